From an optimization exercise on the open Yosys and OpenROAD flow, aimed at small area; shortcuts taken in it are not production practice. At most, simulation tests tie the RTL to the original design; equivalence was not proved. Order is by start time. A run may have started before the one above it ended, and the first run may already hold edits. Not every run is shown, and edits may drop behaviour that the tests do not exercise. The RTL of runs 2 to 4 was laid out without a check of its function.

### design/flow/design.v
module prt_agc (
    input  wire        clk,
    input  wire        rst,
    input  wire        bus_valid,
    input  wire        bus_wr,
    input  wire [7:0]  bus_addr,
    input  wire [31:0] bus_wdata,
    output reg  [31:0] bus_rdata,
    output wire        mem_req,
    output wire        mem_we,
    output wire [31:0] mem_addr,
    output wire [1:0]  mem_size,
    output wire [31:0] mem_wdata,
    input  wire        mem_ack,
    input  wire [31:0] mem_rdata,
    input  wire        cad_tick,
    input  wire        agc_tick,
    input  wire        cmp_in,
    output wire [5:0]  vref_code,
    output wire        ind_out,
    output wire        irq
);
    localparam [5:0] THR_RESET = 6'd32;
    localparam [5:0] THR_MAX   = 6'd63;
    localparam [7:0] A_TX_SRC     = 8'h00;
    localparam [7:0] A_TX_DST     = 8'h04;
    localparam [7:0] A_TX_CFG     = 8'h08;
    localparam [7:0] A_TX_COUNT   = 8'h0C;
    localparam [7:0] A_TX_WRAP    = 8'h10;
    localparam [7:0] A_TX_CMD     = 8'h14;
    localparam [7:0] A_TX_STATUS  = 8'h18;
    localparam [7:0] A_TX_POS     = 8'h1C;
    localparam [7:0] A_CAD_TOP    = 8'h20;
    localparam [7:0] A_CAD_CNT    = 8'h24;
    localparam [7:0] A_AGC_CTRL   = 8'h28;
    localparam [7:0] A_AGC_TOP    = 8'h2C;
    localparam [7:0] A_AGC_CNT    = 8'h30;
    localparam [7:0] A_AGC_THR    = 8'h34;
    localparam [7:0] A_AGC_STATUS = 8'h38;
    localparam [7:0] A_IF         = 8'h3C;
    localparam [7:0] A_IEN        = 8'h40;
    localparam [7:0] A_ERR        = 8'h44;
    localparam E_CFG = 0, E_REARM = 1, E_BUSYWR = 2, E_ORDER = 3,
               E_OVR = 4, E_CMD = 5, E_THRWR = 6;
    reg [31:0] tx_src, tx_dst, tx_count, tx_wrap;
    reg [1:0]  cfg_size;
    reg        cfg_exh;
    reg        armed, run, done, req, phase_wr, idle_pend;
    reg [31:0] off;
    reg [31:0] latch;           
    reg [31:0] cad_top, cad_cnt;
    reg        agc_en, agc_idle;
    reg [31:0] agc_top, agc_cnt;
    reg [5:0]  thr;
    reg        st_cmp, st_ind, st_mism;
    reg        if_done, if_tick, ien_done, ien_tick;
    reg [6:0]  err;
    wire [2:0]  w_bytes  = (cfg_size == 2'd0) ? 3'd1 :
                           (cfg_size == 2'd1) ? 3'd2 : 3'd4;
    wire [31:0] w_mask   = (cfg_size == 2'd0) ? 32'h0000_00FF :
                           (cfg_size == 2'd1) ? 32'h0000_FFFF : 32'hFFFF_FFFF;
    wire eng_write = phase_wr;
    wire eng_idle  = !phase_wr && idle_pend;
    wire eng_fetch = !phase_wr && !idle_pend && req && armed && !done;
    assign mem_req   = eng_write || eng_idle || eng_fetch;
    assign mem_we    = eng_write || eng_idle;
    assign mem_addr  = eng_fetch ? (tx_src + off) : tx_dst;
    assign mem_size  = cfg_size;
    assign mem_wdata = eng_write ? (latch & w_mask) : 32'd0;
    wire fetch_go = eng_fetch && mem_ack;
    wire write_go = eng_write && mem_ack;
    wire idle_go  = eng_idle  && mem_ack;
    wire [31:0] off_inc   = off + {29'd0, w_bytes};
    wire [31:0] off_next  = (off_inc == tx_wrap) ? 32'd0 : off_inc;
    wire [31:0] count_dec = tx_count - 32'd1;
    wire        exhaust   = write_go && (count_dec == 32'd0) && !cfg_exh;
    wire run_e  = run && !exhaust;
    wire done_e = done || exhaust;
    wire req_e  = req && !fetch_go && !exhaust;
    wire cad_step   = cad_tick && run_e;
    wire cad_expire = cad_step && (cad_cnt == 32'd0);
    wire cad_req    = cad_expire && armed && !done_e;
    wire cad_ovr    = cad_req && req_e;
    wire agc_step = agc_tick && agc_en;
    wire agc_fire = agc_step && (agc_cnt == 32'd0);
    wire agc_mism = (cmp_in != agc_idle);
    wire [5:0] thr_up   = (thr == THR_MAX) ? THR_MAX : thr + 6'd1;
    wire [5:0] thr_down = (thr == 6'd0)    ? 6'd0    : thr - 6'd1;
    wire host_wr = bus_valid && bus_wr;
    wire host_rd = bus_valid && !bus_wr;
    wire [2:0] cmd       = bus_wdata[2:0];
    wire       wr_cmd    = host_wr && (bus_addr == A_TX_CMD);
    wire       cmd_arm   = wr_cmd && (cmd == 3'b001);
    wire       cmd_start = wr_cmd && (cmd == 3'b010);
    wire       cmd_stop  = wr_cmd && (cmd == 3'b100);
    wire       cmd_bad   = wr_cmd && (cmd == 3'b011 || cmd == 3'b101 ||
                                      cmd == 3'b110 || cmd == 3'b111);
    wire wr_locked = host_wr && (bus_addr == A_TX_SRC  || bus_addr == A_TX_DST ||
                                 bus_addr == A_TX_CFG  || bus_addr == A_TX_COUNT ||
                                 bus_addr == A_TX_WRAP);
    reg cfg_valid;
    always @(*) begin
        case (cfg_size)
            2'd0: cfg_valid = (tx_wrap != 32'd0);
            2'd1: cfg_valid = (tx_src[0] == 1'b0) && (tx_dst[0] == 1'b0) &&
                              (tx_wrap != 32'd0) && (tx_wrap[0] == 1'b0);
            2'd2: cfg_valid = (tx_src[1:0] == 2'b00) && (tx_dst[1:0] == 2'b00) &&
                              (tx_wrap != 32'd0) && (tx_wrap[1:0] == 2'b00);
            default: cfg_valid = 1'b0;
        endcase
        if (!cfg_exh && tx_count == 32'd0)
            cfg_valid = 1'b0;
    end
    wire busy = phase_wr || idle_pend;
    reg [31:0] rd_val;
    always @(*) begin
        case (bus_addr)
            A_TX_SRC:     rd_val = tx_src;
            A_TX_DST:     rd_val = tx_dst;
            A_TX_CFG:     rd_val = {29'd0, cfg_exh, cfg_size};
            A_TX_COUNT:   rd_val = tx_count;
            A_TX_WRAP:    rd_val = tx_wrap;
            A_TX_CMD:     rd_val = 32'd0;
            A_TX_STATUS:  rd_val = {27'd0, req, done, busy, run, armed};
            A_TX_POS:     rd_val = off;
            A_CAD_TOP:    rd_val = cad_top;
            A_CAD_CNT:    rd_val = cad_cnt;
            A_AGC_CTRL:   rd_val = {30'd0, agc_idle, agc_en};
            A_AGC_TOP:    rd_val = agc_top;
            A_AGC_CNT:    rd_val = agc_cnt;
            A_AGC_THR:    rd_val = {26'd0, thr};
            A_AGC_STATUS: rd_val = {29'd0, st_mism, st_ind, st_cmp};
            A_IF:         rd_val = {30'd0, if_tick, if_done};
            A_IEN:        rd_val = {30'd0, ien_tick, ien_done};
            A_ERR:        rd_val = {25'd0, err};
            default:      rd_val = 32'd0;
        endcase
    end
    always @(posedge clk) begin
        if (rst)
            bus_rdata <= 32'd0;
        else if (host_rd)
            bus_rdata <= rd_val;
    end
    always @(posedge clk) begin
        if (fetch_go)
            latch <= mem_rdata;
    end
    always @(posedge clk) begin
        if (rst) begin
            tx_src    <= 32'd0;
            tx_dst    <= 32'd0;
            tx_count  <= 32'd0;
            tx_wrap   <= 32'd0;
            cfg_size  <= 2'd0;
            cfg_exh   <= 1'b0;
            armed     <= 1'b0;
            run       <= 1'b0;
            done      <= 1'b0;
            req       <= 1'b0;
            phase_wr  <= 1'b0;
            idle_pend <= 1'b0;
            off       <= 32'd0;
            cad_top   <= 32'd0;
            cad_cnt   <= 32'd0;
            agc_en    <= 1'b0;
            agc_idle  <= 1'b0;
            agc_top   <= 32'd0;
            agc_cnt   <= 32'd0;
            thr       <= THR_RESET;
            st_cmp    <= 1'b0;
            st_ind    <= 1'b0;
            st_mism   <= 1'b0;
            if_done   <= 1'b0;
            if_tick   <= 1'b0;
            ien_done  <= 1'b0;
            ien_tick  <= 1'b0;
            err       <= 7'd0;
        end else begin
            if (fetch_go) begin
                req      <= 1'b0;
                phase_wr <= 1'b1;
            end
            if (write_go) begin
                phase_wr <= 1'b0;
                off      <= off_next;
                tx_count <= count_dec;
                if (exhaust) begin
                    done      <= 1'b1;
                    run       <= 1'b0;
                    req       <= 1'b0;
                    idle_pend <= 1'b1;
                    if_done   <= 1'b1;
                end
            end
            if (idle_go)
                idle_pend <= 1'b0;
            if (cad_step) begin
                if (cad_cnt == 32'd0)
                    cad_cnt <= cad_top;
                else
                    cad_cnt <= cad_cnt - 32'd1;
            end
            if (cad_ovr)
                err[E_OVR] <= 1'b1;
            else if (cad_req)
                req <= 1'b1;
            if (agc_step) begin
                if (agc_cnt == 32'd0)
                    agc_cnt <= agc_top;
                else
                    agc_cnt <= agc_cnt - 32'd1;
            end
            if (agc_fire) begin
                thr     <= agc_mism ? thr_up : thr_down;
                st_ind  <= !st_ind;
                st_cmp  <= cmp_in;
                st_mism <= agc_mism;
                if_tick <= 1'b1;
            end
            if (wr_locked && armed) begin
                err[E_BUSYWR] <= 1'b1;
            end else if (wr_locked) begin
                case (bus_addr)
                    A_TX_SRC:   tx_src   <= bus_wdata;
                    A_TX_DST:   tx_dst   <= bus_wdata;
                    A_TX_CFG:   begin
                                    cfg_size <= bus_wdata[1:0];
                                    cfg_exh  <= bus_wdata[2];
                                end
                    A_TX_COUNT: tx_count <= bus_wdata;
                    default:    tx_wrap  <= bus_wdata;
                endcase
            end
            if (cmd_arm) begin
                if (armed)
                    err[E_REARM] <= 1'b1;
                else if (!cfg_valid)
                    err[E_CFG] <= 1'b1;
                else begin
                    armed     <= 1'b1;
                    done      <= 1'b0;
                    off       <= 32'd0;
                    req       <= 1'b0;
                    idle_pend <= 1'b1;
                end
            end
            if (cmd_start) begin
                if (!armed)
                    err[E_ORDER] <= 1'b1;
                else begin
                    cad_cnt <= cad_top;
                    run     <= 1'b1;
                end
            end
            if (cmd_stop) begin
                run <= 1'b0;
                req <= 1'b0;
                if (armed)
                    idle_pend <= 1'b1;
            end
            if (cmd_bad)
                err[E_CMD] <= 1'b1;
            if (host_wr && bus_addr == A_CAD_TOP)
                cad_top <= bus_wdata;
            if (host_wr && bus_addr == A_AGC_TOP)
                agc_top <= bus_wdata;
            if (host_wr && bus_addr == A_AGC_CTRL) begin
                agc_idle <= bus_wdata[1];
                agc_en   <= bus_wdata[0];
                if (!agc_en && bus_wdata[0])
                    agc_cnt <= agc_top;
            end
            if (host_wr && bus_addr == A_AGC_THR) begin
                if (agc_en)
                    err[E_THRWR] <= 1'b1;
                else
                    thr <= bus_wdata[5:0];    
            end
            if (host_wr && bus_addr == A_IF) begin
                if (bus_wdata[0]) if_done <= 1'b0;
                if (bus_wdata[1]) if_tick <= 1'b0;
            end
            if (host_wr && bus_addr == A_IEN) begin
                ien_done <= bus_wdata[0];
                ien_tick <= bus_wdata[1];
            end
        end
    end
    assign vref_code = thr;
    assign ind_out   = st_ind;
    assign irq       = (if_done && ien_done) || (if_tick && ien_tick);
endmodule
### design/flow/config.mk
export PLATFORM = sky130hd
export DESIGN_NAME = prt_agc
export DESIGN_NICKNAME = prt_agc
export VERILOG_FILES = /design/flow/design.v
export SDC_FILE = /design/flow/constraint.sdc
export NUM_CORES = 4
export LEC_CHECK = 0
export CAP_MARGIN = 20
export CORE_MARGIN = 2
export CORE_UTILIZATION = 40
export SLEW_MARGIN = 20
### design/flow/run.sh
#!/bin/bash
# synth_recipe.tcl (not shown) runs the flow's synth.tcl, then flattens the netlist and writes it again
# the make line also repeats each setting of config.mk as NAME=value (left out here)
make -C /OpenROAD-flow-scripts/flow DESIGN_CONFIG=/design/flow/config.mk WORK_HOME=/design/flow/orfs CLKGATE_MAP_FILE= SYNTH_SCRIPT=/design/flow/synth_recipe.tcl finish
### design/flow/constraint.sdc
create_clock -name core_clock -period 10.0 [get_ports {clk}]
set_input_delay 2.0000 -clock core_clock [delete_from_list [all_inputs] [get_ports {clk}]]
set_output_delay 2.0000 -clock core_clock [all_outputs]
set_load 0.01 [all_outputs]
==> results of run 1 <==
==> how the worst max path moves through the flow <==
| stage | to | slack [ns] | cells past startpoint |
|---|---|---|---|
| after floorplan | mem_addr[30] | 5.24 | 12 |
| after global placement | mem_addr[29] | 3.87 | 11 |
| after detailed placement | tx_dst[16]$_SDFFE_PP0P_ | 3.74 | 10 |
| after CTS | mem_addr[29] | 3.19 | 11 |
| after global routing | mem_addr[22] | 2.85 | 13 |
| final | mem_addr[29] | 3.15 | 11 |
==> Yosys cell counts, types with 8 or more instances <==
library cell | count | share of area (%)
nand2_1 | 518 | 8.9
dfxtp_1 | 351 | 32
a21oi_1 | 302 | 6.9
nor2_1 | 252 | 4.3
clkbuf_1 | 180 | 3.1
nand3_1 | 91 | 2.1
xnor2_1 | 91 | 3.7
o21ai_0 | 90 | 2.1
nor3_1 | 82 | 1.9
a211oi_1 | 75 | 2.6
a22oi_1 | 64 | 2.2
xor2_1 | 62 | 2.5
nand4_1 | 44 | 1.3
ha_1 | 43 | 2.5
nor4_1 | 41 | 1.2
a222oi_1 | 39 | 1.8
a221oi_1 | 38 | 1.5
inv_1 | 34 | 0.59
edfxtp_1 | 32 | 4.4
and2_1 | 31 | 0.89
and3_1 | 30 | 0.86
a31oi_1 | 27 | 0.78
nor2b_1 | 20 | 0.58
nand2b_1 | 17 | 0.49
a21o_1 | 16 | 0.55
buf_2 | 14 | 0.32
a22o_1 | 13 | 0.52
nand3b_1 | 12 | 0.41
or3_1 | 12 | 0.35
or4_1 | 12 | 0.41
nor2_2 | 10 | 0.29
nor3b_1 | 10 | 0.35
o211ai_1 | 10 | 0.35
or2_2 | 10 | 0.29
a311oi_1 | 8 | 0.32
==> cell type report <==
| cell class | instances | area [um^2] | share of cell area (%) |
|---|---|---|---|
| clock buffer | 67 | 1353 | 5.310 |
| clock inverter | 15 | 145.1 | 0.5698 |
| inverter | 34 | 127.6 | 0.5010 |
| multi-input combinational | 2202 | 12890 | 50.62 |
| sequential | 383 | 7988 | 31.36 |
| tap | 696 | 870.8 | 3.419 |
| timing repair buffer | 216 | 2095 | 8.222 |
==> sequential cells by signal, indices dropped and copies added, names as in the netlist, 2 cells and up <==
| signal | flops |
|---|---|
| cad_top | 32 |
| err | 7 |
| agc_top | 32 |
| bus_rdata | 32 |
| tx_src | 32 |
| agc_cnt | 32 |
| latch | 32 |
| off | 32 |
| tx_wrap | 32 |
| tx_count | 32 |
| cfg_size | 2 |
| tx_dst | 32 |
| cad_cnt | 32 |
| thr | 6 |
==> routing by layer <==
layer / GRT usage [%] / up-vias / wire length (um)
li1: - / 10340 / -
met1: 39.45 / 10750 / 37030
met2: 51.92 / 1119 / 42380
met3: 4.843 / 265 / 6545
met4: 20.37 / 0 / 6513
met5: 0 / - / 0
==> kinds of logic after synthesis <==
logic type / after synthesis / share of synthesized area, %
xor gates and xnor gates: 153 / 6.159
DFF: 383 / 36.71
buffers and inverters: 241 / 4.497
and+or+nand+nor: 1227 / 26.38
muxes: 7 / 0.3278
adders and majority gates: 46 / 2.703
AOI/OAI and AO/OA: 769 / 23.23
==> worst min-delay path: stages, from the launching register on <==
cell	delay, ns
dfxtp_1	0.32
nand2_1	0.05
a21oi_1	0.05
==> metrics by stage <==
stage          std cells  util (%)  area [um^2]
6_report            3613     47.34        25470
3_5_place_dp        3531     44.52        23960
2_1_floorplan       2826         -        21760
4_1_cts             3613     47.30        25450
3_3_place_gp        3531     44.51        23950
5_1_grt             3613     47.34        25470
==> run summary, run 1 <==
- Status: timing/DRC/antenna clean
- Tmin final: approximately 6.9 ns
- Slew Viols, Final: 0
- CP Capture Type: output pin
- Detailed Route WL: slightly above 90 mm
- Num ports: about 190
- Drt initial violations: around 2400
- Max Cap Violations: 0
- Max clock buf depth: 3
- GRT Util Overall: between 30% and 40%
- TritonCTS clock tree: done
- Hold Path Origin: agc_top[13]$_SDFFE_PP0P_
- Syn nets: approximately 3000
- Post-DP HPWL: around 67 mm
- Post-synth ARST share: 0%
- DRC viols: 0
- Sequential fraction of the synthesis area: between 30% and 40%
- Worst R2R Path Depth: 10
- Die area: ~0.056 mm^2
- Mapped Avg Cell Area: between 7 and 8 um^2
- Gate Count Post-Synth: about 2800
- Wire per inst: 25.59 um
- First-pass GRT wire length: roughly 140 mm
- Gr ovfl total: 0
- Synth Warn #: 1
- Vias: 22470
- Number of fill cells: 5331
- Tcrit/Tclk final: a little under 70%
- Arrival @ worst endpoint: between 4 and 5 ns
- CP required: roughly 8 ns
- Starting Density: roughly 40%
- CP Launch Point: off[4]$_SDFF_PP0_
- Final worst slack: between 3 and 4 ns
- CP startpoint kind: flip-flop
- Synthesis-to-layout area growth: 17.07%
- Worst path top cell family by delay: compound AO/OA/AOI/OAI gates
- CTS H-Tree Depth: 2
- Post-Synthesis Cell Area: roughly 0.022 mm^2
- Commonest non-fill, non-tap cells in the layout: nand2_1, dfxtp_1, a21oi_1, nor2_1, clkdlybuf4s50_1
- IO buf count: approximately 190
- Post-synth EDFFs: 32
- HP Class: flip-flop to flip-flop
- Postcts setup bufs: 0
- Launch point of the worst reg-to-reg path: cfg_size[0]$_SDFFE_PP0P_
- Critical path type: flip-flop to output pin
- Distinct cell type count after synthesis: between 90 and 100
- Hold_ws: roughly 0.47 ns
- Die H: between 200 and 250 um
- Slowest Stage Delay on Critical Path: about 0.63 ns
- Setup TNS: 0 ns
- CP Buf/Inv Count: 1
- Primary FF master, synth: dfxtp_1
- Most common cell after layout, fill and taps aside: nand2_1
- Resize count post-CTS: 0
- Worst hold path depth: 2
- Root buf cell: clkbuf_16
- Pre-antenna DRT Iters: 7
- Core area: ~0.054 mm^2
- # diodes: 0
- Worst skew pair latency: between 0.5 and 0.6 ns
- Share of layout cells above drive strength 1: 5.896%
- Final hold violations: 0
- Slew margin rel.: around 29%
- Final setup fails: 0
- Die width: ~240 um
- Post-Place Worst Slack: about 3.7 ns
- Max frequency: 146.0 MHz
- CP max FO: 10
- FF-to-FF End: off[13]$_SDFF_PP0_
- Remaining antenna violation count: 0
- Nets: about 3000
- Final RePlAce weighted congestion: 0.9456
- TritonCTS Sinks: approximately 380
- FF-to-FF setup slack: 5.07 ns
- Vias in the first global route: about 21000
- Worst Tran Pin Value: 1.067 ns
- Hold path endpoint: agc_top[13]$_SDFFE_PP0P_
- TritonCTS buffer count: 45
- RSZ-0062 raised after global routing: no
- Slowest CP cell: o31ai_1
- Flops & latches, synth: roughly 380
- Hold_buf cts: 0
- Post-Route Skew: a little over 0.02 ns
- Top cell by count, worst path: nand3_1
- Pin count of the biggest net entering global routing: between 100 and 150
- Initial antenna violation count: 1
- Vias per cell: 6.219
- Reg clk slew, reported paths: approximately 0.06 ns
- Cells along the critical path: ha_1 -> and3_1 -> a221oi_1 -> o32ai_1 -> o31ai_1 -> a31oi_1 -> nand3_1 -> a21boi_0 -> or4_1 -> nand3_1 -> clkdlybuf4s50_1
- FP Rows: 85
Power of run 1 is not shown: the default activity estimate is doubtful for this run.
==> run 2: changes to the inputs <==
==> design/flow/design.v (replaced) <==
module prt_agc (
    input  wire        clk,
    input  wire        rst,
    input  wire        bus_valid,
    input  wire        bus_wr,
    input  wire [7:0]  bus_addr,
    input  wire [31:0] bus_wdata,
    output reg  [31:0] bus_rdata,
    output wire        mem_req,
    output wire        mem_we,
    output wire [31:0] mem_addr,
    output wire [1:0]  mem_size,
    output wire [31:0] mem_wdata,
    input  wire        mem_ack,
    input  wire [31:0] mem_rdata,
    input  wire        cad_tick,
    input  wire        agc_tick,
    input  wire        cmp_in,
    output wire [5:0]  vref_code,
    output wire        ind_out,
    output wire        irq
);
    reg [31:0] tx_src, tx_dst, tx_count, tx_wrap;
    reg [1:0]  cfg_size;
    reg        cfg_exh;
    reg        armed, run, done, req, phase_wr, idle_pend;
    reg [31:0] off;
    reg [31:0] latch;           
    reg [31:0] cad_top, cad_cnt;
    reg        cad_ld;          
    reg        agc_en, agc_idle;
    reg [31:0] agc_top, agc_cnt;
    reg        agc_ld;          
    reg [5:0]  thr;
    reg        st_cmp, st_ind, st_mism;
    reg        if_done, if_tick, ien_done, ien_tick;
    reg [6:0]  err;
    function [31:0] dec32(input [31:0] a);
        integer i;
        reg b;
        begin
            b = 1'b1;
            for (i = 0; i < 32; i = i + 1) begin
                dec32[i] = a[i] ^ b;
                b = b & !a[i];
            end
        end
    endfunction
    function [31:0] add32(input [31:0] a, input [31:0] c);
        integer i;
        reg k;
        begin
            k = 1'b0;
            for (i = 0; i < 32; i = i + 1) begin
                add32[i] = a[i] ^ c[i] ^ k;
                k = (a[i] & c[i]) | (k & (a[i] ^ c[i]));
            end
        end
    endfunction
    wire host_wr  = bus_valid && bus_wr;
    wire a_ok     = (bus_addr[1:0] == 2'b00);
    wire [4:0] ai = bus_addr[6:2];
    wire a_lo     = a_ok && !bus_addr[7] && !bus_addr[6];    
    wire a_hi     = a_ok && !bus_addr[7] &&  bus_addr[6] && (bus_addr[5:3] == 3'b000);  
    wire [31:0] wdm = bus_wdata & {32{!rst}};      
    wire w_src   = host_wr && a_lo && (ai[3:0] == 4'd0);
    wire w_dst   = host_wr && a_lo && (ai[3:0] == 4'd1);
    wire w_cfg   = host_wr && a_lo && (ai[3:0] == 4'd2);
    wire w_cnt   = host_wr && a_lo && (ai[3:0] == 4'd3);
    wire w_wrap  = host_wr && a_lo && (ai[3:0] == 4'd4);
    wire w_cmd   = host_wr && a_lo && (ai[3:0] == 4'd5);
    wire w_cadt  = host_wr && a_lo && (ai[3:0] == 4'd8);
    wire w_actl  = host_wr && a_lo && (ai[3:0] == 4'd10);
    wire w_agct  = host_wr && a_lo && (ai[3:0] == 4'd11);
    wire w_thr   = host_wr && a_lo && (ai[3:0] == 4'd13);
    wire w_if    = host_wr && a_lo && (ai[3:0] == 4'd15);
    wire w_ien   = host_wr && a_hi && !bus_addr[2];
    wire w_locked = host_wr && a_lo && !ai[3] && ((ai[2:0] <= 3'd4));
    wire [2:0] cmd = bus_wdata[2:0];
    wire cmd_arm   = w_cmd && (cmd == 3'b001);
    wire cmd_start = w_cmd && (cmd == 3'b010);
    wire cmd_stop  = w_cmd && (cmd == 3'b100);
    wire cmd_bad   = w_cmd && ((cmd[0] && cmd[1]) || (cmd[2] && (cmd[0] || cmd[1])));
    wire eng_fetch = !phase_wr && !idle_pend && req;
    wire busy      = phase_wr || idle_pend;
    assign mem_req   = busy || req;
    assign mem_we    = busy;
    assign mem_size  = cfg_size;
    assign mem_wdata = latch;
    wire fetch_go = eng_fetch && mem_ack;
    wire write_go = phase_wr && mem_ack;
    wire idle_go  = !phase_wr && idle_pend && mem_ack;
    wire [31:0] add_b = phase_wr ? {29'd0, cfg_size[1], cfg_size[0], !cfg_size[1] && !cfg_size[0]}
                                 : tx_src;
    wire [31:0] sum   = add32(off, add_b);
    assign mem_addr   = busy ? tx_dst : sum;
    wire cnt_one  = (tx_count == 32'd1);
    wire exhaust  = write_go && cnt_one && !cfg_exh;
    wire off_clr  = rst || (sum == tx_wrap);
    wire run_e      = run && !exhaust;
    wire cad_step   = cad_tick && run_e;
    wire cad_zero   = (cad_cnt == 32'd0);
    wire cad_req    = cad_step && cad_zero && !(done || exhaust);
    wire req_e      = req && !fetch_go && !exhaust;
    wire cad_ovr    = cad_req && req_e;
    wire agc_step = agc_tick && agc_en;
    wire agc_zero = (agc_cnt == 32'd0);
    wire agc_fire = agc_step && agc_zero;
    wire agc_mism = (cmp_in != agc_idle);
    wire agc_load = w_actl && !agc_en && bus_wdata[0];
    wire cfg_valid = (cfg_size != 2'd3) &&
                     !(cfg_size[0] && (tx_src[0] || tx_dst[0] || tx_wrap[0])) &&
                     !(cfg_size[1] && ((|tx_src[1:0]) || (|tx_dst[1:0]) || (|tx_wrap[1:0]))) &&
                     (tx_wrap != 32'd0) && (cfg_exh || tx_count != 32'd0);
    wire arm_ok   = cmd_arm && !armed && cfg_valid;
    wire start_ok = cmd_start && armed;
    reg [31:0] rd_val;
    always @(*) begin
        rd_val = 32'd0;
        if (a_lo) begin
            case (ai[3:0])
                4'd0:  rd_val = tx_src;
                4'd1:  rd_val = tx_dst;
                4'd2:  rd_val = {29'd0, cfg_exh, cfg_size};
                4'd3:  rd_val = tx_count;
                4'd4:  rd_val = tx_wrap;
                4'd6:  rd_val = {27'd0, req, done, busy, run, armed};
                4'd7:  rd_val = off;
                4'd8:  rd_val = cad_top;
                4'd9:  rd_val = cad_cnt & {32{cad_ld}};
                4'd10: rd_val = {30'd0, agc_idle, agc_en};
                4'd11: rd_val = agc_top;
                4'd12: rd_val = agc_cnt & {32{agc_ld}};
                4'd13: rd_val = {26'd0, thr};
                4'd14: rd_val = {29'd0, st_mism, st_ind, st_cmp};
                4'd15: rd_val = {30'd0, if_tick, if_done};
                default: rd_val = 32'd0;
            endcase
        end else if (a_hi) begin
            rd_val = bus_addr[2] ? {25'd0, err} : {30'd0, ien_tick, ien_done};
        end
    end
    always @(posedge clk)
        bus_rdata <= rd_val;
    always @(posedge clk) begin
        if (!phase_wr || mem_ack)
            latch <= mem_rdata & {32{fetch_go}};
        if (rst || (w_src && !armed))  tx_src  <= wdm;
        if (rst || (w_dst && !armed))  tx_dst  <= wdm;
        if (rst || (w_wrap && !armed)) tx_wrap <= wdm;
        if (rst || (w_cfg && !armed)) begin
            cfg_size <= wdm[1:0];
            cfg_exh  <= wdm[2];
        end
        if (rst || (w_cnt && !armed) || write_go)
            tx_count <= (armed && !rst) ? dec32(tx_count) : wdm;
        if (rst || write_go)
            off <= sum & {32{!off_clr}};
        if (rst || w_cadt) cad_top <= wdm;
        if (rst || w_agct) agc_top <= wdm;
        if (start_ok || cad_step)
            cad_cnt <= (start_ok || cad_zero) ? cad_top : dec32(cad_cnt);
        if (agc_load || agc_step)
            agc_cnt <= (agc_load || agc_zero) ? agc_top : dec32(agc_cnt);
    end
    always @(posedge clk) begin
        if (rst) begin
            armed     <= 1'b0;
            run       <= 1'b0;
            done      <= 1'b0;
            req       <= 1'b0;
            phase_wr  <= 1'b0;
            idle_pend <= 1'b0;
            cad_ld    <= 1'b0;
            agc_ld    <= 1'b0;
            agc_en    <= 1'b0;
            agc_idle  <= 1'b0;
            thr       <= 6'd32;
            st_cmp    <= 1'b0;
            st_ind    <= 1'b0;
            st_mism   <= 1'b0;
            if_done   <= 1'b0;
            if_tick   <= 1'b0;
            ien_done  <= 1'b0;
            ien_tick  <= 1'b0;
            err       <= 7'd0;
        end else begin
            armed     <= armed || arm_ok;
            phase_wr  <= (phase_wr && !mem_ack) || fetch_go;
            idle_pend <= (idle_pend && !idle_go) || exhaust || arm_ok || (cmd_stop && armed);
            req       <= !cmd_stop && (req_e || cad_req);
            run       <= !cmd_stop && (run_e || start_ok);
            done      <= done || exhaust;
            cad_ld    <= cad_ld || start_ok;
            agc_ld    <= agc_ld || agc_load;
            if (agc_fire) begin
                thr     <= agc_mism ? ((thr == 6'd63) ? thr : thr + 6'd1)
                                    : ((thr == 6'd0)  ? thr : thr - 6'd1);
                st_ind  <= !st_ind;
                st_cmp  <= cmp_in;
                st_mism <= agc_mism;
            end else if (w_thr && !agc_en) begin
                thr <= bus_wdata[5:0];
            end
            if (w_actl) begin
                agc_idle <= bus_wdata[1];
                agc_en   <= bus_wdata[0];
            end
            if (w_ien) begin
                ien_done <= bus_wdata[0];
                ien_tick <= bus_wdata[1];
            end
            if_done <= (if_done || exhaust)  && !(w_if && bus_wdata[0]);
            if_tick <= (if_tick || agc_fire) && !(w_if && bus_wdata[1]);
            err <= err | {w_thr && agc_en,
                          cmd_bad,
                          cad_ovr,
                          cmd_start && !armed,
                          w_locked && armed,
                          cmd_arm && armed,
                          cmd_arm && !armed && !cfg_valid};
        end
    end
    assign vref_code = thr;
    assign ind_out   = st_ind;
    assign irq       = (if_done && ien_done) || (if_tick && ien_tick);
endmodule
==> run summary, run 2 <==
- Status: failed layout checks (was timing/DRC/antenna clean)
- Failed Checks: setup timing
- Mapped Avg Cell Area: 11.74 um^2 (was 7.699 um^2)
- Die width: 223.0 um (was 237.2 um)
- Gate Count Post-Synth: 1635 (was 2826)
- Critical path type: flip-flop to output pin (unchanged)
- Pre-antenna DRT Iters: 5 (was 7)
- Slew Viols, Final: 0 (unchanged)
- Reg clk slew, reported paths: 0.06 ns (about the same)
- Hold_buf cts: 0 (unchanged)
- Vias: 14050 (was 22470)
- Die H: 223.0 um (was 237.2 um)
- TritonCTS Sinks: 385 (was 383)
- Initial antenna violation count: 3 (was 1)
- Max Cap Violations: 0 (unchanged)
- Post-synth EDFFs: 323 (was 32)
- Share of layout cells above drive strength 1: 12.60% (was 5.896%)
- Post-Route Skew: 0.02995 ns (was 0.02032 ns)
- DRC viols: 0 (unchanged)
- Worst Tran Pin Value: 0.8638 ns (was 1.067 ns)
- Final RePlAce weighted congestion: 0.9032 (was 0.9456)
- Synthesis-to-layout area growth: 23.88% (was 17.07%)
- CP Capture Type: output pin (unchanged)
- FP Rows: 80 (was 85)
- Distinct cell type count after synthesis: 68 (was 91)
- TritonCTS buffer count: 44 (was 45)
- Layout Cells excl Fill: 2521 (was 3613)
- Gr ovfl total: 0 (unchanged)
- CTS H-Tree Depth: 2 (unchanged)
- HP Class: flip-flop to flip-flop (unchanged)
- RSZ-0062 raised after global routing: yes (was no)
- Share of the synthesized area in the top cell type: 50.54% (was 32.29%)
- CP max FO: 2 (was 10)
- Largest area contributor in the netlist: edfxtp_1 (was dfxtp_1)
- Most common cell after layout, fill and taps aside: edfxtp_1 (was nand2_1)
- Nets: 2081 (was 3007)
- Slowest Stage Delay on Critical Path: 0.41 ns (was 0.63 ns)
- Count leader, synth: edfxtp_1 (was nand2_1)
- Post-Synthesis Cell Area: 0.01919 mm^2 (was 0.02176 mm^2)
- Flops & latches, synth: 385 (was 383)
- Tcrit/Tclk final: 146.2% (was 68.51%)
- Vias per cell: 5.573 (was 6.219)
- Num ports: 188 (unchanged)
- Core area: 0.04755 mm^2 (was 0.05381 mm^2)
- CP startpoint kind: flip-flop (unchanged)
- Final worst slack: -4.620 ns (was 3.149 ns)
- GRT Util Overall: 24.20% (was 31.88%)
- Pin count of the biggest net entering global routing: 68 (was 144)
- CP required: 8.00 ns (about the same)
- Slowest CP cell: fa_2 (was o31ai_1)
- TritonCTS clock tree: done (unchanged)
- Number of fill cells: 4213 (was 5331)
- Final hold violations: 0 (unchanged)
- Commonest non-fill, non-tap cells in the layout: edfxtp_1, clkdlybuf4s50_1, inv_1, nand2_1, nor2_1 (was nand2_1, dfxtp_1, a21oi_1, nor2_1, clkdlybuf4s50_1)
- IO buf count: 187 (unchanged)
- Die area: 0.04975 mm^2 (was 0.05628 mm^2)
- Detailed Route WL: 60.20 mm (was 92.47 mm)
- Syn nets: 1842 (was 2951)
- First-pass GRT wire length: 89.13 mm (was 136.1 mm)
- Max frequency: 68.40 MHz (was 146.0 MHz)
- Tmin final: 14.62 ns (was 6.851 ns)
- Starting Density: 40.37% (was 40.43%)
- Arrival @ worst endpoint: 12.62 ns (was 4.85 ns)
- Post-synth ARST share: 0% (unchanged)
- Synth Warn #: 1 (unchanged)
- Synth area leaders: edfxtp_1, dfxtp_1, ha_1, fa_1, inv_1 (was dfxtp_1, nand2_1, a21oi_1, edfxtp_1, nor2_1)
- Root buf cell: clkbuf_16 (unchanged)
- Vias in the first global route: 13660 (was 20920)
- Top cells by count, synth: edfxtp_1, inv_1, nand2_1, nor2_1, o21ai_0 (was nand2_1, dfxtp_1, a21oi_1, nor2_1, clkbuf_1)
- Top cell by count, worst path: fa_2 (was nand3_1)
- Post-DP HPWL: 43.99 mm (was 66.89 mm)
- Slew margin rel.: 42.00% (was 28.72%)
- Drt initial violations: 1718 (was 2449)
- Worst skew pair latency: 0.58 ns (was 0.59 ns)
- Sequential fraction of the synthesis area: 57.01% (was 36.71%)
- Primary FF master, synth: edfxtp_1 (was dfxtp_1)
- Max clock buf depth: 3 (unchanged)
- Placed insts: 2428 (was 3531)
- Final setup fails: 48 (was 0)
- Wire per inst: 23.88 um (was 25.59 um)
- Remaining antenna violation count: 0 (unchanged)
run 2: layout make-up:
cell class                 count  area, um^2  area share, %
multi-input combinational   1001        7495          31.52
inverter                     163       611.8          2.573
sequential                   385       10940          46.02
clock buffer                  69        1281          5.389
antenna                        1       2.502        0.01053
timing repair buffer         279        2604          10.95
tap                          615       769.5          3.237
clock inverter                 8       70.07         0.2947
run 2: timing repair:
item,CTS,global route
gates cloned,2,1
gates resized for setup,58,3
pin swaps,5,2
setup buffers,9,3
endpoints found under the setup margin,48,49
run 2: worst paths after layout:
path,start,end,slack [ns],cells after the start
hold / removal,err[2]$_SDFF_PP0_,bus_rdata[2]$_DFF_P_,0.47,2
setup reg to reg,cfg_size[0]$_DFFE_PP_,off[9]$_DFFE_PP_,-2.97,45
setup / recovery,cfg_size[0]$_DFFE_PP_,mem_addr[31],-4.62,40
hold reg to reg,err[2]$_SDFF_PP0_,bus_rdata[2]$_DFF_P_,0.47,2
run 2: per-stage QoR:
| stage | utilization [%] | setup TNS, ns | area (um^2) | hold WS, ns | setup WS, ns |
|---|---|---|---|---|---|
| floorplan | - | -97.55 | 19360 | 0.4258 | -3.572 |
| global placement | 46.81 | -122.45 | 22260 | 0.4455 | -4.449 |
| detailed placement | 46.81 | -123.97 | 22260 | 0.4545 | -4.383 |
| CTS | 49.87 | -129.68 | 23710 | 0.4553 | -4.582 |
| global route | 50.00 | -145.80 | 23770 | 0.4949 | -4.914 |
| finish | 50.01 | -130.80 | 23780 | 0.4744 | -4.620 |
run 2: cell families (layout without fill, tap and decap cells):
family          after synthesis  after routing  synth area share [%]
other cells                   0              1                     0
fa+ha+maj                   128            128                 9.544
compound gates              325            325                 11.78
xor+xnor                     44             44                 2.008
buf+inv                     249            519                 5.124
flops                       385            385                 57.01
simple gates                458            458                 12.03
mux                          46             46                 2.503
run 2: critical path, delay by kind of cell, from the launching register on:
kind	cells	cell delay, ns
buf+inv	4	0.32
compound gates	1	0.19
mux	1	0.17
simple gates	1	0.13
fa+ha+maj	31	10.58
flops	1	0.38
xor+xnor	2	0.30
run 2: per-layer routing:
| metal | GRT usage [%] | vias up | share of wire, % |
|---|---|---|---|
| met1 | 36.52 | 6821 | 45 |
| met4 | 7.469 | 4 | 2.9 |
| met3 | 5.953 | 96 | 10 |
| met2 | 34.04 | 648 | 42 |
| met5 | 0 | - | 0.045 |
| li1 | - | 6480 | - |
Power of run 2 is not shown: the default activity estimate is doubtful for this run.
==> run 3: changes to the inputs <==
--- a/design/flow/design.v
+++ b/design/flow/design.v
@@ -38,21 +38,37 @@
     function [31:0] dec32(input [31:0] a);
         integer i;
-        reg b;
+        reg o, g;
         begin
-            b = 1'b1;
+            o = 1'b0;
+            g = 1'b0;
             for (i = 0; i < 32; i = i + 1) begin
-                dec32[i] = a[i] ^ b;
-                b = b & !a[i];
+                if (i % 4 == 0) begin
+                    o = o | g;
+                    g = 1'b0;
+                end
+                dec32[i] = !(a[i] ^ (o | g));
+                g = g | a[i];
             end
         end
     endfunction
     function [31:0] add32(input [31:0] a, input [31:0] c);
-        integer i;
-        reg k;
+        integer i, j;
+        reg k, kb, gb, pb;
+        reg [31:0] g, p;
         begin
-            k = 1'b0;
-            for (i = 0; i < 32; i = i + 1) begin
-                add32[i] = a[i] ^ c[i] ^ k;
-                k = (a[i] & c[i]) | (k & (a[i] ^ c[i]));
+            g = a & c;
+            p = a ^ c;
+            kb = 1'b0;
+            for (i = 0; i < 32; i = i + 8) begin
+                k = kb;
+                gb = 1'b0;
+                pb = 1'b1;
+                for (j = i; j < i + 8; j = j + 1) begin
+                    add32[j] = p[j] ^ k;
+                    k = g[j] | (p[j] & k);
+                    gb = g[j] | (p[j] & gb);
+                    pb = pb & p[j];
+                end
+                kb = gb | (pb & kb);
             end
         end
@@ -109,4 +125,14 @@
     wire agc_mism = (cmp_in != agc_idle);
     wire agc_load = w_actl && !agc_en && bus_wdata[0];
+    reg [5:0] thr_step;
+    reg [6:0] thr_p;
+    integer ti;
+    always @(*) begin
+        thr_p[0] = 1'b1;
+        for (ti = 0; ti < 6; ti = ti + 1)
+            thr_p[ti+1] = thr_p[ti] && (thr[ti] == agc_mism);
+        for (ti = 0; ti < 6; ti = ti + 1)
+            thr_step[ti] = thr[ti] ^ (thr_p[ti] && !thr_p[6]);
+    end
     wire cfg_valid = (cfg_size != 2'd3) &&
                      !(cfg_size[0] && (tx_src[0] || tx_dst[0] || tx_wrap[0])) &&
@@ -115,30 +141,31 @@
     wire arm_ok   = cmd_arm && !armed && cfg_valid;
     wire start_ok = cmd_start && armed;
-    reg [31:0] rd_val;
-    always @(*) begin
-        rd_val = 32'd0;
-        if (a_lo) begin
-            case (ai[3:0])
-                4'd0:  rd_val = tx_src;
-                4'd1:  rd_val = tx_dst;
-                4'd2:  rd_val = {29'd0, cfg_exh, cfg_size};
-                4'd3:  rd_val = tx_count;
-                4'd4:  rd_val = tx_wrap;
-                4'd6:  rd_val = {27'd0, req, done, busy, run, armed};
-                4'd7:  rd_val = off;
-                4'd8:  rd_val = cad_top;
-                4'd9:  rd_val = cad_cnt & {32{cad_ld}};
-                4'd10: rd_val = {30'd0, agc_idle, agc_en};
-                4'd11: rd_val = agc_top;
-                4'd12: rd_val = agc_cnt & {32{agc_ld}};
-                4'd13: rd_val = {26'd0, thr};
-                4'd14: rd_val = {29'd0, st_mism, st_ind, st_cmp};
-                4'd15: rd_val = {30'd0, if_tick, if_done};
-                default: rd_val = 32'd0;
-            endcase
-        end else if (a_hi) begin
-            rd_val = bus_addr[2] ? {25'd0, err} : {30'd0, ien_tick, ien_done};
-        end
-    end
+    wire [15:0] rs;
+    genvar gi;
+    generate
+        for (gi = 0; gi < 16; gi = gi + 1) begin : g_rs
+            assign rs[gi] = a_lo && (ai[3:0] == gi);
+        end
+    endgenerate
+    wire rs_ien = a_hi && !bus_addr[2];
+    wire rs_err = a_hi &&  bus_addr[2];
+    wire [31:0] rd_val =
+          ({32{rs[0]}}  & tx_src)
+        | ({32{rs[1]}}  & tx_dst)
+        | ({32{rs[2]}}  & {29'd0, cfg_exh, cfg_size})
+        | ({32{rs[3]}}  & tx_count)
+        | ({32{rs[4]}}  & tx_wrap)
+        | ({32{rs[6]}}  & {27'd0, req, done, busy, run, armed})
+        | ({32{rs[7]}}  & off)
+        | ({32{rs[8]}}  & cad_top)
+        | ({32{rs[9]  && cad_ld}} & cad_cnt)
+        | ({32{rs[10]}} & {30'd0, agc_idle, agc_en})
+        | ({32{rs[11]}} & agc_top)
+        | ({32{rs[12] && agc_ld}} & agc_cnt)
+        | ({32{rs[13]}} & {26'd0, thr})
+        | ({32{rs[14]}} & {29'd0, st_mism, st_ind, st_cmp})
+        | ({32{rs[15]}} & {30'd0, if_tick, if_done})
+        | ({32{rs_ien}} & {30'd0, ien_tick, ien_done})
+        | ({32{rs_err}} & {25'd0, err});
     always @(posedge clk)
         bus_rdata <= rd_val;
@@ -195,6 +222,5 @@
             agc_ld    <= agc_ld || agc_load;
             if (agc_fire) begin
-                thr     <= agc_mism ? ((thr == 6'd63) ? thr : thr + 6'd1)
-                                    : ((thr == 6'd0)  ? thr : thr - 6'd1);
+                thr     <= thr_step;
                 st_ind  <= !st_ind;
                 st_cmp  <= cmp_in;
==> design/flow/flow/run.sh (new file) <==
#!/bin/bash
# The standard ORFS layout, with three changes:
#  * synthesis maps the logic with an area-oriented ABC script
#    (flow/abc_area.script) instead of ORFS's speed script; the registers
#    are mapped before ABC runs, so they are the standard synthesis's;
#  * every port is still buffered, with sky130_fd_sc_hd__buf_1;
#  * the clock tree uses larger sink clusters and no dummy loads.
set -euo pipefail
here=$(pwd)
rm -rf "$here/orfs_scripts"
cp -r "$FLOW_HOME/scripts" "$here/orfs_scripts"
cp "$here/flow/abc_area.script" "$here/orfs_scripts/abc_speed.script"

export BUFFER_PORTS_ARGS="-buffer_cell sky130_fd_sc_hd__buf_1"
export CTS_ARGS="-sink_clustering_enable -repair_clock_nets -dont_use_dummy_load -buf_list sky130_fd_sc_hd__clkbuf_16 -sink_clustering_size 20 -sink_clustering_max_diameter 80"

bash standard.sh SCRIPTS_DIR="$here/orfs_scripts" synth > "$here/synth.log" 2>&1
bash standard.sh > "$here/layout.log" 2>&1
==> design/flow/flow/abc_area.script (new file) <==
&get -n
&st
&dch -f
&nf -R 1000 -p
&put
topo
stime -c
==> design/flow/standard.sh (new file) <==
#!/bin/bash
# synth_recipe.tcl (not shown) runs the flow's synth.tcl, then flattens the netlist and writes it again
# the make line also repeats each setting of config.mk as NAME=value (left out here)
make -C /OpenROAD-flow-scripts/flow DESIGN_CONFIG=/design/flow/config.mk WORK_HOME=/design/flow/orfs CLKGATE_MAP_FILE= SYNTH_SCRIPT=/design/flow/synth_recipe.tcl "${@:-finish}"
removed: design/flow/run.sh
==> run summary, run 3 <==
- Status: failed layout checks (unchanged)
- Failed Checks: setup timing (unchanged)
- Slowest Stage Delay on Critical Path: 0.44 ns (was 0.41 ns)
- Largest area contributor in the netlist: edfxtp_1 (unchanged)
- Post-Synthesis Cell Area: 0.01843 mm^2 (was 0.01919 mm^2)
- Tcrit/Tclk final: 108.1% (was 146.2%)
- Share of layout cells above drive strength 1: 7.099% (was 12.60%)
- CTS H-Tree Depth: 1 (was 2)
- Post-DP HPWL: 40.72 mm (was 43.99 mm)
- TritonCTS buffer count: 25 (was 44)
- Gate Count Post-Synth: 1540 (was 1635)
- Tmin final: 10.81 ns (was 14.62 ns)
- Starting Density: 40.60% (was 40.37%)
- CP Buf/Inv Count: 4 (unchanged)
- HP Class: flip-flop to flip-flop (unchanged)
- Synthesis-to-layout area growth: 14.29% (was 23.88%)
- Core area: 0.04538 mm^2 (was 0.04755 mm^2)
- Pin count of the biggest net entering global routing: 66 (was 68)
- Sequential fraction of the synthesis area: 59.38% (was 57.01%)
- Slowest CP cell: fa_2 (unchanged)
- Commonest non-fill, non-tap cells in the layout: edfxtp_1, buf_1, nor2_1, nand2_1, a222oi_1 (was edfxtp_1, clkdlybuf4s50_1, inv_1, nand2_1, nor2_1)
- Top cell by count, worst path: fa_2 (unchanged)
- Post-synth ARST share: 0% (unchanged)
- # diodes: 0 (was 1)
- First-pass GRT wire length: 88.33 mm (was 89.13 mm)
- Max clock buf depth: 3 (unchanged)
- Drt initial violations: 1965 (was 1718)
- Mapped Avg Cell Area: 11.96 um^2 (was 11.74 um^2)
- Flops & latches, synth: 385 (unchanged)
- CP startpoint kind: flip-flop (unchanged)
- Post-synth EDFFs: 323 (unchanged)
- Synth area leaders: edfxtp_1, dfxtp_1, a222oi_1, ha_1, nor2_1 (was edfxtp_1, dfxtp_1, ha_1, fa_1, inv_1)
- Wire per inst: 24.79 um (was 23.88 um)
- Launch point of the worst reg-to-reg path: cfg_size[0]$_DFFE_PP_ (unchanged)
- Vias per cell: 5.849 (was 5.573)
- Share of the synthesized area in the top cell type: 52.64% (was 50.54%)
- FF-to-FF setup slack: 0.76 ns (was -2.97 ns)
- CP Launch Point: cfg_size[0]$_DFFE_PP_ (unchanged)
- Final hold violations: 0 (unchanged)
- Most common cell after layout, fill and taps aside: edfxtp_1 (unchanged)
- Die width: 218.6 um (was 223.0 um)
- Max frequency: 92.52 MHz (was 68.40 MHz)
- CP Capture Type: output pin (unchanged)
- Primary FF master, synth: edfxtp_1 (unchanged)
- Worst skew pair latency: 0.58 ns (about the same)
- Critical path type: flip-flop to output pin (unchanged)
- Arrival @ worst endpoint: 8.81 ns (was 12.62 ns)
- Max Cap Violations: 0 (unchanged)
- Worst path top cell family by delay: adder cells (unchanged)
- Synth Warn #: 1 (unchanged)
- FP Rows: 78 (was 80)
- Die H: 218.6 um (was 223.0 um)
- Vias in the first global route: 13930 (was 13660)
- Reg clk slew, reported paths: 0.09 ns (was 0.06 ns)
- Distinct cell type count after synthesis: 48 (was 68)
- Gr ovfl total: 0 (unchanged)
- Die area: 0.04779 mm^2 (was 0.04975 mm^2)
- FF-to-FF End: off[8]$_DFFE_PP_ (was off[9]$_DFFE_PP_)
- Remaining antenna violation count: 0 (unchanged)
- GRT Util Overall: 24.78% (was 24.20%)
- Detailed Route WL: 59.57 mm (was 60.20 mm)
- Count leader, synth: edfxtp_1 (unchanged)
- Hold_buf cts: 0 (unchanged)
- Num ports: 188 (unchanged)
- Root buf cell: clkbuf_16 (unchanged)
- Initial antenna violation count: 2 (was 3)
- DRC viols: 0 (unchanged)
- Worst Tran Pin Value: 1.055 ns (was 0.8638 ns)
- Levels on crit path: 35 (was 40)
- Nets: 1961 (was 2081)
- RSZ-0062 raised after global routing: yes (unchanged)
- IO buf count: 187 (unchanged)
- Post-Place Worst Slack: -0.7811 ns (was -4.383 ns)
- Slew Viols, Final: 0 (unchanged)
- Top cells by count, synth: edfxtp_1, nor2_1, nand2_1, a222oi_1, o21ai_0 (was edfxtp_1, inv_1, nand2_1, nor2_1, o21ai_0)
- CP max FO: 2 (unchanged)
- Worst R2R Path Depth: 37 (was 45)
- Critical path endpoint: mem_addr[31] (unchanged)
- Final worst slack: -0.8084 ns (was -4.620 ns)
- TritonCTS Sinks: 385 (unchanged)
- Pre-antenna DRT Iters: 10 (was 5)
- Syn nets: 1696 (was 1842)
- Post-Route Skew: 0.03392 ns (was 0.02995 ns)
- Final setup fails: 7 (was 48)
- Vias: 14060 (was 14050)
- Final RePlAce weighted congestion: 0.8758 (was 0.9032)
- TritonCTS clock tree: done (unchanged)
- Slew margin rel.: 28.73% (was 42.00%)
- CP required: 8.00 ns (about the same)
-- run 3: cell count changes in the layout (fill, tap and decap cells not counted), sizes merged, moves of 32 or more --
cell / delta
clkdlybuf4s50: -173
inv: -162
buf: +131
clkinv: +75
a222oi: +58
nor2: +49
ha: -48
clkbuf: -43
a22oi: -35
a21oi: +32
-- run 3: logic make-up after synthesis --
group	synth area share, %
multiplexers	1.582
AO/OA/AOI/OAI	11.70
XOR/XNOR	3.898
adder cells (fa/ha/maj)	6.356
AND/OR/NAND/NOR	15.39
flip-flops	59.38
buffers and inverters	1.691
-- run 3: area by class of cell --
cell class                      instances  area [um^2]
Tap cell                              600        750.7
Sequential cell                       385        10940
Multi-Input combinational cell       1072         7313
Inverter                               83        314.1
Fill cell                            4192        24320
Clock buffer                           25        625.6
Timing Repair Buffer                  238         1114
-- run 3: stage by stage --
step	TNS (ns)	util (%)	hold slack [ns]	cells	instance area (um^2)
finish	-2.259	46.40	0.4735	2403	21060
global route	-4.726	46.40	0.5020	2403	21060
CTS	-2.886	46.20	0.4756	2398	20970
detailed placement	-1.603	44.66	0.4590	2369	20270
global placement	-1.654	44.66	0.4481	2369	20270
floorplan	0	-	0.4318	1540	18450
-- run 3: worst min-delay path by stage --
stage	depth (start not counted)	start	end	slack (ns)
after floorplan	2	agc_ld$_SDFF_PP0_	agc_ld$_SDFF_PP0_	0.43
after global placement	2	agc_ld$_SDFF_PP0_	agc_ld$_SDFF_PP0_	0.45
after detailed placement	2	if_tick$_SDFF_PP0_	if_tick$_SDFF_PP0_	0.46
after CTS	2	if_tick$_SDFF_PP0_	if_tick$_SDFF_PP0_	0.48
after global routing	2	if_tick$_SDFF_PP0_	if_tick$_SDFF_PP0_	0.50
final	2	if_tick$_SDFF_PP0_	if_tick$_SDFF_PP0_	0.47
-- run 3: worst reg2reg max path, delay by kind of cell (launching register included) --
kind / cells / cell delay (ns)
AND/OR/NAND/NOR: 6 / 0.93
flip-flops: 1 / 0.39
adder cells (fa/ha/maj): 15 / 5.69
AO/OA/AOI/OAI: 11 / 1.23
XOR/XNOR: 1 / 0.21
buffers and inverters: 4 / 0.53
-- run 3: repair_timing --
item,4_1_cts,5_1_grt
setup buffers,4,4
endpoints found under the setup margin,9,10
resized for setup,22,13
pin swaps,11,14
-- run 3: metal layers --
| layer | vias to the layer above | share of wire, % | track usage (%) | wire [um] |
|---|---|---|---|---|
| li1 | 6356 | - | - | - |
| met1 | 6926 | 42 | 33.80 | 24760 |
| met2 | 692 | 48 | 40.42 | 28360 |
| met3 | 79 | 8.6 | 4.315 | 5139 |
| met4 | 2 | 2.2 | 7.302 | 1307 |
| met5 | - | 0.015 | 0 | 9 |
Power of run 3 is not shown: the default activity estimate is doubtful for this run.
==> run 4: changes to the inputs <==
--- a/design/flow/design.v
+++ b/design/flow/design.v
@@ -24,5 +24,5 @@
     reg [1:0]  cfg_size;
     reg        cfg_exh;
-    reg        armed, run, done, req, phase_wr, idle_pend;
+    reg        armed, run, req, phase_wr, idle_pend;
     reg [31:0] off;
     reg [31:0] latch;           
@@ -60,9 +60,9 @@
             p = a ^ c;
             kb = 1'b0;
-            for (i = 0; i < 32; i = i + 8) begin
+            for (i = 0; i < 32; i = i + 4) begin
                 k = kb;
                 gb = 1'b0;
                 pb = 1'b1;
-                for (j = i; j < i + 8; j = j + 1) begin
+                for (j = i; j < i + 4; j = j + 1) begin
                     add32[j] = p[j] ^ k;
                     k = g[j] | (p[j] & k);
@@ -111,5 +111,8 @@
     wire [31:0] sum   = add32(off, add_b);
     assign mem_addr   = busy ? tx_dst : sum;
-    wire cnt_one  = (tx_count == 32'd1);
+    wire cnt_hi0  = (tx_count[31:1] == 31'd0);
+    wire cnt_one  = cnt_hi0 && tx_count[0];
+    wire cnt_zero = cnt_hi0 && !tx_count[0];
+    wire done     = armed && !cfg_exh && cnt_zero;
     wire exhaust  = write_go && cnt_one && !cfg_exh;
     wire off_clr  = rst || (sum == tx_wrap);
@@ -138,5 +141,5 @@
                      !(cfg_size[0] && (tx_src[0] || tx_dst[0] || tx_wrap[0])) &&
                      !(cfg_size[1] && ((|tx_src[1:0]) || (|tx_dst[1:0]) || (|tx_wrap[1:0]))) &&
-                     (tx_wrap != 32'd0) && (cfg_exh || tx_count != 32'd0);
+                     (tx_wrap != 32'd0) && (cfg_exh || !cnt_zero);
     wire arm_ok   = cmd_arm && !armed && cfg_valid;
     wire start_ok = cmd_start && armed;
@@ -195,5 +198,4 @@
             armed     <= 1'b0;
             run       <= 1'b0;
-            done      <= 1'b0;
             req       <= 1'b0;
             phase_wr  <= 1'b0;
@@ -218,5 +220,4 @@
             req       <= !cmd_stop && (req_e || cad_req);
             run       <= !cmd_stop && (run_e || start_ok);
-            done      <= done || exhaust;
             cad_ld    <= cad_ld || start_ok;
             agc_ld    <= agc_ld || agc_load;
==> design/flow/flow/run.sh (replaced) <==
#!/bin/bash
# The standard ORFS layout (standard.sh), with these changes:
#  * synthesis maps the logic with an area-oriented ABC script
#    (flow/abc_area.script) instead of ORFS's speed script, and without the
#    half-adder cells, so that ABC maps the counters' decrementers itself;
#    the registers are mapped before ABC runs, so they are the standard
#    synthesis's;
#  * every port is still buffered, with sky130_fd_sc_hd__buf_1;
#  * the clock tree uses larger sink clusters and no dummy loads.
set -euo pipefail
here=$(pwd)
rm -rf "$here/orfs_scripts"
cp -r "$FLOW_HOME/scripts" "$here/orfs_scripts"
cp "$here/flow/abc_area.script" "$here/orfs_scripts/abc_speed.script"

# the platform's don't-use list, plus the half adders (synthesis only)
du=$(sed -n '/^export DONT_USE_CELLS += \\/,/^#/p' "$FLOW_HOME/platforms/sky130hd/config.mk" \
     | grep -o 'sky130_fd_sc_hd__[a-z0-9_]*' | tr '\n' ' ')
du="$du sky130_fd_sc_hd__ha_1 sky130_fd_sc_hd__ha_2 sky130_fd_sc_hd__ha_4"

export BUFFER_PORTS_ARGS="-buffer_cell sky130_fd_sc_hd__buf_1"
export CTS_ARGS="-sink_clustering_enable -repair_clock_nets -dont_use_dummy_load -buf_list sky130_fd_sc_hd__clkbuf_16 -sink_clustering_size 26 -sink_clustering_max_diameter 90"

bash standard.sh SCRIPTS_DIR="$here/orfs_scripts" DONT_USE_CELLS="$du" synth > "$here/synth.log" 2>&1
bash standard.sh > "$here/layout.log" 2>&1
--- a/design/flow/config.mk
+++ b/design/flow/config.mk
@@ -6,6 +6,6 @@
 export NUM_CORES = 4
 export LEC_CHECK = 0
-export CAP_MARGIN = 20
+export CAP_MARGIN = 10
 export CORE_MARGIN = 2
 export CORE_UTILIZATION = 40
-export SLEW_MARGIN = 20
+export SLEW_MARGIN = 10
==> run summary, run 4 <==
- Status: timing/DRC/antenna clean (was failed layout checks)
- Synth Warn #: 1 (unchanged)
- Pre-antenna DRT Iters: 8 (was 10)
- Synthesis-to-layout area growth: 12.47% (was 14.29%)
- Hold Path Origin: st_mism$_SDFFE_PP0P_ (was if_tick$_SDFF_PP0_)
- Hold_buf cts: 0 (unchanged)
- CP required: 8.00 ns (about the same)
- Final RePlAce weighted congestion: 0.8993 (was 0.8758)
- Worst Tran Pin Value: 1.075 ns (was 1.055 ns)
- Initial antenna violation count: 0 (was 2)
- Post-Synthesis Cell Area: 0.01784 mm^2 (was 0.01843 mm^2)
- Num ports: 188 (unchanged)
- Slowest Stage Delay on Critical Path: 0.48 ns (was 0.44 ns)
- DRC viols: 0 (unchanged)
- Pin count of the biggest net entering global routing: 67 (was 66)
- Placed insts: 2283 (was 2369)
- Top cell by count, worst path: fa_1 (was fa_2)
- Root buf cell: clkbuf_16 (unchanged)
- Post-DP HPWL: 38.34 mm (was 40.72 mm)
- Post-synth ARST share: 0% (unchanged)
- Syn nets: 1579 (was 1696)
- Critical path type: flip-flop to output pin (unchanged)
- Post-Route Skew: 0.06538 ns (was 0.03392 ns)
- Vias: 13780 (was 14060)
- Gr ovfl total: 0 (unchanged)
- Drt initial violations: 2097 (was 1965)
- Top cells by count, synth: edfxtp_1, nor2_1, nand2_1, a222oi_1, o21ai_0 (unchanged)
- Max Cap Violations: 0 (unchanged)
- Distinct cell type count after synthesis: 51 (was 48)
- Tcrit/Tclk final: 94.69% (was 108.1%)
- Launch point of the worst reg-to-reg path: cfg_size[1]$_DFFE_PP_ (was cfg_size[0]$_DFFE_PP_)
- TritonCTS Sinks: 384 (was 385)
- Share of the synthesized area in the top cell type: 54.38% (was 52.64%)
- FP Rows: 77 (was 78)
- Synth area leaders: edfxtp_1, dfxtp_1, a222oi_1, nor2_1, xnor2_1 (was edfxtp_1, dfxtp_1, a222oi_1, ha_1, nor2_1)
- TritonCTS buffer count: 20 (was 25)
- Wire per inst: 24.53 um (was 24.79 um)
- Final setup fails: 0 (was 7)
- CP max FO: 6 (was 2)
- Die width: 215.2 um (was 218.6 um)
- Worst skew pair latency: 0.56 ns (was 0.58 ns)
- Share of layout cells above drive strength 1: 3.799% (was 7.099%)
- Layout Cells excl Fill: 2303 (was 2403)
- FF-to-FF End: off[19]$_DFFE_PP_ (was off[8]$_DFFE_PP_)
- Largest area contributor in the netlist: edfxtp_1 (unchanged)
- Setup TNS: 0 ns (was -2.259 ns)
- Remaining antenna violation count: 0 (unchanged)
- Sequential fraction of the synthesis area: 61.22% (was 59.38%)
- First-pass GRT wire length: 84.30 mm (was 88.33 mm)
- CP startpoint kind: flip-flop (unchanged)
- Detailed Route WL: 56.48 mm (was 59.57 mm)
- Reg clk slew, reported paths: 0.10 ns (was 0.09 ns)
- IO buf count: 187 (unchanged)
- CTS H-Tree Depth: 1 (unchanged)
- RSZ-0062 raised after global routing: no (was yes)
- GRT Util Overall: 23.83% (was 24.78%)
- Hold path endpoint: st_mism$_SDFFE_PP0P_ (was if_tick$_SDFF_PP0_)
- Arrival @ worst endpoint: 7.47 ns (was 8.81 ns)
- Tmin final: 9.469 ns (was 10.81 ns)
- Vias in the first global route: 13360 (was 13930)
- Flops & latches, synth: 384 (was 385)
- Max frequency: 105.6 MHz (was 92.52 MHz)
- Worst hold path depth: 2 (unchanged)
- Worst R2R Path Depth: 29 (was 37)
- Core area: 0.04412 mm^2 (was 0.04538 mm^2)
- Slew Viols, Final: 0 (unchanged)
- FF-to-FF setup slack: 1.13 ns (was 0.76 ns)
- Final hold violations: 0 (unchanged)
- Slew margin rel.: 27.80% (was 28.73%)
- Die area: 0.04630 mm^2 (was 0.04779 mm^2)
- CP Capture Type: output pin (unchanged)
- # diodes: 0 (unchanged)
- Post-synth EDFFs: 323 (unchanged)
- HP Class: flip-flop to flip-flop (unchanged)
- Most common cell after layout, fill and taps aside: edfxtp_1 (unchanged)
- Die H: 215.2 um (was 218.6 um)
- Starting Density: 40.42% (was 40.60%)
- Mapped Avg Cell Area: 12.09 um^2 (was 11.96 um^2)
- Commonest non-fill, non-tap cells in the layout: edfxtp_1, buf_1, nor2_1, nand2_1, a222oi_1 (unchanged)
- Primary FF master, synth: edfxtp_1 (unchanged)
- Nets: 1817 (was 1961)
- TritonCTS clock tree: done (unchanged)
- Slowest CP cell: edfxtp_1 (was fa_2)
- Max clock buf depth: 3 (unchanged)
- Gate Count Post-Synth: 1475 (was 1540)
- Vias per cell: 5.985 (was 5.849)
- Cells along the critical path: o21ai_0 -> o21ai_0 -> nand2b_1 -> fa_1 -> fa_1 -> fa_1 -> maj3_1 -> a31oi_1 -> a22o_1 -> maj3_1 -> a221oi_1 -> o2bb2ai_1 -> a22oi_1 -> o31ai_2 -> clkinv_1 -> o31a_1 -> o31a_1 -> fa_1 -> fa_1 -> fa_1 -> xor2_1 -> xnor2_1 -> o21ai_0 -> buf_1
- Count leader, synth: edfxtp_1 (unchanged)
run 4: what timing repair did:
| item | CTS | global route |
|---|---|---|
| gates resized for setup | 0 | 2 |
| setup buffers | 0 | 0 |
| endpoints found under the setup margin | 0 | 2 |
run 4: through the flow:
| step | util, % | setup slack (ns) | hold WS, ns | area, um^2 |
|---|---|---|---|---|
| after CTS | 45.45 | 0.2459 | 0.4724 | 20060 |
| after floorplan | - | 1.619 | 0.4255 | 17840 |
| final | 45.47 | 0.5313 | 0.4683 | 20060 |
| after global placement | 44.32 | 0.9539 | 0.4516 | 19560 |
| after global routing | 45.47 | 0.05488 | 0.4934 | 20060 |
| after detailed placement | 44.32 | 0.8711 | 0.4620 | 19560 |
run 4: worst max-delay path, delay by kind of cell (launching register included):
kind | cells | cell delay (ns)
AOI/OAI and AO/OA | 11 | 2.33
and+or+nand+nor | 1 | 0.19
adders and majority gates | 8 | 3.16
xor gates and xnor gates | 2 | 0.33
DFF | 1 | 0.48
buffers and inverters | 2 | 0.42
run 4: how the worst max path moves through the flow:
stage	start	endpoint	slack (ns)	cells past startpoint
after floorplan	flip-flop	mem_addr[31]	1.62	22
after global placement	flip-flop	mem_addr[31]	0.95	23
after detailed placement	flip-flop	mem_addr[31]	0.87	23
after CTS	flip-flop	mem_addr[31]	0.25	23
after global routing	cfg_size[1]$_DFFE_PP_	mem_addr[31]	0.05	24
final	cfg_size[1]$_DFFE_PP_	mem_addr[31]	0.53	24
run 4: per-layer routing:
layer | global-route usage [%] | part of all wire (%)
met1 | 33.64 | 42
met2 | 38.86 | 48
met3 | 2.534 | 7.6
met4 | 7.218 | 3.0
met5 | 0 | 0
run 4: cell families (layout without fill, tap and decap cells):
family	count (synthesis)	after routing	share of synthesized area, %
compound gates	351	351	13.90
xor+xnor	102	102	5.008
fa+ha+maj	27	27	2.862
buf+inv	44	280	0.9259
flops	384	384	61.22
mux	22	22	1.368
simple gates	545	545	14.71
run 4: layout make-up:
class,count,area (um^2)
Timing Repair Buffer,216,920.9
Clock buffer,20,500.5
Tap cell,592,740.7
Inverter,44,165.2
Multi-Input combinational cell,1047,6813
Sequential cell,384,10920
Fill cell,4183,24060
Power of run 4 is not shown: the default activity estimate is doubtful for this run.
==> run 5: changes to the inputs <==
--- a/design/flow/design.v
+++ b/design/flow/design.v
@@ -216,5 +216,5 @@
         end else begin
             armed     <= armed || arm_ok;
-            phase_wr  <= (phase_wr && !mem_ack) || fetch_go;
+            phase_wr  <= phase_wr ? !mem_ack : fetch_go;
             idle_pend <= (idle_pend && !idle_go) || exhaust || arm_ok || (cmd_stop && armed);
             req       <= !cmd_stop && (req_e || cad_req);
@@ -223,5 +223,6 @@
             agc_ld    <= agc_ld || agc_load;
             if (agc_fire) begin
-                thr     <= thr_step;
+                thr     <= agc_mism ? ((thr == 6'd63) ? thr : thr + 6'd1)
+                                    : ((thr == 6'd0)  ? thr : thr - 6'd1);
                 st_ind  <= !st_ind;
                 st_cmp  <= cmp_in;
==> run summary, run 5 <==
- Status: timing/DRC/antenna clean (unchanged)
- Pre-antenna DRT Iters: 9 (was 8)
- Die area: 0.04647 mm^2 (was 0.04630 mm^2)
- Remaining antenna violation count: 0 (unchanged)
- Reg clk slew, reported paths: 0.11 ns (was 0.10 ns)
- Synthesis-to-layout area growth: 12.74% (was 12.47%)
- Slew Viols, Final: 0 (unchanged)
- Count leader, synth: edfxtp_1 (unchanged)
- Setup TNS: 0 ns (unchanged)
- Post-Synthesis Cell Area: 0.01790 mm^2 (was 0.01784 mm^2)
- FF-to-FF setup slack: 1.40 ns (was 1.13 ns)
- Final setup fails: 0 (unchanged)
- Post-DP HPWL: 39.28 mm (was 38.34 mm)
- IO buf count: 187 (unchanged)
- Max frequency: 104.4 MHz (was 105.6 MHz)
- Detailed Route WL: 57.28 mm (was 56.48 mm)
- Tcrit/Tclk final: 95.78% (was 94.69%)
- Root buf cell: clkbuf_16 (unchanged)
- Vias: 13790 (was 13780)
- Critical path type: flip-flop to output pin (unchanged)
- DRC viols: 0 (unchanged)
- Drt initial violations: 1964 (was 2097)
- Syn nets: 1581 (was 1579)
- Die width: 215.6 um (was 215.2 um)
- Starting Density: 40.49% (was 40.42%)
- Arrival @ worst endpoint: 7.58 ns (was 7.47 ns)
- Post-synth ARST share: 0% (unchanged)
- RSZ-0062 raised after global routing: no (unchanged)
- Mapped Avg Cell Area: 12.13 um^2 (was 12.09 um^2)
- Post-synth EDFFs: 323 (unchanged)
- TritonCTS Sinks: 384 (unchanged)
- Final RePlAce weighted congestion: 0.9291 (was 0.8993)
- Tmin final: 9.578 ns (was 9.469 ns)
- Vias per cell: 5.965 (was 5.985)
- Worst Tran Pin Value: 0.9872 ns (was 1.075 ns)
- TritonCTS buffer count: 20 (unchanged)
- Die H: 215.6 um (was 215.2 um)
- Max clock buf depth: 3 (unchanged)
- Slew margin rel.: 33.68% (was 27.80%)
- Initial antenna violation count: 0 (unchanged)
- Share of layout cells above drive strength 1: 4.072% (was 3.799%)
- Max Cap Violations: 0 (unchanged)
- TritonCTS clock tree: done (unchanged)
- Sequential fraction of the synthesis area: 60.99% (was 61.22%)
- Gr ovfl total: 0 (unchanged)
- CP Capture Type: output pin (unchanged)
- Pin count of the biggest net entering global routing: 64 (was 67)
- Distinct cell type count after synthesis: 50 (was 51)
- Most common cell after layout, fill and taps aside: edfxtp_1 (unchanged)
- Primary FF master, synth: edfxtp_1 (unchanged)
- GRT Util Overall: 24.33% (was 23.83%)
- First-pass GRT wire length: 85.64 mm (was 84.30 mm)
- Vias in the first global route: 13450 (was 13360)
- Hold_buf cts: 0 (unchanged)
- # diodes: 0 (unchanged)
- Share of the synthesized area in the top cell type: 54.17% (was 54.38%)
- CTS H-Tree Depth: 1 (unchanged)
- Wire per inst: 24.78 um (was 24.53 um)
- Worst skew pair latency: 0.55 ns (was 0.56 ns)
- Top cells by count, synth: edfxtp_1, nor2_1, nand2_1, a222oi_1, o21ai_0 (unchanged)
- Gate Count Post-Synth: 1476 (was 1475)
- Commonest non-fill, non-tap cells in the layout: edfxtp_1, buf_1, nor2_1, nand2_1, a222oi_1 (unchanged)
- Flops & latches, synth: 384 (unchanged)
- Final hold violations: 0 (unchanged)
- Synth Warn #: 1 (unchanged)
- Num ports: 188 (unchanged)
- CP max FO: 5 (was 6)
- Core area: 0.04422 mm^2 (was 0.04412 mm^2)
- FP Rows: 77 (unchanged)
- CP startpoint kind: flip-flop (unchanged)
- Synth area leaders: edfxtp_1, dfxtp_1, a222oi_1, nor2_1, xnor2_1 (unchanged)
- Nets: 1826 (was 1817)
- Post-Route Skew: 0.04795 ns (was 0.06538 ns)
- CP required: 8.00 ns (about the same)
- HP Class: flip-flop to flip-flop (unchanged)
- Largest area contributor in the netlist: edfxtp_1 (unchanged)
[run 5: cell count changes in the layout (fill, tap and decap cells not counted), moves of 5 or more]
cell / change
mux2i_1: +5
buf_4: +5
a22oi_1: -11
xor2_1: -5
nand3_1: +9
a22o_1: +9
nand4_1: -12
clkinv_1: +7
nand2_1: -21
nor3_1: +5
[run 5: layer usage]
metal  wire length, um  GRT usage (%)
met1             24610          34.36
met2             27310          40.40
met3              3756          1.804
met4              1601          7.172
met5                 0              0
[run 5: critical path, cell delays in order, from the launching register on]
cell	delay [ns]
edfxtp_1	0.48
o21ai_0	0.17
o21ai_0	0.14
nand2b_1	0.19
fa_1	0.42
fa_1	0.45
fa_1	0.51
a21oi_1	0.19
a21oi_1	0.06
o221ai_1	0.10
a22o_1	0.22
maj3_1	0.17
a221oi_1	0.05
o2bb2ai_1	0.16
clkinv_1	0.14
o31a_1	0.36
nor4_1	0.29
a31o_1	0.26
a22oi_1	0.17
nor4_1	0.29
a21oi_1	0.11
fa_1	0.44
fa_1	0.45
fa_1	0.42
xor2_1	0.16
xnor2_1	0.17
o21ai_1	0.28
buf_1	0.19
[run 5: logic make-up after synthesis]
group,count (synthesis),synth area share (%)
AOI/OAI and AO/OA,361,14.26
xor gates and xnor gates,100,4.892
adders and majority gates,26,2.851
buffers and inverters,51,1.069
DFF,384,60.99
muxes,28,1.705
and+or+nand+nor,526,14.23
[run 5: final cells by class]
cell class	instances	area (um^2)
fillers	4091	24040
flip-flops and latches	384	10920
multi-input cells	1041	6854
repair buffers	223	978.4
well taps	592	740.7
clock buffers	20	500.5
inverters	51	191.4
[run 5: final timing paths]
path | startpoint | to | cells past startpoint
max reg2reg | cfg_size[0]$_DFFE_PP_ | off[8]$_DFFE_PP_ | 32
min | ien_done$_SDFFE_PP0P_ | ien_done$_SDFFE_PP0P_ | 2
max | cfg_size[0]$_DFFE_PP_ | mem_addr[31] | 27
min reg2reg | ien_done$_SDFFE_PP0P_ | ien_done$_SDFFE_PP0P_ | 2
[run 5: stage by stage]
stage / hold WS, ns / setup slack, ns / util (%) / instance area, um^2 / instances
2_1_floorplan: 0.4357 / 1.597 / - / 17900 / 1476
3_3_place_gp: 0.4559 / 1.006 / 44.42 / 19640 / 2286
3_5_place_dp: 0.4641 / 0.9700 / 44.42 / 19640 / 2286
6_report: 0.4914 / 0.4222 / 45.65 / 20190 / 2311
4_1_cts: 0.4893 / 0.3422 / 45.55 / 20140 / 2306
5_1_grt: 0.5166 / 0.01594 / 45.65 / 20190 / 2311
[run 5: what timing repair did]
action                                  4_1_cts  5_1_grt
endpoints found under the setup margin        0        1
gates resized for setup                       0        1
setup buffers                                 0        3
Power of run 5 is not shown: the default activity estimate is doubtful for this run.
==> run 6: changes to the inputs <==
--- a/design/flow/config.mk
+++ b/design/flow/config.mk
@@ -6,6 +6,7 @@
 export NUM_CORES = 4
 export LEC_CHECK = 0
-export CAP_MARGIN = 10
+export CAP_MARGIN = 5
 export CORE_MARGIN = 2
-export CORE_UTILIZATION = 40
-export SLEW_MARGIN = 10
+export CORE_UTILIZATION = 55
+export GPL_TIMING_DRIVEN = 0
+export SLEW_MARGIN = 5
==> run summary, run 6 <==
- RSZ-0062 raised after global routing: no (unchanged)
- Vias in the first global route: 13120 (was 13450)
- Top cell by count, worst path: fa_1 (unchanged)
- Gate Count Post-Synth: 1476 (unchanged)
- Number of fill cells: 2598 (was 4091)
- IO buf count: 187 (unchanged)
- Final RePlAce weighted congestion: 0.8891 (was 0.9291)
- Largest area contributor in the netlist: edfxtp_1 (unchanged)
- Top cells by count, synth: edfxtp_1, nor2_1, nand2_1, a222oi_1, o21ai_0 (unchanged)
- Pin count of the biggest net entering global routing: 48 (was 64)
- Slew Viols, Final: 0 (unchanged)
- Synth Warn #: 1 (unchanged)
- Syn nets: 1581 (unchanged)
- Post-Place Worst Slack: 0.6730 ns (was 0.9700 ns)
- TritonCTS Sinks: 384 (unchanged)
- Distinct cell type count after synthesis: 50 (unchanged)
- Die area: 0.03401 mm^2 (was 0.04647 mm^2)
- Pre-antenna DRT Iters: 8 (was 9)
- CP startpoint kind: flip-flop (unchanged)
- HP Class: flip-flop to flip-flop (unchanged)
- Remaining antenna violation count: 0 (unchanged)
- Post-synth EDFFs: 323 (unchanged)
- Arrival @ worst endpoint: 7.50 ns (was 7.58 ns)
- Share of layout cells above drive strength 1: 5.440% (was 4.072%)
- Final setup fails: 0 (unchanged)
- Post-Route Skew: 0.01801 ns (was 0.04795 ns)
- TritonCTS clock tree: done (unchanged)
- Post-synth ARST share: 0% (unchanged)
- Mapped Avg Cell Area: 12.13 um^2 (unchanged)
- Area of the multi-input gates: 0.006892 mm^2 (was 0.006854 mm^2)
- CTS H-Tree Depth: 1 (unchanged)
- CP Capture Type: output pin (unchanged)
- DRC viols: 0 (unchanged)
- Sequential fraction of the synthesis area: 60.99% (unchanged)
- Max frequency: 105.2 MHz (was 104.4 MHz)
- Slowest Stage Delay on Critical Path: 0.49 ns (was 0.51 ns)
- Num ports: 188 (unchanged)
- Post-DP HPWL: 38.22 mm (was 39.28 mm)
- Slowest CP cell: edfxtp_1 (was fa_1)
- Worst Tran Pin Value: 1.173 ns (was 0.9872 ns)
- GRT Util Overall: 31.48% (was 24.33%)
- Setup TNS: 0 ns (unchanged)
- Status: timing/DRC/antenna clean (unchanged)
- CP max FO: 5 (unchanged)
- Vias per cell: 6.429 (was 5.965)
- Final hold violations: 0 (unchanged)
- Hold_ws: 0.4889 ns (was 0.4914 ns)
- Synthesis-to-layout area growth: 13.38% (was 12.74%)
- Detailed Route WL: 53.33 mm (was 57.28 mm)
- Vias: 13950 (was 13790)
- Slew margin rel.: 21.11% (was 33.68%)
- Layout Cells excl Fill: 2170 (was 2311)
- Root buf cell: clkbuf_16 (unchanged)
- Reg clk slew, reported paths: 0.10 ns (was 0.11 ns)
- Tmin final: 9.504 ns (was 9.578 ns)
- Final worst slack: 0.4960 ns (was 0.4222 ns)
- Max clock buf depth: 3 (unchanged)
- # diodes: 0 (unchanged)
- First-pass GRT wire length: 79.52 mm (was 85.64 mm)
- Primary FF master, synth: edfxtp_1 (unchanged)
- Placed insts: 2147 (was 2286)
- Starting Density: 55.45% (was 40.49%)
- Count leader, synth: edfxtp_1 (unchanged)
- Worst skew pair latency: 0.54 ns (was 0.55 ns)
- Share of the synthesized area in the top cell type: 54.17% (unchanged)
- Synth area leaders: edfxtp_1, dfxtp_1, a222oi_1, nor2_1, xnor2_1 (unchanged)
- Core area: 0.03229 mm^2 (was 0.04422 mm^2)
- Nets: 1835 (was 1826)
- Most common cell after layout, fill and taps aside: edfxtp_1 (unchanged)
- Die H: 184.4 um (was 215.6 um)
- TritonCTS buffer count: 18 (was 20)
- Wire per inst: 24.58 um (was 24.78 um)
- Critical path type: flip-flop to output pin (unchanged)
- Initial antenna violation count: 0 (unchanged)
- CP required: 8.00 ns (about the same)
- Max Cap Violations: 0 (unchanged)
- Post-Synthesis Cell Area: 0.01790 mm^2 (unchanged)
- Tcrit/Tclk final: 95.04% (was 95.78%)
- Die width: 184.4 um (was 215.6 um)
- Storage cell area: 0.01092 mm^2 (about the same)
- Hold_buf cts: 0 (unchanged)
- Commonest non-fill, non-tap cells in the layout: edfxtp_1, buf_1, nor2_1, nand2_1, a222oi_1 (unchanged)
- Gr ovfl total: 0 (unchanged)
- Flops & latches, synth: 384 (unchanged)
- Drt initial violations: 1930 (was 1964)
- FP Rows: 66 (was 77)
run 6: cell families after synthesis:
family,Yosys count,synth area share [%]
xor gates and xnor gates,100,4.892
AOI/OAI and AO/OA,361,14.26
DFF,384,60.99
adders and majority gates,26,2.851
and+or+nand+nor,526,14.23
muxes,28,1.705
buffers and inverters,51,1.069
run 6: layout make-up:
type	count	area share, %
Timing Repair Buffer	234	6.361
Multi-Input combinational cell	1041	33.95
Tap cell	442	2.724
Inverter	51	0.9430
Sequential cell	384	53.80
Clock buffer	18	2.219
run 6: worst max-delay path, delay by kind of cell, from the launching register on:
kind                       cells  cell delay [ns]
xor gates and xnor gates       2             0.36
buffers and inverters          2             0.32
AOI/OAI and AO/OA             13             2.18
DFF                            1             0.49
and+or+nand+nor                3             0.80
adders and majority gates      7             2.81
run 6: metrics by stage:
stage	utilization, %	cell area [um^2]
2_1_floorplan	-	17900
3_3_place_gp	59.34	19160
3_5_place_dp	61.32	19800
4_1_cts	62.72	20250
5_1_grt	62.87	20300
6_report	62.87	20300
run 6: worst paths after layout:
path / depth (start not counted) / slack [ns] / to / start
min reg2reg: 2 / 0.49 / ien_tick$_SDFFE_PP0P_ / ien_tick$_SDFFE_PP0P_
max: 27 / 0.50 / mem_addr[31] / cfg_size[0]$_DFFE_PP_
min: 2 / 0.49 / ien_tick$_SDFFE_PP0P_ / ien_tick$_SDFFE_PP0P_
max reg2reg: 31 / 1.09 / off[2]$_DFFE_PP_ / cfg_size[0]$_DFFE_PP_
run 6: timing repair:
action / in CTS / in global routing
setup buffers: 0 / 5
hold endpoints to repair: 0 / 0
gates resized for setup: 0 / 3
endpoints found under the setup margin: 0 / 2
run 6: per-layer routing:
layer | share of wire [%] | GRT usage (%) | vias to the layer above
met3 | 11 | 6.441 | 111
met1 | 40 | 44.28 | 6802
met2 | 46 | 49.14 | 802
li1 | - | - | 6235
met5 | 0 | 0 | -
met4 | 3.1 | 10.50 | 0
Power of run 6 is not shown: the default activity estimate is doubtful for this run.
==> run 7: changes to the inputs <==
--- a/design/flow/design.v
+++ b/design/flow/design.v
@@ -128,14 +128,4 @@
     wire agc_mism = (cmp_in != agc_idle);
     wire agc_load = w_actl && !agc_en && bus_wdata[0];
-    reg [5:0] thr_step;
-    reg [6:0] thr_p;
-    integer ti;
-    always @(*) begin
-        thr_p[0] = 1'b1;
-        for (ti = 0; ti < 6; ti = ti + 1)
-            thr_p[ti+1] = thr_p[ti] && (thr[ti] == agc_mism);
-        for (ti = 0; ti < 6; ti = ti + 1)
-            thr_step[ti] = thr[ti] ^ (thr_p[ti] && !thr_p[6]);
-    end
     wire cfg_valid = (cfg_size != 2'd3) &&
                      !(cfg_size[0] && (tx_src[0] || tx_dst[0] || tx_wrap[0])) &&
--- a/design/flow/flow/run.sh
+++ b/design/flow/flow/run.sh
@@ -20,5 +20,5 @@
 
 export BUFFER_PORTS_ARGS="-buffer_cell sky130_fd_sc_hd__buf_1"
-export CTS_ARGS="-sink_clustering_enable -repair_clock_nets -dont_use_dummy_load -buf_list sky130_fd_sc_hd__clkbuf_16 -sink_clustering_size 26 -sink_clustering_max_diameter 90"
+export CTS_ARGS="-sink_clustering_enable -repair_clock_nets -dont_use_dummy_load -buf_list sky130_fd_sc_hd__clkbuf_8 -sink_clustering_size 14 -sink_clustering_max_diameter 60"
 
 bash standard.sh SCRIPTS_DIR="$here/orfs_scripts" DONT_USE_CELLS="$du" synth > "$here/synth.log" 2>&1
==> design/flow/config.mk (replaced) <==
export PLATFORM = sky130hd
export DESIGN_NAME = prt_agc
export DESIGN_NICKNAME = prt_agc
export VERILOG_FILES = /design/flow/design.v
export SDC_FILE = /design/flow/constraint.sdc
export NUM_CORES = 4
export LEC_CHECK = 0
export CAP_MARGIN = 10
export CORE_MARGIN = 2
export CORE_UTILIZATION = 40
export SLEW_MARGIN = 10
==> run summary, run 7 <==
- Status: timing/DRC/antenna clean (unchanged)
- Wire per inst: 24.75 um (was 24.58 um)
- Root buf cell: clkbuf_8 (was clkbuf_16)
- TritonCTS clock tree: done (unchanged)
- Remaining antenna violation count: 0 (unchanged)
- Core area: 0.04422 mm^2 (was 0.03229 mm^2)
- Post-synth EDFFs: 323 (unchanged)
- Final RePlAce weighted congestion: 0.8986 (was 0.8891)
- CP max FO: 5 (unchanged)
- Mapped Avg Cell Area: 12.14 um^2 (was 12.13 um^2)
- Reg clk slew, reported paths: 0.10 ns (about the same)
- CP Capture Type: output pin (unchanged)
- Gate Count Post-Synth: 1475 (was 1476)
- Die width: 215.6 um (was 184.4 um)
- DRC viols: 0 (unchanged)
- Detailed Route WL: 57.48 mm (was 53.33 mm)
- Flops & latches, synth: 384 (unchanged)
- DR WL met2: 27.03 mm (was 24.43 mm)
- Syn nets: 1580 (was 1581)
- Hold Path Origin: err[0]$_SDFF_PP0_ (was ien_tick$_SDFFE_PP0P_)
- Share of layout cells above drive strength 1: 5.084% (was 5.440%)
- Slew Viols, Final: 0 (unchanged)
- Die area: 0.04647 mm^2 (was 0.03401 mm^2)
- Slowest CP cell: edfxtp_1 (unchanged)
- Setup TNS: 0 ns (unchanged)
- Synth area leaders: edfxtp_1, dfxtp_1, a222oi_1, nor2_1, xnor2_1 (unchanged)
- Tmin final: 9.419 ns (was 9.504 ns)
- Num ports: 188 (unchanged)
- Post-synth ARST share: 0% (unchanged)
- CP Buf/Inv Count: 2 (unchanged)
- Distinct cell type count after synthesis: 49 (was 50)
- Arrival @ worst endpoint: 7.42 ns (was 7.50 ns)
- Hold_ws: 0.4924 ns (was 0.4889 ns)
- Top cell by count, worst path: fa_1 (unchanged)
- Count leader, synth: edfxtp_1 (unchanged)
- Post-DP HPWL: 40.26 mm (was 38.22 mm)
- Largest area contributor in the netlist: edfxtp_1 (unchanged)
- Final setup fails: 0 (unchanged)
- Met1 Routed Length: 24.09 mm (was 21.53 mm)
- FP Rows: 77 (was 66)
- GRT Util Overall: 24.44% (was 31.48%)
- IO buf count: 187 (unchanged)
- Drt initial violations: 2255 (was 1930)
- Met3 WL: 4.781 mm (was 5.699 mm)
- Primary FF master, synth: edfxtp_1 (unchanged)
- Post-Synthesis Cell Area: 0.01790 mm^2 (unchanged)
- First-pass GRT wire length: 85.31 mm (was 79.52 mm)
- Final hold violations: 0 (unchanged)
- Die H: 215.6 um (was 184.4 um)
- Vias in the first global route: 13380 (was 13120)
- Slowest Stage Delay on Critical Path: 0.49 ns (about the same)
- CP startpoint kind: flip-flop (unchanged)
- Launch point of the worst reg-to-reg path: cfg_size[0]$_DFFE_PP_ (unchanged)
- Post-Route Skew: 0.05873 ns (was 0.01801 ns)
- Worst Tran Pin Value: 1.283 ns (was 1.173 ns)
- Sequential fraction of the synthesis area: 60.99% (unchanged)
- Initial antenna violation count: 0 (unchanged)
- FF-to-FF setup slack: 1.09 ns (about the same)
- Vias per cell: 6.029 (was 6.429)
- CP Launch Point: cfg_size[0]$_DFFE_PP_ (unchanged)
- Max frequency: 106.2 MHz (was 105.2 MHz)
- Max Cap Violations: 0 (unchanged)
- Area after DPL: 0.01963 mm^2 (was 0.01980 mm^2)
- Gr ovfl total: 0 (unchanged)
- TritonCTS buffer count: 39 (was 18)
- Tcrit/Tclk final: 94.19% (was 95.04%)
- Synth Warn #: 1 (unchanged)
- CTS H-Tree Depth: 2 (was 1)
- Pre-antenna DRT Iters: 9 (was 8)
- Starting Density: 40.49% (was 55.45%)
- Pin count of the biggest net entering global routing: 64 (was 48)
- Critical path type: flip-flop to output pin (unchanged)
- Worst skew pair latency: 0.63 ns (was 0.54 ns)
- Nets: 1838 (was 1835)
- TritonCTS Sinks: 384 (unchanged)
- Post-route cell area: 0.02020 mm^2 (was 0.02030 mm^2)
- Share of the synthesized area in the top cell type: 54.17% (unchanged)
- CP required: 8.00 ns (about the same)
- HP Class: flip-flop to flip-flop (unchanged)
- # diodes: 0 (unchanged)
- Most common cell after layout, fill and taps aside: edfxtp_1 (unchanged)
- Worst path top cell family by delay: adder cells (unchanged)
- RSZ-0062 raised after global routing: no (unchanged)
- Top cells by count, synth: edfxtp_1, nor2_1, nand2_1, a222oi_1, o21ai_0 (unchanged)
- Top sig layer: met4 (unchanged)
- Synthesis-to-layout area growth: 12.82% (was 13.38%)
- Max clock buf depth: 3 (unchanged)
- Commonest non-fill, non-tap cells in the layout: edfxtp_1, buf_1, nor2_1, nand2_1, a222oi_1 (unchanged)
- Vias: 14010 (was 13950)
- Slew margin rel.: 14.03% (was 21.11%)
[run 7: cell types whose count changed after synthesis, moves of 2 or more]
cell      change
nor3_1        +3
a211oi_1      +2
nand2_1       -2
a21oi_1       -3
nor2_1        -2
nor4b_1       -2
nand3_1       +2
[run 7: cell type report]
| cell class | instances | area [um^2] |
|---|---|---|
| Clock buffer | 39 | 536.8 |
| Fill cell | 4156 | 24020 |
| Inverter | 52 | 195.2 |
| Multi-Input combinational cell | 1039 | 6878 |
| Sequential cell | 384 | 10920 |
| Tap cell | 592 | 740.7 |
| Timing Repair Buffer | 217 | 928.4 |
[run 7: repair_timing]
item                       4_1_cts  5_1_grt
setup buffers                    0        1
gates resized for setup          0        5
hold buffers                     0        0
setup endpoints to repair        0        1
[run 7: path summary, 6_finish.rpt]
path / endpoint / cells after the start
worst max-delay path: mem_addr[31] / 27
worst min register to register: err[0]$_SDFF_PP0_ / 2
worst max register to register: off[26]$_DFFE_PP_ / 32
worst min-delay path: err[0]$_SDFF_PP0_ / 2
[run 7: cells by family after synthesis]
logic type	after synthesis	share of synthesized area, %
and+or+nand+nor	525	14.19
DFF	384	60.99
AOI/OAI and AO/OA	359	14.22
xor gates and xnor gates	100	4.892
buffers and inverters	52	1.090
muxes	28	1.705
adders and majority gates	27	2.907
[run 7: metal layers]
| layer | vias up | global-route usage, % |
|---|---|---|
| li1 | 6240 | - |
| met1 | 6946 | 33.59 |
| met2 | 720 | 39.85 |
| met3 | 99 | 4.144 |
| met4 | 0 | 7.195 |
| met5 | - | 0 |
[run 7: per-stage QoR]
| step | worst slack [ns] | instances | utilization [%] |
|---|---|---|---|
| after detailed placement | 1.029 | 2283 | 44.39 |
| after global placement | 1.129 | 2283 | 44.39 |
| after floorplan | 1.597 | 1475 | - |
| after CTS | 0.3183 | 2322 | 45.60 |
| final | 0.5815 | 2323 | 45.68 |
| after global routing | 0.04950 | 2323 | 45.68 |
[run 7: worst reg2reg max path, delay by kind of cell, from the launching register on]
kind | cells | cell delay (ns)
XOR/XNOR | 1 | 0.20
flip-flops | 1 | 0.49
adder cells (fa/ha/maj) | 7 | 2.89
buffers and inverters | 2 | 0.47
AO/OA/AOI/OAI | 14 | 2.92
AND/OR/NAND/NOR | 8 | 1.68
Power of run 7 is not shown: the default activity estimate is doubtful for this run.
==> run 8: changes to the inputs <==
--- a/design/flow/flow/run.sh
+++ b/design/flow/flow/run.sh
@@ -20,5 +20,5 @@
 
 export BUFFER_PORTS_ARGS="-buffer_cell sky130_fd_sc_hd__buf_1"
-export CTS_ARGS="-sink_clustering_enable -repair_clock_nets -dont_use_dummy_load -buf_list sky130_fd_sc_hd__clkbuf_8 -sink_clustering_size 14 -sink_clustering_max_diameter 60"
+export CTS_ARGS="-sink_clustering_enable -repair_clock_nets -dont_use_dummy_load -buf_list sky130_fd_sc_hd__clkbuf_16 -sink_clustering_size 26 -sink_clustering_max_diameter 90"
 
 bash standard.sh SCRIPTS_DIR="$here/orfs_scripts" DONT_USE_CELLS="$du" synth > "$here/synth.log" 2>&1
--- a/design/flow/config.mk
+++ b/design/flow/config.mk
@@ -6,6 +6,6 @@
 export NUM_CORES = 4
 export LEC_CHECK = 0
-export CAP_MARGIN = 10
+export CAP_MARGIN = 0
 export CORE_MARGIN = 2
 export CORE_UTILIZATION = 40
-export SLEW_MARGIN = 10
+export SLEW_MARGIN = 0
==> run summary, run 8 <==
- Status: timing/DRC/antenna clean (unchanged)
- RSZ-0062 raised after global routing: no (unchanged)
- Synth Warn #: 1 (unchanged)
- Gate Count Post-Synth: 1475 (unchanged)
- CP Capture Type: output pin (unchanged)
- Reg clk slew, reported paths: 0.10 ns (about the same)
- Primary FF master, synth: edfxtp_1 (unchanged)
- Num ports: 188 (unchanged)
- First-pass GRT wire length: 84.62 mm (was 85.31 mm)
- Count leader, synth: edfxtp_1 (unchanged)
- Top cells by count, synth: edfxtp_1, nor2_1, nand2_1, a222oi_1, o21ai_0 (unchanged)
- Met3 Usage GRT: 2.692% (was 4.144%)
- TritonCTS buffer count: 21 (was 39)
- Mapped Avg Cell Area: 12.14 um^2 (unchanged)
- CP max FO: 6 (was 5)
- Largest family of logic cells by synthesized area: compound AO/OA/AOI/OAI gates (unchanged)
- Most common cell after layout, fill and taps aside: edfxtp_1 (unchanged)
- Final setup fails: 0 (unchanged)
- Arrival @ worst endpoint: 7.38 ns (was 7.42 ns)
- IO buf count: 187 (unchanged)
- Tcrit/Tclk final: 93.84% (was 94.19%)
- Wire per inst: 24.74 um (was 24.75 um)
- Slew Viols, Final: 0 (unchanged)
- Nets: 1819 (was 1838)
- Final hold violations: 0 (unchanged)
- Critical path type: flip-flop to output pin (unchanged)
- Compound-gate portion of the synthesized area: 14.22% (unchanged)
- Final core utilization: 45.62% (was 45.68%)
- Number of fill cells: 4125 (was 4156)
- Die width: 215.6 um (unchanged)
- Slew margin rel.: 16.30% (was 14.03%)
- HP Class: flip-flop to flip-flop (unchanged)
- Area after DPL: 0.01963 mm^2 (unchanged)
- Vias in the first global route: 13290 (was 13380)
- Simple-Gate Fraction of Synth Area: 14.19% (unchanged)
- Placed insts: 2283 (unchanged)
- Detailed Route WL: 57.01 mm (was 57.48 mm)
- Storage cell area: 0.01092 mm^2 (unchanged)
- CP startpoint kind: flip-flop (unchanged)
- Vias: 14040 (was 14010)
- Post-Route Skew: 0.05821 ns (was 0.05873 ns)
- Commonest non-fill, non-tap cells in the layout: edfxtp_1, buf_1, nor2_1, nand2_1, a222oi_1 (unchanged)
- Pin count of the biggest net entering global routing: 64 (unchanged)
- Synth area leaders: edfxtp_1, dfxtp_1, a222oi_1, nor2_1, xnor2_1 (unchanged)
- Max clock buf depth: 3 (unchanged)
- Synthesis-to-layout area growth: 12.66% (was 12.82%)
- Tmin final: 9.384 ns (was 9.419 ns)
- Root buf cell: clkbuf_16 (was clkbuf_8)
- Post-Synthesis Cell Area: 0.01790 mm^2 (unchanged)
- Post-synthesis mux area share: 1.705% (unchanged)
- Sequential fraction of the synthesis area: 60.99% (unchanged)
- Max frequency: 106.6 MHz (was 106.2 MHz)
- Drt initial violations: 2139 (was 2255)
- Worst skew pair latency: 0.57 ns (was 0.63 ns)
- FP Rows: 77 (unchanged)
- GR peak layer: met2 (unchanged)
- CP required: 8.00 ns (about the same)
- Pre-antenna DRT Iters: 9 (unchanged)
- Starting Density: 40.49% (unchanged)
- Share of layout cells above drive strength 1: 3.972% (was 5.084%)
- Die area: 0.04647 mm^2 (unchanged)
- Layout Cells excl Fill: 2304 (was 2323)
- Post-synth EDFFs: 323 (unchanged)
- Gr ovfl total: 0 (unchanged)
- Core area: 0.04422 mm^2 (unchanged)
- TritonCTS clock tree: done (unchanged)
- Post-synth ARST share: 0% (unchanged)
- Initial antenna violation count: 0 (unchanged)
- XOR/XNOR share of the synthesized area: 4.892% (unchanged)
- Die H: 215.6 um (unchanged)
- Max Cap Violations: 0 (unchanged)
- GR Layer Usage met1: 33.80% (was 33.59%)
- Post-route cell area: 0.02017 mm^2 (was 0.02020 mm^2)
- Remaining antenna violation count: 0 (unchanged)
- Post-DP HPWL: 40.26 mm (unchanged)
- Final RePlAce weighted congestion: 0.8986 (unchanged)
- Met2 Usage GRT: 39.82% (was 39.85%)
- Largest area contributor in the netlist: edfxtp_1 (unchanged)
- TritonCTS Sinks: 384 (unchanged)
- Setup TNS: 0 ns (unchanged)
- Vias per cell: 6.095 (was 6.029)
- Area of the multi-input gates: 0.006869 mm^2 (was 0.006878 mm^2)
- Postcts setup bufs: 0 (unchanged)
- Share of the synthesized area in the top cell type: 54.17% (unchanged)
- # diodes: 0 (unchanged)
- Distinct cell type count after synthesis: 49 (unchanged)
- Syn nets: 1580 (unchanged)
- Flops & latches, synth: 384 (unchanged)
- Worst Tran Pin Value: 1.249 ns (was 1.283 ns)
- DRC viols: 0 (unchanged)
- Adder-Cell Fraction of Synth Area: 2.907% (unchanged)
- CTS H-Tree Depth: 1 (was 2)
- GRT Util Overall: 24.08% (was 24.44%)
-- run 8: cell counts after synthesis --
No cell type changed its count.
-- run 8: path summary, 6_finish.rpt --
check / from / endpoint / slack (ns) / depth (start not counted)
worst max-delay path: cfg_size[1]$_DFFE_PP_ / mem_addr[31] / 0.62 / 27
worst max register to register: cfg_size[1]$_DFFE_PP_ / off[27]$_DFFE_PP_ / 1.18 / 32
worst min register to register: err[0]$_SDFF_PP0_ / err[0]$_SDFF_PP0_ / 0.50 / 2
worst min-delay path: err[0]$_SDFF_PP0_ / err[0]$_SDFF_PP0_ / 0.50 / 2
-- run 8: metal layers --
layer  vias up  share of wire (%)
met4         0                2.6
li1       6202                  -
met5         -                  0
met3        88                8.7
met1      6993                 42
met2       761                 47
-- run 8: timing repair --
action                                  CTS  global route
endpoints found under the setup margin    0             1
hold buffers                              0             0
hold endpoints to repair                  0             0
gates resized for setup                   0             4
-- run 8: area by class of cell --
| cell class | instances | share of cell area, % |
|---|---|---|
| Multi-Input combinational cell | 1039 | 34.05 |
| Inverter | 52 | 0.9676 |
| Timing Repair Buffer | 216 | 4.565 |
| Sequential cell | 384 | 54.14 |
| Tap cell | 592 | 3.672 |
| Clock buffer | 21 | 2.605 |
-- run 8: cell families after synthesis --
group,Yosys count
xor gates and xnor gates,100
DFF,384
adders and majority gates,27
AOI/OAI and AO/OA,359
muxes,28
buffers and inverters,52
and+or+nand+nor,525
-- run 8: per-stage QoR --
| step | hold slack (ns) | setup WS [ns] |
|---|---|---|
| 3_5_place_dp | 0.4655 | 1.029 |
| 2_1_floorplan | 0.4284 | 1.597 |
| 4_1_cts | 0.4964 | 0.3908 |
| 3_3_place_gp | 0.4595 | 1.129 |
| 6_report | 0.4979 | 0.6159 |
| 5_1_grt | 0.5032 | 0.03504 |
-- run 8: worst max-delay path: stages (launching register included) --
cell	delay, ns
edfxtp_1	0.47
o21ai_0	0.19
o21ai_0	0.15
nand2b_1	0.19
fa_1	0.42
fa_1	0.43
fa_2	0.43
a21oi_1	0.17
a21oi_1	0.06
o221ai_1	0.08
a22o_1	0.20
maj3_1	0.17
a221oi_1	0.05
o2bb2ai_1	0.17
clkinv_1	0.13
o31a_1	0.37
nor4_1	0.29
a31o_1	0.24
a22oi_1	0.18
nor4_2	0.31
a21oi_1	0.09
fa_1	0.43
fa_1	0.44
fa_1	0.42
xor2_1	0.23
xnor2_2	0.12
o21ai_1	0.20
buf_1	0.18
Power of run 8 is not shown: the default activity estimate is doubtful for this run.
==> run 9: changes to the inputs <==
--- a/design/flow/config.mk
+++ b/design/flow/config.mk
@@ -6,6 +6,6 @@
 export NUM_CORES = 4
 export LEC_CHECK = 0
-export CAP_MARGIN = 0
+export CAP_MARGIN = 10
 export CORE_MARGIN = 2
-export CORE_UTILIZATION = 40
-export SLEW_MARGIN = 0
+export CORE_UTILIZATION = 60
+export SLEW_MARGIN = 10
==> run summary, run 9 <==
- Post-Synthesis Cell Area: 0.01790 mm^2 (unchanged)
- Sequential fraction of the synthesis area: 60.99% (unchanged)
- Share of layout cells above drive strength 1: 3.914% (was 3.972%)
- Count leader, synth: edfxtp_1 (unchanged)
- Worst Tran Pin Value: 1.152 ns (was 1.249 ns)
- CP startpoint kind: flip-flop (unchanged)
- Die H: 176.7 um (was 215.6 um)
- Worst skew pair latency: 0.52 ns (was 0.57 ns)
- Flops & latches, synth: 384 (unchanged)
- Die width: 176.7 um (was 215.6 um)
- Post-synth EDFFs: 323 (unchanged)
- Post-synthesis mux area share: 1.705% (unchanged)
- Final setup fails: 0 (unchanged)
- Primary FF master, synth: edfxtp_1 (unchanged)
- Pin count of the biggest net entering global routing: 52 (was 64)
- Detailed Route WL: 53.27 mm (was 57.01 mm)
- Most common cell after layout, fill and taps aside: edfxtp_1 (unchanged)
- FF-to-FF setup slack: 1.21 ns (was 1.18 ns)
- Setup TNS: 0 ns (unchanged)
- Arrival @ worst endpoint: 7.38 ns (about the same)
- CP required: 8.00 ns (about the same)
- Gate Count Post-Synth: 1475 (unchanged)
- CP Capture Type: output pin (unchanged)
- Worst R2R Path Depth: 32 (unchanged)
- Tmin final: 9.379 ns (was 9.384 ns)
- Commonest non-fill, non-tap cells in the layout: edfxtp_1, buf_1, nor2_1, nand2_1, a222oi_1 (unchanged)
- Vias: 14080 (was 14040)
- Starting Density: 60.73% (was 40.49%)
- Critical path endpoint: mem_addr[31] (unchanged)
- Tcrit/Tclk final: 93.79% (was 93.84%)
- Largest area contributor in the netlist: edfxtp_1 (unchanged)
- Max Cap Violations: 0 (unchanged)
- HP Class: flip-flop to flip-flop (unchanged)
- Remaining antenna violation count: 0 (unchanged)
- Final RePlAce weighted congestion: 0.9541 (was 0.8986)
- Vias per cell: 6.698 (was 6.095)
- Compound-gate portion of the synthesized area: 14.22% (unchanged)
- Num ports: 188 (unchanged)
- Reg clk slew, reported paths: 0.10 ns (about the same)
- FF-to-FF End: off[0]$_DFFE_PP_ (was off[27]$_DFFE_PP_)
- Nets: 1819 (unchanged)
- Pre-antenna DRT Iters: 9 (unchanged)
- Synthesis-to-layout area growth: 10.93% (was 12.66%)
- Share of the synthesized area in the top cell type: 54.17% (unchanged)
- Synth area leaders: edfxtp_1, dfxtp_1, a222oi_1, nor2_1, xnor2_1 (unchanged)
- Post-synth ARST share: 0% (unchanged)
- Drt initial violations: 2364 (was 2139)
- XOR/XNOR share of the synthesized area: 4.892% (unchanged)
- CP max FO: 6 (unchanged)
- Max frequency: 106.6 MHz (about the same)
- Core area: 0.02948 mm^2 (was 0.04422 mm^2)
- Root buf cell: clkbuf_16 (unchanged)
- Max clock buf depth: 3 (unchanged)
- Syn nets: 1580 (unchanged)
- CTS H-Tree Depth: 1 (unchanged)
- CP Launch Point: cfg_size[1]$_DFFE_PP_ (unchanged)
- Vias in the first global route: 13400 (was 13290)
- TritonCTS Sinks: 384 (unchanged)
- Status: timing/DRC/antenna clean (unchanged)
- Critical path type: flip-flop to output pin (unchanged)
- Adder-Cell Fraction of Synth Area: 2.907% (unchanged)
- Slew margin rel.: 23.19% (was 16.30%)
- Number of fill cells: 2328 (was 4125)
- IO buf count: 187 (unchanged)
- Distinct cell type count after synthesis: 49 (unchanged)
- Post-DP HPWL: 36.81 mm (was 40.26 mm)
- FP Rows: 63 (was 77)
- Largest family of logic cells by synthesized area: compound AO/OA/AOI/OAI gates (unchanged)
- Die area: 0.03124 mm^2 (was 0.04647 mm^2)
- First-pass GRT wire length: 79.93 mm (was 84.62 mm)
- TritonCTS clock tree: done (unchanged)
- Post-Route Skew: 0.02632 ns (was 0.05821 ns)
- DRC viols: 0 (unchanged)
- # diodes: 0 (unchanged)
- Initial antenna violation count: 0 (unchanged)
- Wire per inst: 25.34 um (was 24.74 um)
- TritonCTS buffer count: 18 (was 21)
- Final hold violations: 0 (unchanged)
- Simple-Gate Fraction of Synth Area: 14.19% (unchanged)
- Synth Warn #: 1 (unchanged)
- Slew Viols, Final: 0 (unchanged)
- Gr ovfl total: 0 (unchanged)
- Mapped Avg Cell Area: 12.14 um^2 (unchanged)
- Top cells by count, synth: edfxtp_1, nor2_1, nand2_1, a222oi_1, o21ai_0 (unchanged)
- GRT Util Overall: 34.18% (was 24.08%)
- Launch point of the worst reg-to-reg path: cfg_size[1]$_DFFE_PP_ (unchanged)
[run 9: worst max-delay path, cell delays in order (launching register included)]
cell	delay (ns)
edfxtp_1	0.47
o21ai_0	0.18
o21ai_0	0.14
nand2b_1	0.20
fa_1	0.43
fa_1	0.47
fa_1	0.48
a21oi_1	0.18
a21oi_1	0.05
o221ai_1	0.09
a22o_1	0.21
maj3_1	0.17
a221oi_1	0.05
o2bb2ai_1	0.16
clkinv_1	0.16
o31a_1	0.36
nor4_1	0.29
a31o_1	0.26
a22oi_1	0.17
nor4_1	0.28
a21oi_1	0.10
fa_1	0.42
fa_1	0.44
fa_1	0.41
xor2_1	0.24
xnor2_2	0.13
o21ai_2	0.15
buf_1	0.17
[run 9: how the worst min path moves through the flow]
stage	depth (start not counted)	startpoint	endpoint	slack, ns
3_5_place_dp	2	err[1]$_SDFF_PP0_	err[1]$_SDFF_PP0_	0.46
5_1_grt	2	err[3]$_SDFF_PP0_	err[3]$_SDFF_PP0_	0.52
3_3_place_gp	2	err[2]$_SDFF_PP0_	err[2]$_SDFF_PP0_	0.45
4_1_cts	2	cad_ld$_SDFF_PP0_	cad_ld$_SDFF_PP0_	0.48
2_1_floorplan	2	cad_ld$_SDFF_PP0_	cad_ld$_SDFF_PP0_	0.43
6_report	2	cad_ld$_SDFF_PP0_	cad_ld$_SDFF_PP0_	0.48
[run 9: logic make-up (layout without fill, tap and decap cells)]
family	count (synthesis)	in the layout
AO/OA/AOI/OAI	359	359
XOR/XNOR	100	100
adder cells (fa/ha/maj)	27	27
buffers and inverters	52	289
flip-flops	384	384
multiplexers	28	28
AND/OR/NAND/NOR	525	525
[run 9: area by class of cell]
type	instances	area [um^2]	share of cell area (%)
flip-flops and latches	384	10920	54.98
multi-input cells	1039	6864	34.56
repair buffers	219	943.4	4.750
well taps	390	488.0	2.457
clock buffers	18	450.4	2.268
inverters	52	195.2	0.9827
[run 9: repair_timing]
item	4_1_cts	5_1_grt
hold buffers	0	0
setup endpoints to repair	0	1
setup buffers	0	3
gates resized for setup	0	3
[run 9: metrics by stage]
| step | setup WS, ns | instances | instance area, um^2 | hold slack, ns | util (%) |
|---|---|---|---|---|---|
| 2_1_floorplan | 1.597 | 1475 | 17900 | 0.4284 | - |
| 3_3_place_gp | 1.202 | 2081 | 19380 | 0.4528 | 65.73 |
| 3_5_place_dp | 1.100 | 2081 | 19380 | 0.4610 | 65.73 |
| 4_1_cts | 0.4936 | 2099 | 19830 | 0.4813 | 67.26 |
| 5_1_grt | -0.01096 | 2102 | 19860 | 0.5223 | 67.37 |
| 6_report | 0.6213 | 2102 | 19860 | 0.4814 | 67.37 |
[run 9: routing by layer]
metal	vias to the layer above	part of all wire, %	global-route usage, %
met5	-	0	0
li1	6197	-	-
met4	0	2.9	10.26
met2	929	46	54.36
met1	6841	39	48.51
met3	112	11	6.057
Power of run 9 is not shown: the default activity estimate is doubtful for this run.
==> run 10: changes to the inputs <==
--- a/design/flow/config.mk
+++ b/design/flow/config.mk
@@ -8,4 +8,4 @@
 export CAP_MARGIN = 10
 export CORE_MARGIN = 2
-export CORE_UTILIZATION = 60
+export CORE_UTILIZATION = 70
 export SLEW_MARGIN = 10
==> run summary, run 10 <==
- Status: timing/DRC/antenna clean (unchanged)
- DRC viols: 0 (unchanged)
- Pre-antenna DRT Iters: 7 (was 9)
- Largest area contributor in the netlist: edfxtp_1 (unchanged)
- HP Class: flip-flop to flip-flop (unchanged)
- Commonest non-fill, non-tap cells in the layout: edfxtp_1, buf_1, nor2_1, nand2_1, a222oi_1 (unchanged)
- Placed insts: 2020 (was 2081)
- Tmin final: 9.571 ns (was 9.379 ns)
- Nets: 1815 (was 1819)
- Detailed Route WL: 53.63 mm (was 53.27 mm)
- Slew margin rel.: 18.66% (was 23.19%)
- Root buf cell: clkbuf_16 (unchanged)
- Count leader, synth: edfxtp_1 (unchanged)
- Num ports: 188 (unchanged)
- Critical path type: flip-flop to output pin (unchanged)
- Slew Viols, Final: 0 (unchanged)
- Tcrit/Tclk final: 95.71% (was 93.79%)
- Post-synth EDFFs: 323 (unchanged)
- CTS H-Tree Depth: 1 (unchanged)
- Die area: 0.02687 mm^2 (was 0.03124 mm^2)
- Primary FF master, synth: edfxtp_1 (unchanged)
- Most common cell after layout, fill and taps aside: edfxtp_1 (unchanged)
- GRT Util Overall: 39.74% (was 34.18%)
- Max frequency: 104.5 MHz (was 106.6 MHz)
- Worst skew pair latency: 0.54 ns (was 0.52 ns)
- Vias: 14440 (was 14080)
- Launch point of the worst reg-to-reg path: agc_cnt[2]$_DFFE_PP_ (was cfg_size[1]$_DFFE_PP_)
- Share of layout cells above drive strength 1: 3.630% (was 3.914%)
- Synth area leaders: edfxtp_1, dfxtp_1, a222oi_1, nor2_1, xnor2_1 (unchanged)
- FF-to-FF setup slack: 1.30 ns (was 1.21 ns)
- Post-DP HPWL: 36.28 mm (was 36.81 mm)
- Vias per cell: 7.083 (was 6.698)
- FP Rows: 58 (was 63)
- Pin count of the biggest net entering global routing: 64 (was 52)
- Die width: 163.9 um (was 176.7 um)
- CP max FO: 6 (unchanged)
- Worst path top cell family by delay: adder cells (unchanged)
- IO buf count: 187 (unchanged)
- TritonCTS clock tree: done (unchanged)
- Max clock buf depth: 3 (unchanged)
- First-pass GRT wire length: 79.94 mm (was 79.93 mm)
- TritonCTS buffer count: 18 (unchanged)
- CP Buf/Inv Count: 2 (unchanged)
- Syn nets: 1580 (unchanged)
- Storage cell area: 0.01092 mm^2 (unchanged)
- Synth Warn #: 1 (unchanged)
- Vias in the first global route: 13790 (was 13400)
- RSZ-0062 raised after global routing: no
- Worst R2R Path Depth: 23 (was 32)
- CP startpoint kind: flip-flop (unchanged)
- Share of the synthesized area in the top cell type: 54.17% (unchanged)
- Synthesis-to-layout area growth: 10.31% (was 10.93%)
- Reg clk slew, reported paths: 0.10 ns (about the same)
- Mapped Avg Cell Area: 12.14 um^2 (unchanged)
- Post-Place Worst Slack: 1.090 ns (was 1.100 ns)
- CP required: 8.00 ns (about the same)
- Hold Path Origin: cad_ld$_SDFF_PP0_ (unchanged)
- CP Capture Type: output pin (unchanged)
- Levels on crit path: 27 (unchanged)
- Post-Synthesis Cell Area: 0.01790 mm^2 (unchanged)
- Worst hold path depth: 2 (unchanged)
- Distinct cell type count after synthesis: 49 (unchanged)
- Drt initial violations: 2555 (was 2364)
- Slowest CP cell: fa_1 (unchanged)
- Final worst slack: 0.4294 ns (was 0.6213 ns)
- Starting Density: 71.10% (was 60.73%)
- Max Cap Violations: 0 (unchanged)
- Final setup fails: 0 (unchanged)
- Gr ovfl total: 0 (unchanged)
- Initial antenna violation count: 0 (unchanged)
- Flops & latches, synth: 384 (unchanged)
- Sequential fraction of the synthesis area: 60.99% (unchanged)
- Wire per inst: 26.32 um (was 25.34 um)
- Final RePlAce weighted congestion: 0.9442 (was 0.9541)
- Top cells by count, synth: edfxtp_1, nor2_1, nand2_1, a222oi_1, o21ai_0 (unchanged)
- Postcts setup bufs: 0 (unchanged)
- Layout Cells excl Fill: 2038 (was 2102)
- Number of fill cells: 1607 (was 2328)
- # diodes: 0 (unchanged)
- Setup TNS: 0 ns (unchanged)
- Core area: 0.02518 mm^2 (was 0.02948 mm^2)
- Gate Count Post-Synth: 1475 (unchanged)
- Die H: 163.9 um (was 176.7 um)
- Top cell by count, worst path: fa_1 (unchanged)
- Hold path endpoint: cad_ld$_SDFF_PP0_ (unchanged)
- TritonCTS Sinks: 384 (unchanged)
- Post-Route Skew: 0.03009 ns (was 0.02632 ns)
- Slowest Stage Delay on Critical Path: 0.49 ns (was 0.48 ns)
- Post-synth ARST share: 0% (unchanged)
- Final hold violations: 0 (unchanged)
- Remaining antenna violation count: 0 (unchanged)
- Area of the multi-input gates: 0.006859 mm^2 (was 0.006864 mm^2)
- Arrival @ worst endpoint: 7.57 ns (was 7.38 ns)
- FF-to-FF End: thr[5]$_SDFFE_PP1P_ (was off[0]$_DFFE_PP_)
- Worst Tran Pin Value: 1.209 ns (was 1.152 ns)
[run 10: cell types whose count changed in the layout (fill, tap and decap cells not counted)]
cell,before,now
buf_4,32,28
a21boi_0,2,3
a21boi_1,1,0
buf_2,1,0
clkbuf_2,0,1
nor4_1,25,24
nor4_2,2,3
o21ai_0,79,80
o21ai_2,1,0
xnor2_1,62,63
xnor2_2,1,0
[run 10: how the worst max path moves through the flow]
stage                    to  slack, ns             startpoint
2_1_floorplan  mem_addr[31]       1.60    phase_wr$_SDFF_PP0_
3_3_place_gp   mem_addr[31]       1.25  cfg_size[1]$_DFFE_PP_
3_5_place_dp   mem_addr[31]       1.09  cfg_size[1]$_DFFE_PP_
4_1_cts        mem_addr[31]       0.48  cfg_size[1]$_DFFE_PP_
5_1_grt        mem_addr[31]       0.04  cfg_size[1]$_DFFE_PP_
6_report       mem_addr[31]       0.43  cfg_size[1]$_DFFE_PP_
[run 10: logic make-up after synthesis]
| family | synth area share (%) |
|---|---|
| fa+ha+maj | 2.907 |
| buf+inv | 1.090 |
| mux | 1.705 |
| xor+xnor | 4.892 |
| compound gates | 14.22 |
| flops | 60.99 |
| simple gates | 14.19 |
[run 10: area by class of cell]
type                    instances  share of cell area [%]
clock buffers                  18                   2.281
inverters                      52                  0.9882
multi-input cells            1039                   34.73
flip-flops and latches        384                   55.29
well taps                     330                   2.090
repair buffers                215                   4.624
[run 10: worst min-delay path, stage by stage (launching register included)]
cell and delay, ns:
dfxtp_1 0.32, clkinv_1 0.07, a21oi_1 0.06
[run 10: per-layer routing]
| layer | part of all wire [%] | vias up | track usage, % |
|---|---|---|---|
| li1 | - | 6188 | - |
| met1 | 36 | 6887 | 54.04 |
| met2 | 47 | 1181 | 63.85 |
| met3 | 13 | 180 | 7.753 |
| met4 | 4.1 | 0 | 15.87 |
| met5 | 0 | - | 0 |
[run 10: what timing repair did]
| action | 4_1_cts | 5_1_grt |
|---|---|---|
| hold endpoints to repair | 0 | 0 |
| hold buffers | 0 | 0 |
| endpoints found under the setup margin | 0 | 1 |
| resized for setup | 0 | 1 |
[run 10: stage by stage]
stage / utilization [%] / hold WS (ns) / instance area [um^2]
finish: 78.44 / 0.4797 / 19750
floorplan: - / 0.4284 / 17900
detailed placement: 76.62 / 0.4653 / 19290
global placement: 76.62 / 0.4535 / 19290
CTS: 78.41 / 0.4811 / 19750
global route: 78.44 / 0.4955 / 19750
Power of run 10 is not shown: the default activity estimate is doubtful for this run.
==> run 11: changes to the inputs <==
--- a/design/flow/flow/run.sh
+++ b/design/flow/flow/run.sh
@@ -20,5 +20,5 @@
 
 export BUFFER_PORTS_ARGS="-buffer_cell sky130_fd_sc_hd__buf_1"
-export CTS_ARGS="-sink_clustering_enable -repair_clock_nets -dont_use_dummy_load -buf_list sky130_fd_sc_hd__clkbuf_16 -sink_clustering_size 26 -sink_clustering_max_diameter 90"
+export CTS_ARGS="-sink_clustering_enable -repair_clock_nets -dont_use_dummy_load -buf_list sky130_fd_sc_hd__clkbuf_16 -sink_clustering_size 30 -sink_clustering_max_diameter 60"
 
 bash standard.sh SCRIPTS_DIR="$here/orfs_scripts" DONT_USE_CELLS="$du" synth > "$here/synth.log" 2>&1
--- a/design/flow/config.mk
+++ b/design/flow/config.mk
@@ -8,4 +8,4 @@
 export CAP_MARGIN = 10
 export CORE_MARGIN = 2
-export CORE_UTILIZATION = 70
+export CORE_UTILIZATION = 60
 export SLEW_MARGIN = 10
==> run summary, run 11 <==
- IO buf count: 187 (unchanged)
- CP Capture Type: output pin (unchanged)
- Max clock buf depth: 3 (unchanged)
- Status: timing/DRC/antenna clean (unchanged)
- Primary FF master, synth: edfxtp_1 (unchanged)
- HP Class: flip-flop to flip-flop (unchanged)
- Hold Path Origin: err[3]$_SDFF_PP0_ (was cad_ld$_SDFF_PP0_)
- Sequential fraction of the synthesis area: 60.99% (unchanged)
- Pin count of the biggest net entering global routing: 52 (was 64)
- CP startpoint kind: flip-flop (unchanged)
- Post-synth EDFFs: 323 (unchanged)
- Worst Tran Pin Value: 1.177 ns (was 1.209 ns)
- CP Buf/Inv Count: 2 (unchanged)
- Most common cell after layout, fill and taps aside: edfxtp_1 (unchanged)
- Top cell by count, worst path: fa_1 (unchanged)
- Worst path top cell family by delay: adder cells (unchanged)
- Max frequency: 106.0 MHz (was 104.5 MHz)
- CTS H-Tree Depth: 1 (unchanged)
- Synth area leaders: edfxtp_1, dfxtp_1, a222oi_1, nor2_1, xnor2_1 (unchanged)
- Arrival @ worst endpoint: 7.43 ns (was 7.57 ns)
- Die area: 0.03124 mm^2 (was 0.02687 mm^2)
- Vias per cell: 6.683 (was 7.083)
- Starting Density: 60.73% (was 71.10%)
- Share of layout cells above drive strength 1: 4.638% (was 3.630%)
- Placed insts: 2081 (was 2020)
- Hold_buf cts: 0 (unchanged)
- Syn nets: 1580 (unchanged)
- Layout Cells excl Fill: 2116 (was 2038)
- Mapped Avg Cell Area: 12.14 um^2 (unchanged)
- Largest area contributor in the netlist: edfxtp_1 (unchanged)
- TritonCTS Sinks: 384 (unchanged)
- TritonCTS buffer count: 31 (was 18)
- Post-DP HPWL: 36.81 mm (was 36.28 mm)
- Final RePlAce weighted congestion: 0.9541 (was 0.9442)
- Post-Route Skew: 0.06481 ns (was 0.03009 ns)
- Root buf cell: clkbuf_16 (unchanged)
- Launch point of the worst reg-to-reg path: cfg_size[1]$_DFFE_PP_ (was agc_cnt[2]$_DFFE_PP_)
- Commonest non-fill, non-tap cells in the layout: edfxtp_1, buf_1, nor2_1, nand2_1, a222oi_1 (unchanged)
- CP required: 8.00 ns (about the same)
- Slew Viols, Final: 0 (unchanged)
- Slowest CP cell: fa_1 (unchanged)
- Pre-antenna DRT Iters: 9 (was 7)
- Num ports: 188 (unchanged)
- Share of the synthesized area in the top cell type: 54.17% (unchanged)
- Final setup fails: 0 (unchanged)
- GRT Util Overall: 34.40% (was 39.74%)
- Gr ovfl total: 0 (unchanged)
- Remaining antenna violation count: 0 (unchanged)
- Die width: 176.7 um (was 163.9 um)
- Final hold violations: 0 (unchanged)
- Detailed Route WL: 53.92 mm (was 53.63 mm)
- Slew margin rel.: 21.54% (was 18.66%)
- Distinct cell type count after synthesis: 49 (unchanged)
- Post-Synthesis Cell Area: 0.01790 mm^2 (unchanged)
- Critical path type: flip-flop to output pin (unchanged)
- Max Cap Violations: 0 (unchanged)
- Slowest Stage Delay on Critical Path: 0.50 ns (was 0.49 ns)
- Count leader, synth: edfxtp_1 (unchanged)
- Wire per inst: 25.48 um (was 26.32 um)
- CP max FO: 6 (unchanged)
- Initial antenna violation count: 1 (was 0)
- DRC viols: 0 (unchanged)
- Flops & latches, synth: 384 (unchanged)
- CP Launch Point: cfg_size[1]$_DFFE_PP_ (unchanged)
- Worst skew pair latency: 0.60 ns (was 0.54 ns)
- FP Rows: 63 (was 58)
- First-pass GRT wire length: 80.50 mm (was 79.94 mm)
- Drt initial violations: 2335 (was 2555)
- Setup TNS: 0 ns (unchanged)
- Tcrit/Tclk final: 94.30% (was 95.71%)
- TritonCTS clock tree: done (unchanged)
- Post-synth ARST share: 0% (unchanged)
- Die H: 176.7 um (was 163.9 um)
- Synthesis-to-layout area growth: 12.76% (was 10.31%)
- Synth Warn #: 1 (unchanged)
- Vias in the first global route: 13550 (was 13790)
- Tmin final: 9.430 ns (was 9.571 ns)
- Top cells by count, synth: edfxtp_1, nor2_1, nand2_1, a222oi_1, o21ai_0 (unchanged)
- Core area: 0.02948 mm^2 (was 0.02518 mm^2)
- Vias: 14140 (was 14440)
- Nets: 1832 (was 1815)
- Gate Count Post-Synth: 1475 (unchanged)
- Reg clk slew, reported paths: 0.08 ns (was 0.10 ns)
## run 11: worst reg2reg max path: cells and delay by family (launching register included)
kind | cells | cell delay (ns)
XOR/XNOR | 1 | 0.18
flip-flops | 1 | 0.47
buffers and inverters | 2 | 0.50
AND/OR/NAND/NOR | 8 | 1.57
AO/OA/AOI/OAI | 14 | 2.83
adder cells (fa/ha/maj) | 7 | 2.98
## run 11: metal layers
metal  routed length (um)  share of wire [%]  GRT usage [%]  vias to the layer above
li1                     -                  -              -                     6233
met1                21060                 39          48.29                     6853
met2                24750                 46          54.51                      936
met3                 6255                 12          6.314                      119
met4                 1849                3.4          11.60                        0
met5                    0                  0              0                        -
## run 11: logic make-up (layout without fill, tap and decap cells)
family	count (synthesis)	after routing	share of synthesized area, %
simple gates	525	525	14.19
flops	384	384	60.99
compound gates	359	359	14.22
xor+xnor	100	100	4.892
buf+inv	52	302	1.090
mux	28	28	1.705
fa+ha+maj	27	27	2.907
other cells	0	1	0
## run 11: final timing paths
kind / slack, ns / to / depth (start not counted)
worst max-delay path: 0.57 / mem_addr[31] / 27
worst min-delay path: 0.48 / err[3]$_SDFF_PP0_ / 2
worst max register to register: 1.19 / off[7]$_DFFE_PP_ / 32
worst min register to register: 0.48 / err[3]$_SDFF_PP0_ / 2
## run 11: stage by stage
step	cell area, um^2	setup WS (ns)	util, %	hold slack, ns
final	20190	0.5696	68.48	0.4769
after global routing	20190	-0.03154	68.47	0.5095
after CTS	20150	0.4592	68.36	0.4718
after detailed placement	19380	1.100	65.73	0.4610
after global placement	19380	1.202	65.73	0.4528
after floorplan	17900	1.597	-	0.4284
## run 11: cell type report
type / instances / area (um^2)
Fill cell: 2285 / 9291
Tap cell: 390 / 488.0
Timing Repair Buffer: 219 / 943.4
Inverter: 52 / 195.2
Clock buffer: 31 / 775.7
Antenna cell: 1 / 2.502
Sequential cell: 384 / 10920
Multi-Input combinational cell: 1039 / 6864
## run 11: what timing repair did
item	in CTS	in global routing
setup buffers	0	3
gates resized for setup	0	3
endpoints found under the setup margin	0	1
Power of run 11 is not shown: the default activity estimate is doubtful for this run.

[static timing again, ports no longer ideal]
In the flow no input, the clock included, has a driving cell. The finished layouts below were timed again as built, in two steps.
Step 1 (the two cells are an assumption about what drives the block):
set clk [get_ports {clk}]
set_driving_cell -lib_cell sky130_fd_sc_hd__clkbuf_16 $clk
set_driving_cell -lib_cell sky130_fd_sc_hd__buf_2 [delete_from_list [all_inputs] $clk]
Step 2 times the ports against the registers' clock, not the clock port: input delays grow and output delays shrink by t, the midpoint of the rising clock arrivals with the driver on.
a / b / c = ideal ports / drivers / drivers and shift; a / b = the first two.
run	shift t [ns]	setup slack, ns	latest minus earliest clock arrival (ns)	cell pins on the clock port's net
run 1	0.638	3.149 / 3.092 / 3.730	0.021 / 0.022	1
run 2	0.620	-4.620 / -4.674 / -4.054	0.031 / 0.030	1
run 3	0.616	-0.808 / -0.861 / -0.245	0.034 / 0.034	1
run 4	0.585	0.531 / 0.473 / 1.058	0.065 / 0.066	1
run 5	0.578	0.422 / 0.372 / 0.950	0.048 / 0.048	1
run 6	0.580	0.496 / 0.441 / 1.021	0.020 / 0.020	1
run 7	0.649	0.581 / 0.530 / 1.092	0.059 / 0.059	1
run 8	0.595	0.616 / 0.561 / 1.156	0.064 / 0.064	1
run 9	0.562	0.621 / 0.570 / 1.132	0.027 / 0.026	1
run 10	0.572	0.429 / 0.379 / 0.951	0.030 / 0.031	1
run 11	0.617	0.570 / 0.518 / 1.134	0.065 / 0.065	1
